From an optimization exercise on the open Yosys and OpenROAD flow, aimed at small area; shortcuts taken in it are not production practice. The RTL was checked by simulation tests, not by an equivalence proof against the original design. Order is by start time. A run may have started before the one above it ended, and the first run may already hold edits. The series may have gaps, and a smaller design here may also do less where the tests do not look. No activity file was given, so power comes from the tool's default toggle rates.

`flow/config.mk`:
```
export PLATFORM = sky130hd
export DESIGN_NAME = switch_debounce_fsm
export DESIGN_NICKNAME = switch_debounce_fsm
export VERILOG_FILES = /design/flow/design.v
export SDC_FILE = /design/flow/constraint.sdc
export NUM_CORES = 4
export LEC_CHECK = 0
export CAP_MARGIN = 20
export CORE_MARGIN = 2
export CORE_UTILIZATION = 40
export SLEW_MARGIN = 20
```
`flow/run.sh`:
```
#!/bin/bash
# synth_recipe.tcl (not shown) runs the flow's synth.tcl, then flattens the netlist and writes it again
# the make line also repeats each setting of config.mk as NAME=value (left out here)
make -C /OpenROAD-flow-scripts/flow DESIGN_CONFIG=/design/flow/config.mk WORK_HOME=/design/flow/orfs CLKGATE_MAP_FILE= SYNTH_SCRIPT=/design/flow/synth_recipe.tcl finish
```
`flow/design.v`:
```
module fs_config (
    input  wire [5:0] idx,
    output reg        mom,
    output reg        has_led,
    output reg  [7:0] chan,
    output reg  [7:0] cc,
    output reg  [7:0] onv,
    output reg  [7:0] offv
);
  always @* begin
    mom = 1'b0; has_led = 1'b0; chan = 8'd0; cc = 8'd0; onv = 8'd0; offv = 8'd0;
    case (idx)
      6'd0 : begin mom = 1'b1; has_led = 1'b0; chan = 8'd7  ; cc = 8'd102; onv = 8'd127; offv = 8'd0  ; end
      6'd1 : begin mom = 1'b0; has_led = 1'b1; chan = 8'd16 ; cc = 8'd127; onv = 8'd55 ; offv = 8'd79 ; end
      6'd2 : begin mom = 1'b0; has_led = 1'b1; chan = 8'd10 ; cc = 8'd105; onv = 8'd37 ; offv = 8'd54 ; end
      6'd3 : begin mom = 1'b0; has_led = 1'b0; chan = 8'd200; cc = 8'd50 ; onv = 8'd127; offv = 8'd0  ; end
      6'd4 : begin mom = 1'b0; has_led = 1'b1; chan = 8'd10 ; cc = 8'd71 ; onv = 8'd83 ; offv = 8'd109; end
      6'd5 : begin mom = 1'b1; has_led = 1'b1; chan = 8'd5  ; cc = 8'd117; onv = 8'd0  ; offv = 8'd127; end
      6'd6 : begin mom = 1'b0; has_led = 1'b0; chan = 8'd2  ; cc = 8'd170; onv = 8'd107; offv = 8'd28 ; end
      6'd7 : begin mom = 1'b1; has_led = 1'b1; chan = 8'd14 ; cc = 8'd120; onv = 8'd127; offv = 8'd0  ; end
      6'd8 : begin mom = 1'b1; has_led = 1'b1; chan = 8'd1  ; cc = 8'd72 ; onv = 8'd0  ; offv = 8'd127; end
      6'd9 : begin mom = 1'b0; has_led = 1'b1; chan = 8'd11 ; cc = 8'd110; onv = 8'd33 ; offv = 8'd84 ; end
      6'd10: begin mom = 1'b0; has_led = 1'b1; chan = 8'd9  ; cc = 8'd50 ; onv = 8'd127; offv = 8'd0  ; end
      6'd11: begin mom = 1'b0; has_led = 1'b1; chan = 8'd15 ; cc = 8'd51 ; onv = 8'd0  ; offv = 8'd127; end
      6'd12: begin mom = 1'b1; has_led = 1'b1; chan = 8'd9  ; cc = 8'd108; onv = 8'd127; offv = 8'd0  ; end
      6'd13: begin mom = 1'b0; has_led = 1'b1; chan = 8'd6  ; cc = 8'd102; onv = 8'd127; offv = 8'd0  ; end
      6'd14: begin mom = 1'b1; has_led = 1'b1; chan = 8'd14 ; cc = 8'd0  ; onv = 8'd127; offv = 8'd0  ; end
      6'd15: begin mom = 1'b0; has_led = 1'b0; chan = 8'd7  ; cc = 8'd114; onv = 8'd11 ; offv = 8'd96 ; end
      6'd16: begin mom = 1'b0; has_led = 1'b0; chan = 8'd2  ; cc = 8'd37 ; onv = 8'd0  ; offv = 8'd127; end
      6'd17: begin mom = 1'b1; has_led = 1'b1; chan = 8'd11 ; cc = 8'd44 ; onv = 8'd127; offv = 8'd0  ; end
      6'd18: begin mom = 1'b1; has_led = 1'b0; chan = 8'd6  ; cc = 8'd82 ; onv = 8'd0  ; offv = 8'd127; end
      6'd19: begin mom = 1'b0; has_led = 1'b0; chan = 8'd13 ; cc = 8'd15 ; onv = 8'd80 ; offv = 8'd0  ; end
      6'd20: begin mom = 1'b1; has_led = 1'b1; chan = 8'd8  ; cc = 8'd53 ; onv = 8'd53 ; offv = 8'd53 ; end
      6'd21: begin mom = 1'b0; has_led = 1'b1; chan = 8'd13 ; cc = 8'd32 ; onv = 8'd0  ; offv = 8'd127; end
      6'd22: begin mom = 1'b1; has_led = 1'b1; chan = 8'd12 ; cc = 8'd111; onv = 8'd107; offv = 8'd34 ; end
      6'd23: begin mom = 1'b0; has_led = 1'b1; chan = 8'd3  ; cc = 8'd100; onv = 8'd127; offv = 8'd0  ; end
      6'd24: begin mom = 1'b0; has_led = 1'b1; chan = 8'd7  ; cc = 8'd1  ; onv = 8'd107; offv = 8'd9  ; end
      6'd25: begin mom = 1'b1; has_led = 1'b1; chan = 8'd16 ; cc = 8'd25 ; onv = 8'd127; offv = 8'd0  ; end
      6'd26: begin mom = 1'b1; has_led = 1'b0; chan = 8'd1  ; cc = 8'd80 ; onv = 8'd0  ; offv = 8'd127; end
      6'd27: begin mom = 1'b0; has_led = 1'b0; chan = 8'd8  ; cc = 8'd34 ; onv = 8'd127; offv = 8'd0  ; end
      6'd28: begin mom = 1'b1; has_led = 1'b1; chan = 8'd1  ; cc = 8'd125; onv = 8'd0  ; offv = 8'd127; end
      6'd29: begin mom = 1'b0; has_led = 1'b0; chan = 8'd15 ; cc = 8'd39 ; onv = 8'd0  ; offv = 8'd127; end
      6'd30: begin mom = 1'b0; has_led = 1'b1; chan = 8'd7  ; cc = 8'd92 ; onv = 8'd127; offv = 8'd0  ; end
      6'd31: begin mom = 1'b0; has_led = 1'b0; chan = 8'd3  ; cc = 8'd118; onv = 8'd0  ; offv = 8'd127; end
      6'd32: begin mom = 1'b0; has_led = 1'b1; chan = 8'd12 ; cc = 8'd55 ; onv = 8'd68 ; offv = 8'd111; end
      6'd33: begin mom = 1'b0; has_led = 1'b0; chan = 8'd1  ; cc = 8'd63 ; onv = 8'd0  ; offv = 8'd127; end
      6'd34: begin mom = 1'b0; has_led = 1'b1; chan = 8'd10 ; cc = 8'd88 ; onv = 8'd74 ; offv = 8'd70 ; end
      6'd35: begin mom = 1'b0; has_led = 1'b1; chan = 8'd15 ; cc = 8'd79 ; onv = 8'd127; offv = 8'd0  ; end
      6'd36: begin mom = 1'b0; has_led = 1'b1; chan = 8'd14 ; cc = 8'd116; onv = 8'd127; offv = 8'd0  ; end
      6'd37: begin mom = 1'b1; has_led = 1'b0; chan = 8'd8  ; cc = 8'd99 ; onv = 8'd64 ; offv = 8'd97 ; end
      6'd38: begin mom = 1'b0; has_led = 1'b1; chan = 8'd5  ; cc = 8'd68 ; onv = 8'd127; offv = 8'd0  ; end
      6'd39: begin mom = 1'b0; has_led = 1'b0; chan = 8'd17 ; cc = 8'd47 ; onv = 8'd127; offv = 8'd0  ; end
      6'd40: begin mom = 1'b1; has_led = 1'b1; chan = 8'd3  ; cc = 8'd71 ; onv = 8'd122; offv = 8'd93 ; end
      6'd41: begin mom = 1'b0; has_led = 1'b1; chan = 8'd1  ; cc = 8'd32 ; onv = 8'd25 ; offv = 8'd108; end
      6'd42: begin mom = 1'b0; has_led = 1'b1; chan = 8'd200; cc = 8'd38 ; onv = 8'd127; offv = 8'd0  ; end
      6'd43: begin mom = 1'b0; has_led = 1'b0; chan = 8'd6  ; cc = 8'd96 ; onv = 8'd42 ; offv = 8'd49 ; end
      6'd44: begin mom = 1'b0; has_led = 1'b0; chan = 8'd9  ; cc = 8'd108; onv = 8'd0  ; offv = 8'd127; end
      6'd45: begin mom = 1'b0; has_led = 1'b1; chan = 8'd2  ; cc = 8'd50 ; onv = 8'd0  ; offv = 8'd127; end
      6'd46: begin mom = 1'b0; has_led = 1'b1; chan = 8'd4  ; cc = 8'd70 ; onv = 8'd98 ; offv = 8'd27 ; end
      6'd47: begin mom = 1'b0; has_led = 1'b1; chan = 8'd11 ; cc = 8'd42 ; onv = 8'd5  ; offv = 8'd71 ; end
      6'd48: begin mom = 1'b1; has_led = 1'b1; chan = 8'd6  ; cc = 8'd3  ; onv = 8'd0  ; offv = 8'd127; end
      6'd49: begin mom = 1'b0; has_led = 1'b1; chan = 8'd7  ; cc = 8'd97 ; onv = 8'd0  ; offv = 8'd127; end
      6'd50: begin mom = 1'b1; has_led = 1'b1; chan = 8'd1  ; cc = 8'd12 ; onv = 8'd108; offv = 8'd107; end
      6'd51: begin mom = 1'b1; has_led = 1'b1; chan = 8'd12 ; cc = 8'd56 ; onv = 8'd127; offv = 8'd0  ; end
      6'd52: begin mom = 1'b0; has_led = 1'b1; chan = 8'd7  ; cc = 8'd16 ; onv = 8'd127; offv = 8'd0  ; end
      6'd53: begin mom = 1'b1; has_led = 1'b0; chan = 8'd2  ; cc = 8'd56 ; onv = 8'd127; offv = 8'd0  ; end
      6'd54: begin mom = 1'b1; has_led = 1'b1; chan = 8'd7  ; cc = 8'd9  ; onv = 8'd0  ; offv = 8'd127; end
      6'd55: begin mom = 1'b1; has_led = 1'b1; chan = 8'd1  ; cc = 8'd72 ; onv = 8'd127; offv = 8'd0  ; end
      6'd56: begin mom = 1'b1; has_led = 1'b1; chan = 8'd11 ; cc = 8'd42 ; onv = 8'd127; offv = 8'd0  ; end
      6'd57: begin mom = 1'b1; has_led = 1'b1; chan = 8'd16 ; cc = 8'd119; onv = 8'd77 ; offv = 8'd124; end
      6'd58: begin mom = 1'b1; has_led = 1'b1; chan = 8'd12 ; cc = 8'd114; onv = 8'd127; offv = 8'd0  ; end
      6'd59: begin mom = 1'b0; has_led = 1'b1; chan = 8'd6  ; cc = 8'd71 ; onv = 8'd66 ; offv = 8'd88 ; end
      6'd60: begin mom = 1'b1; has_led = 1'b1; chan = 8'd2  ; cc = 8'd33 ; onv = 8'd127; offv = 8'd0  ; end
      6'd61: begin mom = 1'b0; has_led = 1'b0; chan = 8'd4  ; cc = 8'd25 ; onv = 8'd127; offv = 8'd0  ; end
      6'd62: begin mom = 1'b1; has_led = 1'b1; chan = 8'd7  ; cc = 8'd83 ; onv = 8'd0  ; offv = 8'd127; end
      6'd63: begin mom = 1'b1; has_led = 1'b1; chan = 8'd10 ; cc = 8'd56 ; onv = 8'd31 ; offv = 8'd87 ; end
    endcase
  end
endmodule
module switch_debounce_fsm #(
    parameter integer N              = 64,
    parameter integer DEBOUNCE_TICKS = 1000,
    parameter integer IDX_W          = 6,
    parameter integer TIMER_W        = 10
) (
    input  wire             clk,
    input  wire             rst,         
    input  wire             init_done,
    input  wire [N-1:0]     sw,
    output wire             led_we,
    output wire [IDX_W-1:0] led_idx,
    output wire             led_val,
    output wire             tx_valid,
    output reg  [7:0]       tx_data,
    input  wire             tx_ready
);
  localparam [3:0] P_HOLD     = 4'd0;
  localparam [3:0] P_BREAD    = 4'd1;
  localparam [3:0] P_SAMPLE   = 4'd2;
  localparam [3:0] P_WAIT     = 4'd3;
  localparam [3:0] P_RESAMPLE = 4'd4;
  localparam [3:0] P_LED      = 4'd5;
  localparam [3:0] P_TX0      = 4'd6;
  localparam [3:0] P_TX1      = 4'd7;
  localparam [3:0] P_TX2      = 4'd8;
  reg [3:0]         phase;
  reg [IDX_W-1:0]   idx;
  reg               boot;
  reg               cand;
  reg [TIMER_W-1:0] timer;
  reg [N-1:0]       is_on;
  reg [N-1:0]       last_raw;
  wire       cfg_mom;
  wire       cfg_has_led;
  wire [7:0] cfg_chan;
  wire [7:0] cfg_cc;
  wire [7:0] cfg_onv;
  wire [7:0] cfg_offv;
  fs_config u_cfg (
      .idx    (idx),
      .mom    (cfg_mom),
      .has_led(cfg_has_led),
      .chan   (cfg_chan),
      .cc     (cfg_cc),
      .onv    (cfg_onv),
      .offv   (cfg_offv)
  );
  wire             raw      = sw[idx];
  wire             cur_on   = is_on[idx];
  wire             ref_val  = cfg_mom ? last_raw[idx] : is_on[idx];
  wire             last_idx = (idx == N - 1);
  wire [IDX_W-1:0] nxt_idx  = last_idx ? {IDX_W{1'b0}} : idx + 1'b1;
  always @(posedge clk) begin
    if (rst) begin
      phase    <= P_HOLD;
      idx      <= {IDX_W{1'b0}};
      boot     <= 1'b0;
      cand     <= 1'b0;
      timer    <= {TIMER_W{1'b0}};
      is_on    <= {N{1'b0}};
      last_raw <= {N{1'b0}};
    end else begin
      case (phase)
        P_HOLD: begin
          if (init_done) begin
            idx   <= {IDX_W{1'b0}};
            phase <= P_BREAD;
          end
        end
        P_BREAD: begin
          if (!cfg_mom) begin
            is_on[idx]    <= raw;
            last_raw[idx] <= raw;
          end
          if (last_idx) begin
            idx   <= {IDX_W{1'b0}};
            boot  <= 1'b1;
            phase <= P_LED;
          end else begin
            idx <= idx + 1'b1;
          end
        end
        P_SAMPLE: begin
          if (raw != ref_val) begin
            cand  <= raw;
            timer <= DEBOUNCE_TICKS[TIMER_W-1:0];
            phase <= P_WAIT;
          end else begin
            idx <= nxt_idx;
          end
        end
        P_WAIT: begin
          timer <= timer - 1'b1;
          if (timer == 1) phase <= P_RESAMPLE;
        end
        P_RESAMPLE: begin
          if (raw == cand) begin
            last_raw[idx] <= raw;
            if (cfg_mom) begin
              if (raw) begin
                is_on[idx] <= ~cur_on;
                phase      <= P_LED;
              end else begin
                idx   <= nxt_idx;
                phase <= P_SAMPLE;
              end
            end else begin
              is_on[idx] <= raw;
              phase      <= P_LED;
            end
          end else begin
            idx   <= nxt_idx;
            phase <= P_SAMPLE;
          end
        end
        P_LED: phase <= P_TX0;
        P_TX0: if (tx_ready) phase <= P_TX1;
        P_TX1: if (tx_ready) phase <= P_TX2;
        P_TX2: begin
          if (tx_ready) begin
            if (boot) begin
              if (last_idx) begin
                boot  <= 1'b0;
                idx   <= {IDX_W{1'b0}};
                phase <= P_SAMPLE;
              end else begin
                idx   <= idx + 1'b1;
                phase <= P_LED;
              end
            end else begin
              idx   <= nxt_idx;
              phase <= P_SAMPLE;
            end
          end
        end
        default: phase <= P_HOLD;
      endcase
    end
  end
  assign led_we   = (phase == P_LED) && cfg_has_led;
  assign led_idx  = led_we ? idx : {IDX_W{1'b0}};
  assign led_val  = led_we ? cur_on : 1'b0;
  assign tx_valid = (phase == P_TX0) || (phase == P_TX1) || (phase == P_TX2);
  always @* begin
    case (phase)
      P_TX0:   tx_data = 8'hB0 | {4'h0, (cfg_chan[3:0] - 4'd1)};
      P_TX1:   tx_data = cfg_cc;
      P_TX2:   tx_data = cur_on ? cfg_onv : cfg_offv;
      default: tx_data = 8'h00;
    endcase
  end
endmodule
```
`flow/constraint.sdc`:
```
create_clock -name core_clock -period 10.0 [get_ports {clk}]
set_input_delay 2.0000 -clock core_clock [delete_from_list [all_inputs] [get_ports {clk}]]
set_output_delay 2.0000 -clock core_clock [all_outputs]
set_load 0.01 [all_outputs]
```
==> flow_summary_export.csv, run 1 <==
group,metric,value,unit
synth,synth_seq_area_share,27.89,%
synth,synth.top_cell.area_share,27.89,%
detailed_routing,drtPass1Iterations,6,
pwr,sequentialPowerShare,27.6,%
layout,mostFrequentLayoutCells,"sky130_fd_sc_hd__nand2_1 (225), sky130_fd_sc_hd__dfxtp_1 (175), sky130_fd_sc_hd__nor2_1 (171), sky130_fd_sc_hd__a21oi_1 (171), sky130_fd_sc_hd__o21ai_0 (168)",
pwr,fraction_of_power_consumed_by_the_clock_network,23.2,%
timing,worst_slew_pin_slew,1.124,ns
worst_setup_path,kind_of_end_point_of_the_critical_path,"flop",
timing,slew_violations,0,
detailed_routing,totalWireLength,53850,um
pwr,power_switching_share,47.56,%
floorplanning,die_x,182.7,um
global_route,grt_pass1_wl,81680,um
synth,synth-edff-count,0,
placed_design,placement.io_buffers,84,
timing,final_critical_path_setup_slack,1.812,ns
clock_tree,cts_root_buffer,"sky130_fd_sc_hd__clkbuf_16",
pwr,irDropWorstVdd,0.0001339,V
worst_setup_path,timing.critical_path.fanout_max,22,
min_path,hold_start,"last_raw[56]$_SDFFE_PP0P_",
worst_setup_path,regToRegSetupSlack,2.80,ns
placed_design,post-place-ws,1.504,ns
detailed_routing,drc,0,
min_path,hp-class,"flop to flop",
timing,worst_clock_skew,0.01581,ns
global_route,global_route.overflow_total,0,
floorplanning,pin_count,85,
synth,synthesis.nets,1800,
timing,period_minus_slack,8.188,ns
clock_tree,cts-resized-gates,0,
placed_design,gp_congestion,0.9880,
clock_tree,post-cts-setup-buffer-count,0,
synth,synth_top_cells_by_area,"sky130_fd_sc_hd__dfxtp_1 (28%), sky130_fd_sc_hd__a21oi_1 (6.7%), sky130_fd_sc_hd__nand2_1 (6.6%)",
worst_setup_path,critPathKind,"primary input to flop",
global_route,antenna_found_initial,2,
worst_setup_path,worstPathArrival,8.54,ns
worst_setup_path,capture_instance_of_the_worst_register_to_register_path,"cfg_onv[0]$_DFF_P_",
clock_tree,cts.path.max_buffers,2,
timing,final_hold_viol_count,0,
floorplanning,placeableCoreArea,31470,um2
worst_setup_path,timing.critical_path.from,"sw[2]",
synth,async_reset_ff_share,0,%
global_route,maximum_number_of_pins_on_one_net_before_global_route_repair,81,
clock_tree,worst_skew_pair.late_latency,0.46,ns
worst_setup_path,startpoint_type,"primary input",
worst_setup_path,r2r_start,"idx[0]$_SDFFE_PP0N_",
layout,most_frequent_standard_cell_in_the_layout_excluding_fill_and_tap_cells,"sky130_fd_sc_hd__nand2_1",
detailed_routing,drt_iter0_markers,1908,
timing,setup-tns-final,0,ns
worst_setup_path,crit_required,10.35,ns
detailed_routing,ant_nets,0,
min_path,holdPathStages,2,
layout,multi_input_combinational_cell_area,8467,um2
synth,synth_cell_type_count,88,
clock_tree,clock_tree.htree_level_count,4,
synth,syn-cell-area,12770,um2
placed_design,dpl.hpwl,38130,um
pwr,power.switching,0.001512,W
detailed_routing,drt-vias-per-instance,6.713,
timing,timing.final.setup_violations,0,
clock_tree,cts-buffers-inserted,17,
global_route,grtUsageTotal,31.80,%
timing,period_share,81.88,%
flow_run,maxCapViolCount,0,
timing,rsz0062_at_grt,"false",
detailed_routing,avgRoutedWirePerCell,25.33,um
pwr,cellPowerDensity,220.9,nW/um2
synth,synthDominantAreaCellType,"sky130_fd_sc_hd__dfxtp_1",
timing,maxSlewHeadroom,25.10,%
pwr,leakage,4.613,nW
pwr,power.share.combinational,49.3,%
floorplanning,floorplan.die.height,182.7,um
worst_setup_path,rr_worst_depth,20,
synth,synth-seq-cells,178,
clock_tree,clkSlewWorstSetupHoldPaths,0.09,ns
synth,syn_avg_cell_area,7.440,um2
min_path,min_to,"last_raw[56]$_SDFFE_PP0P_",
floorplanning,fp-row-count,65,
clock_tree,cts_hold_buf,0,
clock_tree,tritoncts,"built",
global_route,grt_pass1_vias,13080,
timing,clock.fmax,122.1,MHz
layout,proportion_of_layout_cells_with_a_drive_suffix_above_1,8.183,%
layout,final_net_count,1793,
layout,filler_cells,3209,
layout,area.growth.synth_to_final,12.65,%
synth,number_of_instances_in_the_synthesized_netlist,1717,
pwr,power.internal,0.001667,W
synth,synthFlopType,"sky130_fd_sc_hd__dfxtp_1",
synth,ys_warn_count,2,
layout,sequential_cell_area,3570,um2
clock_tree,cts.sink_count,178,
floorplanning,die_area,33380,um2
floorplanning,floorplan.initialDensity,40.59,%
detailed_routing,num_vias,14270,
status,status,"timing/DRC/antenna clean",
==> layout make-up <==
cell class | count | share of cell area, %
Timing Repair Buffer | 123 | 7.859
Clock buffer | 18 | 3.130
Tap cell | 402 | 3.495
Multi-Input combinational cell | 1368 | 58.83
Clock inverter | 14 | 1.287
Antenna cell | 1 | 0.01739
Inverter | 22 | 0.5738
Sequential cell | 178 | 24.80
==> layer usage <==
metal,GRT usage (%),routed length [um],up-vias
met5,0,13,-
met4,13.81,2239,2
met3,6.466,5810,155
met2,45.52,22500,979
met1,45.91,23280,6763
li1,-,-,6372
==> state kept, by name (all words and copies together) (netlist names) <==
name,cells
is_on,64
last_raw,64
timer,10
cfg_cc,8
cfg_offv,7
cfg_onv,7
idx,6
cfg_chan,4
phase,4
boot,1
cand,1
cfg_has_led,1
cfg_mom,1
==> cell families after synthesis <==
family                   Yosys count  share of synthesized area, %
buffers and inverters            171                         6.072
AO/OA/AOI/OAI                    615                         30.80
AND/OR/NAND/NOR                  628                         22.34
XOR/XNOR                          14                        0.9598
multiplexers                      96                         10.46
adder cells (fa/ha/maj)           15                         1.469
flip-flops                       178                         27.89
==> cells in the mapped netlist, types with 18 or more instances <==
cell type / number
sky130_fd_sc_hd__inv_1: 19
sky130_fd_sc_hd__nor2_1: 172
sky130_fd_sc_hd__mux4_2: 28
sky130_fd_sc_hd__nand2_1: 225
sky130_fd_sc_hd__dfxtp_1: 178
sky130_fd_sc_hd__a31oi_1: 29
sky130_fd_sc_hd__a22oi_1: 40
sky130_fd_sc_hd__a311oi_1: 18
sky130_fd_sc_hd__nor3_1: 58
sky130_fd_sc_hd__mux2i_1: 60
sky130_fd_sc_hd__a21oi_1: 171
sky130_fd_sc_hd__clkbuf_1: 92
sky130_fd_sc_hd__buf_2: 25
sky130_fd_sc_hd__nand3_1: 55
sky130_fd_sc_hd__a211oi_1: 19
sky130_fd_sc_hd__o21ai_0: 168
==> worst max-delay path by stage <==
stage | slack (ns) | to
3_3_place_gp | 1.45 | cfg_onv[0]$_DFF_P_
5_1_grt | 1.54 | cfg_offv[2]$_DFF_P_
4_1_cts | 1.98 | cfg_onv[0]$_DFF_P_
6_report | 1.81 | cfg_onv[0]$_DFF_P_
2_1_floorplan | 2.78 | cfg_cc[4]$_DFF_P_
3_5_place_dp | 1.50 | cfg_onv[0]$_DFF_P_
==> metrics by stage <==
step / cells / util (%) / cell area [um2] / hold slack (ns) / power [W]
after floorplan: 1717 / - / 12770 / 0.4334 / 0.001938
after global placement: 2093 / 43.67 / 13740 / 0.4432 / 0.002403
after detailed placement: 2093 / 43.67 / 13740 / 0.4487 / 0.002402
after CTS: 2125 / 45.69 / 14380 / 0.4603 / 0.003136
after global routing: 2125 / 45.72 / 14390 / 0.4760 / 0.003330
final: 2126 / 45.72 / 14390 / 0.4625 / 0.003180
==> power groups by stage <==
stage	logic [W]	clock network [W]	registers (W)
after global routing	0.00167	0.000773	0.000889
after floorplan	0.00110	0	0.000834
after global placement	0.00151	0	0.000893
after detailed placement	0.00151	0	0.000892
after CTS	0.00151	0.000745	0.000876
final	0.00157	0.000736	0.000877
==> critical path, stage by stage <==
cell and delay, ns:
sky130_fd_sc_hd__clkdlybuf4s50_1 0.42, sky130_fd_sc_hd__mux4_2 0.46, sky130_fd_sc_hd__a22oi_1 0.39, sky130_fd_sc_hd__nand4_1 0.32, sky130_fd_sc_hd__o211a_1 0.33, sky130_fd_sc_hd__ha_1 0.35
sky130_fd_sc_hd__o21ba_2 0.14, sky130_fd_sc_hd__mux2i_1 0.07, sky130_fd_sc_hd__o22ai_1 0.15, sky130_fd_sc_hd__a21oi_1 0.09, sky130_fd_sc_hd__o21a_1 0.24, sky130_fd_sc_hd__a31o_2 0.28
sky130_fd_sc_hd__nor3_4 0.47, sky130_fd_sc_hd__mux2i_4 0.30, sky130_fd_sc_hd__inv_2 0.42, sky130_fd_sc_hd__ha_1 0.94, sky130_fd_sc_hd__nor2_1 0.18, sky130_fd_sc_hd__o31ai_2 0.42
sky130_fd_sc_hd__o21ai_0 0.23, sky130_fd_sc_hd__a222oi_1 0.33
==> inputs of run 2 (changes only) <==
==> flow/design.v (replaced) <==
module fs_config (
    input  wire [5:0] idx,
    output wire       mom,
    output wire       has_led,
    output wire [3:0] stat,
    output wire [7:0] cc,
    output wire [7:0] onv,
    output wire [7:0] offv
);
  localparam [63:0] T_MOM_0 = 64'hD7ED0120165651A1;
  localparam [63:0] T_HAS_LED_0 = 64'hDFDFE75D53F27FB6;
  localparam [63:0] T_STAT_0 = 64'hBE296C350A5560DE;
  localparam [63:0] T_STAT_1 = 64'h675AC529EBD28A0B;
  localparam [63:0] T_STAT_2 = 64'h4A530C786B3CE8AB;
  localparam [63:0] T_STAT_3 = 64'h8708901D226A5E96;
  localparam [63:0] T_CC_0 = 64'h7A4301AB33590836;
  localparam [63:0] T_CC_1 = 64'h4F01E5ABA84CAE5B;
  localparam [63:0] T_CC_2 = 64'h0A0455DBF0DB3233;
  localparam [63:0] T_CC_3 = 64'hA1EC908E524A13C6;
  localparam [63:0] T_CC_4 = 64'hE6382017D6148CAA;
  localparam [63:0] T_CC_5 = 64'h972ABEB3B8F3BEEF;
  localparam [63:0] T_CC_6 = 64'h4E82597CD4C4B3B7;
  localparam [63:0] T_CC_7 = 64'h0000000000000040;
  localparam [63:0] T_ONV_0 = 64'hB7B886D84BD2F6DF;
  localparam [63:0] T_ONV_1 = 64'hBDB84DDC4BC2F4DB;
  localparam [63:0] T_ONV_2 = 64'hB7BC84D94A92748F;
  localparam [63:0] T_ONV_3 = 64'hB7BC0FDC4BC2F4C9;
  localparam [63:0] T_ONV_4 = 64'hB5B807D84A9A749B;
  localparam [63:0] T_ONV_5 = 64'h35BC4DD84BD276CF;
  localparam [63:0] T_ONV_6 = 64'h3FBC45FD4BCA74D9;
  localparam [63:0] T_ONV_7 = 64'h0000000000000000;
  localparam [63:0] T_OFFV_0 = 64'hC047F923B5350932;
  localparam [63:0] T_OFFV_1 = 64'hC047F007B4650926;
  localparam [63:0] T_OFFV_2 = 64'hC243B307B4350B76;
  localparam [63:0] T_OFFV_3 = 64'h4A477303B5250972;
  localparam [63:0] T_OFFV_4 = 64'hCA437902B4350B64;
  localparam [63:0] T_OFFV_5 = 64'h42473A23B4758934;
  localparam [63:0] T_OFFV_6 = 64'hCA47B327B4258B32;
  localparam [63:0] T_OFFV_7 = 64'h0000000000000000;
  assign mom = T_MOM_0[idx];
  assign has_led = T_HAS_LED_0[idx];
  assign stat[0] = T_STAT_0[idx];
  assign stat[1] = T_STAT_1[idx];
  assign stat[2] = T_STAT_2[idx];
  assign stat[3] = T_STAT_3[idx];
  assign cc[0] = T_CC_0[idx];
  assign cc[1] = T_CC_1[idx];
  assign cc[2] = T_CC_2[idx];
  assign cc[3] = T_CC_3[idx];
  assign cc[4] = T_CC_4[idx];
  assign cc[5] = T_CC_5[idx];
  assign cc[6] = T_CC_6[idx];
  assign cc[7] = T_CC_7[idx];
  assign onv[0] = T_ONV_0[idx];
  assign onv[1] = T_ONV_1[idx];
  assign onv[2] = T_ONV_2[idx];
  assign onv[3] = T_ONV_3[idx];
  assign onv[4] = T_ONV_4[idx];
  assign onv[5] = T_ONV_5[idx];
  assign onv[6] = T_ONV_6[idx];
  assign onv[7] = T_ONV_7[idx];
  assign offv[0] = T_OFFV_0[idx];
  assign offv[1] = T_OFFV_1[idx];
  assign offv[2] = T_OFFV_2[idx];
  assign offv[3] = T_OFFV_3[idx];
  assign offv[4] = T_OFFV_4[idx];
  assign offv[5] = T_OFFV_5[idx];
  assign offv[6] = T_OFFV_6[idx];
  assign offv[7] = T_OFFV_7[idx];
endmodule
module switch_debounce_fsm #(
    parameter integer N              = 64,
    parameter integer DEBOUNCE_TICKS = 1000,
    parameter integer IDX_W          = 6,
    parameter integer TIMER_W        = 10
) (
    input  wire             clk,
    input  wire             rst,         
    input  wire             init_done,
    input  wire [N-1:0]     sw,
    output wire             led_we,
    output wire [IDX_W-1:0] led_idx,
    output wire             led_val,
    output wire             tx_valid,
    output reg  [7:0]       tx_data,
    input  wire             tx_ready
);
  localparam integer M = 27;   
  localparam [3:0] P_HOLD     = 4'd0;
  localparam [3:0] P_BREAD    = 4'd1;
  localparam [3:0] P_SAMPLE   = 4'd2;
  localparam [3:0] P_WAIT     = 4'd3;
  localparam [3:0] P_RESAMPLE = 4'd4;
  localparam [3:0] P_LED      = 4'd5;
  localparam [3:0] P_TX0      = 4'd6;
  localparam [3:0] P_TX1      = 4'd7;
  localparam [3:0] P_TX2      = 4'd8;
  reg [3:0]         phase;
  reg [IDX_W-1:0]   idx;
  reg               boot;
  reg [TIMER_W-1:0] timer;
  reg [N-1:0]       rref;
  reg [M-1:0]       mon;
  wire       cfg_mom;
  wire       cfg_has_led;
  wire [3:0] cfg_stat;
  wire [7:0] cfg_cc;
  wire [7:0] cfg_onv;
  wire [7:0] cfg_offv;
  fs_config u_cfg (
      .idx    (idx),
      .mom    (cfg_mom),
      .has_led(cfg_has_led),
      .stat   (cfg_stat),
      .cc     (cfg_cc),
      .onv    (cfg_onv),
      .offv   (cfg_offv)
  );
  wire raw      = sw[idx];
  wire ref_val  = rref[0];
  wire cur_on   = cfg_mom ? mon[0] : rref[0];
  wire last_idx = (idx == N - 1);
  wire same     = (raw == ref_val);
  localparam [TIMER_W-1:0] T_LAST = 10'h2B2;   
  wire [TIMER_W-1:0] t_step = {timer[8:0], ~(timer[9] ^ timer[6])};
  wire               t_end  = (timer == T_LAST);
  reg [3:0] phase_n;
  reg       adv;       
  reg       wr_ref;    
  reg       ref_n;
  reg       wr_mon;    
  reg       mon_n;
  reg       boot_n;
  always @* begin
    phase_n = phase;
    adv     = 1'b0;
    wr_ref  = 1'b0;
    ref_n   = raw;
    wr_mon  = 1'b0;
    mon_n   = 1'b0;
    boot_n  = boot;
    case (phase)
      P_HOLD: if (init_done) phase_n = P_BREAD;
      P_BREAD: begin
        adv    = 1'b1;
        wr_ref = 1'b1;
        ref_n  = raw & ~cfg_mom;
        wr_mon = cfg_mom;
        mon_n  = 1'b0;
        if (last_idx) begin
          boot_n  = 1'b1;
          phase_n = P_LED;
        end
      end
      P_SAMPLE: begin
        if (same) adv = 1'b1;
        else phase_n = P_WAIT;
      end
      P_WAIT: if (t_end) phase_n = P_RESAMPLE;
      P_RESAMPLE: begin
        wr_ref = 1'b1;
        ref_n  = raw;
        if (same || (cfg_mom && !raw)) begin
          adv     = 1'b1;
          phase_n = P_SAMPLE;
        end else begin
          phase_n = P_LED;
          wr_mon  = cfg_mom;
          mon_n   = ~mon[0];
        end
      end
      P_LED: phase_n = P_TX0;
      P_TX0: if (tx_ready) phase_n = P_TX1;
      P_TX1: if (tx_ready) phase_n = P_TX2;
      P_TX2: begin
        if (tx_ready) begin
          adv = 1'b1;
          if (boot) begin
            if (last_idx) begin
              boot_n  = 1'b0;
              phase_n = P_SAMPLE;
            end else begin
              phase_n = P_LED;
            end
          end else begin
            phase_n = P_SAMPLE;
          end
        end
      end
      default: phase_n = P_HOLD;
    endcase
  end
  always @(posedge clk) begin
    if (rst) begin
      phase <= P_HOLD;
      idx   <= {IDX_W{1'b0}};
      boot  <= 1'b0;
    end else begin
      phase <= phase_n;
      boot  <= boot_n;
      if (adv) idx <= idx + 1'b1;
    end
  end
  always @(posedge clk) begin
    timer <= (phase == P_WAIT) ? t_step : {TIMER_W{1'b0}};
  end
  wire ref_head = wr_ref ? ref_n : rref[0];
  wire mon_head = wr_mon ? mon_n : mon[0];
  always @(posedge clk) begin
    if (adv) rref <= {ref_head, rref[N-1:1]};
    else     rref[0] <= ref_head;
    if (adv && cfg_mom) mon <= {mon_head, mon[M-1:1]};
    else                mon[0] <= mon_head;
  end
  assign led_we   = (phase == P_LED) && cfg_has_led;
  assign led_idx  = led_we ? idx : {IDX_W{1'b0}};
  assign led_val  = led_we ? cur_on : 1'b0;
  assign tx_valid = (phase == P_TX0) || (phase == P_TX1) || (phase == P_TX2);
  always @* begin
    case (phase)
      P_TX0:   tx_data = {4'hB, cfg_stat};
      P_TX1:   tx_data = cfg_cc;
      P_TX2:   tx_data = cur_on ? cfg_onv : cfg_offv;
      default: tx_data = 8'h00;
    endcase
  end
endmodule
--- a/flow/config.mk
+++ b/flow/config.mk
@@ -5,6 +5,7 @@
 export SDC_FILE = /design/flow/constraint.sdc
 export NUM_CORES = 4
 export LEC_CHECK = 0
+export ABC_AREA = 1
 export CAP_MARGIN = 20
 export CORE_MARGIN = 2
 export CORE_UTILIZATION = 40
==> flow_summary_export.csv, run 2 <==
group,metric,value,unit
status,status,"timing/DRC/antenna clean",
worst_setup_path,critPathKind,"flop to output pin",
global_route,grt_pass1_vias,6496,
synth,syn_avg_cell_area,7.845,um2
worst_setup_path,worstPathCellList,"buf_4 -> inv_4 -> ha_1 -> nor2_1 -> nand2_1 -> nand3_1 -> a21oi_2 -> nand2_2 -> nand2_2 -> nand2_2 -> ha_1 -> nand2_1 -> a21oi_1 -> nand2_1 -> o211ai_1 -> a21oi_1 -> nand2_1 -> a21oi_1 -> nand2_1 -> o21ai_1 -> clkdlybuf4s50_1",
layout,final_net_count,1086,
global_route,maximum_number_of_pins_on_one_net_before_global_route_repair,74,
synth,synthDominantAreaCellType,"sky130_fd_sc_hd__edfxtp_1",
floorplanning,floorplan.die.height,139.5,um
min_path,hp-class,"flop to flop",
worst_setup_path,worstPathArrival,4.94,ns
placed_design,gp_congestion,1.015,
detailed_routing,avgRoutedWirePerCell,18.91,um
detailed_routing,detailed_route_wirelength_on_metal3,2586,um
detailed_routing,highest_layer,"met4",
layout,most_frequent_standard_cell_in_the_layout_excluding_fill_and_tap_cells,"sky130_fd_sc_hd__nand2_1",
layout,stdcell_count,1229,
worst_setup_path,timing.critical_path.fanout_max,17,
timing,clock.fmax,144.2,MHz
detailed_routing,wl_met1,10390,um
clock_tree,clock_tree.htree_level_count,3,
synth,synth.cells.most_frequent,"sky130_fd_sc_hd__nand2_1 (269), sky130_fd_sc_hd__edfxtp_1 (89), sky130_fd_sc_hd__nor2_1 (86)",
timing,period_minus_slack,6.936,ns
timing,worst_slew_pin_slew,0.9801,ns
detailed_routing,drt_iter0_markers,748,
detailed_routing,drt-vias-per-instance,5.662,
clock_tree,cts-buffers-inserted,9,
synth,synth_seq_area_share,42.66,%
detailed_routing,num_vias,6958,
worst_setup_path,critical-path-slowest-cell,"sky130_fd_sc_hd__dfxtp_1",
synth,synth_top_cells_by_area,"sky130_fd_sc_hd__edfxtp_1 (36%), sky130_fd_sc_hd__nand2_1 (14%), sky130_fd_sc_hd__dfxtp_1 (6.3%)",
synth,synth-edff-count,89,
clock_tree,tritoncts,"built",
floorplanning,die_x,139.5,um
global_route,grt_pass1_wl,36010,um
layout,filler_cells,1797,
detailed_routing,detailed_route_wirelength_on_metal2,9417,um
layout,largest_register_ff_count,64,
clock_tree,cts.sink_count,112,
global_route,grtUsageTotal,23.33,%
synth,synthFlopType,"sky130_fd_sc_hd__edfxtp_1",
placed_design,placedCellCount,1213,
timing,setup-tns-final,0,ns
global_route,global_route.overflow_total,0,
placed_design,placement.io_buffers,84,
synth,number_of_instances_in_the_synthesized_netlist,936,
synth,syn-cell-area,7343,um2
worst_setup_path,kind_of_end_point_of_the_critical_path,"output pin",
pwr,post_layout_power,0.002498,W
clock_tree,cts_hold_buf,0,
flow_run,maxCapViolCount,0,
timing,timing.final.setup_violations,0,
layout,antenna-diode-count,0,
worst_setup_path,path_buf_inv,3,
detailed_routing,totalWireLength,23240,um
synth,ys_warn_count,1,
synth,yosys.cell_count.top_type,"sky130_fd_sc_hd__nand2_1",
layout,multi_input_combinational_cell_area,3630,um2
layout,largestRegisters,"rref (64), mon (27), timer (10)",
clock_tree,cts-resized-gates,0,
layout,mostFrequentLayoutCells,"sky130_fd_sc_hd__nand2_1 (269), sky130_fd_sc_hd__edfxtp_1 (89), sky130_fd_sc_hd__nor2_1 (86)",
clock_tree,cts.path.max_buffers,2,
pwr,leakage,3.481,nW
layout,proportion_of_layout_cells_with_a_drive_suffix_above_1,8.100,%
floorplanning,placeableCoreArea,17960,um2
timing,rsz0062_at_grt,"false",
floorplanning,floorplan.initialDensity,40.88,%
worst_setup_path,timing.critical_path.slowest_cell_delay,0.97,ns
pwr,cellPowerDensity,291.6,nW/um2
timing,slew_violations,0,
synth,synthesis.nets,1027,
layout,area.growth.synth_to_final,16.66,%
floorplanning,fp-row-count,49,
synth,async_reset_ff_share,0,%
floorplanning,die_area,19460,um2
clock_tree,cts_root_buffer,"sky130_fd_sc_hd__clkbuf_16",
synth,synth.top_cell.area_share,36.39,%
worst_setup_path,cp_delay_by_family_top,"simple AND/OR/NAND/NOR gates",
global_route,antenna_found_initial,0,
worst_setup_path,critPathMostFrequentCell,"sky130_fd_sc_hd__nand2_1",
placed_design,dpl.hpwl,15710,um
timing,final_hold_viol_count,0,
timing,maxSlewHeadroom,34.57,%
synth,synth-seq-cells,112,
pwr,irDropWorstVdd,0.0001442,V
clock_tree,post-cts-setup-buffer-count,0,
synth,synth_cell_type_count,48,
detailed_routing,drc,0,
timing,period_share,69.36,%
detailed_routing,drtPass1Iterations,5,
worst_setup_path,startpoint_type,"flop",
worst_setup_path,regToRegSetupSlack,5.76,ns
worst_setup_path,crit_required,8.00,ns
layout,largest-register,"rref",
detailed_routing,ant_nets,0,
clock_tree,worst_skew_pair.late_latency,0.34,ns
timing,worst_clock_skew,0.007685,ns
layout,sequential_cell_area,3137,um2
floorplanning,pin_count,85,
clock_tree,clkSlewWorstSetupHoldPaths,0.07,ns
## run 2: changes by cell type after synthesis, moves of 60 or more
cell	change
sky130_fd_sc_hd__nor2_1	-86
sky130_fd_sc_hd__dfxtp_1	-155
sky130_fd_sc_hd__a21oi_1	-120
sky130_fd_sc_hd__mux2i_1	-60
sky130_fd_sc_hd__clkbuf_1	-70
sky130_fd_sc_hd__o21ai_0	-128
sky130_fd_sc_hd__edfxtp_1	+89
## run 2: area by class of cell
type	instances	area share, %
clock buffer	9	2.629
clock inverter	7	0.6718
inverter	86	3.856
multi-input combinational	694	42.37
sequential	112	36.61
tap	229	3.345
timing repair buffer	92	10.52
## run 2: kinds of logic (layout without fill, tap and decap cells)
logic type	after synthesis	count (layout)	synth area share, %
compound gates	170	170	15.16
buf+inv	130	194	7.906
xor+xnor	3	3	0.3579
fa+ha+maj	23	23	3.919
simple gates	498	498	29.99
flops	112	112	42.66
## run 2: layer usage
metal | vias to the layer above | track usage (%)
met5 | - | 0
met4 | 0 | 8.028
met3 | 80 | 5.988
met2 | 433 | 33.02
met1 | 3142 | 34.49
li1 | 3303 | -
## run 2: path summary, 6_finish.rpt
kind	startpoint	endpoint	depth (start not counted)
setup / recovery	idx[0]$_SDFFE_PP0P_	tx_data[2]	21
hold / removal	rref[61]$_DFFE_PP_	rref[60]$_DFFE_PP_	0
setup reg to reg	idx[0]$_SDFFE_PP0P_	idx[1]$_SDFFE_PP0P_	18
hold reg to reg	rref[61]$_DFFE_PP_	rref[60]$_DFFE_PP_	0
## run 2: worst register-to-register path, delay by kind of cell (launching register included)
kind	cells	cell delay (ns)
buf+inv	4	1.53
simple gates	13	1.52
flops	1	0.97
compound gates	1	0.13
## run 2: where the power goes
group          internal (W)  total (W)  leakage [nW]  switching [W]
Sequential         0.000849   0.000957          1.02       0.000108
Clock              0.000171   0.000327         0.134       0.000156
Combinational      0.000374    0.00121          2.33       0.000840
Total               0.00139    0.00250          3.48        0.00110
## run 2: through the flow
step           worst slack, ns  cell area [um2]  util, %  hold WS (ns)
3_3_place_gp             3.497             8282    46.10        0.4007
3_5_place_dp             3.428             8282    46.10        0.4045
5_1_grt                  2.758             8567    47.69        0.4223
2_1_floorplan            4.716             7343        -        0.4003
4_1_cts                  3.037             8564    47.68        0.4176
6_report                 3.064             8567    47.69        0.4184
==> inputs of run 3 (changes only) <==
==> flow/design.v (replaced) <==
module fs_config (
    input  wire [5:0] idx,
    input  wire [1:0] s,
    input  wire       c,
    output wire [7:0] tx,
    output wire       mom,
    output wire       has_led
);
  wire i5 = idx[5], i4 = idx[4], i3 = idx[3], i2 = idx[2], i1 = idx[1], i0 = idx[0];
  wire s1 = s[1], s0 = s[0];
  wire t7, t6, t5, t4, t3, t2, t1, t0, led;
  assign tx = {t7, t6, t5, t4, t3, t2, t1, t0};
  assign has_led = led;
  wire new_n20, new_n21, new_n22, new_n23, new_n24, new_n25, new_n26,
    new_n27, new_n29, new_n30, new_n31, new_n32, new_n33, new_n34, new_n35,
    new_n36, new_n37, new_n38, new_n39, new_n40, new_n41, new_n42, new_n43,
    new_n44, new_n45, new_n46, new_n47, new_n48, new_n49, new_n50, new_n51,
    new_n52, new_n53, new_n54, new_n55, new_n56, new_n57, new_n58, new_n59,
    new_n60, new_n61, new_n62, new_n63, new_n64, new_n65, new_n66, new_n67,
    new_n68, new_n69, new_n70, new_n71, new_n72, new_n73, new_n74, new_n75,
    new_n76, new_n77, new_n78, new_n79, new_n80, new_n81, new_n82, new_n83,
    new_n84, new_n85, new_n86, new_n87, new_n88, new_n89, new_n90, new_n91,
    new_n92, new_n93, new_n94, new_n95, new_n96, new_n97, new_n98, new_n99,
    new_n100, new_n101, new_n102, new_n103, new_n104, new_n105, new_n106,
    new_n107, new_n108, new_n109, new_n110, new_n111, new_n112, new_n113,
    new_n114, new_n115, new_n116, new_n117, new_n118, new_n119, new_n120,
    new_n121, new_n122, new_n123, new_n124, new_n125, new_n126, new_n127,
    new_n128, new_n129, new_n130, new_n131, new_n132, new_n133, new_n134,
    new_n135, new_n136, new_n137, new_n138, new_n139, new_n140, new_n141,
    new_n142, new_n143, new_n144, new_n145, new_n146, new_n147, new_n148,
    new_n149, new_n150, new_n151, new_n152, new_n153, new_n154, new_n155,
    new_n156, new_n157, new_n158, new_n159, new_n160, new_n161, new_n162,
    new_n163, new_n164, new_n165, new_n166, new_n167, new_n168, new_n169,
    new_n170, new_n171, new_n172, new_n173, new_n174, new_n175, new_n176,
    new_n177, new_n178, new_n179, new_n180, new_n181, new_n182, new_n183,
    new_n184, new_n185, new_n186, new_n187, new_n188, new_n189, new_n190,
    new_n191, new_n192, new_n193, new_n194, new_n196, new_n197, new_n198,
    new_n199, new_n200, new_n201, new_n202, new_n203, new_n204, new_n205,
    new_n206, new_n207, new_n208, new_n209, new_n210, new_n211, new_n212,
    new_n213, new_n214, new_n215, new_n216, new_n217, new_n218, new_n219,
    new_n220, new_n221, new_n222, new_n223, new_n224, new_n225, new_n226,
    new_n227, new_n228, new_n229, new_n230, new_n231, new_n232, new_n233,
    new_n234, new_n235, new_n236, new_n237, new_n238, new_n239, new_n240,
    new_n241, new_n242, new_n243, new_n244, new_n245, new_n246, new_n247,
    new_n248, new_n249, new_n250, new_n251, new_n252, new_n253, new_n254,
    new_n255, new_n256, new_n257, new_n258, new_n259, new_n260, new_n262,
    new_n263, new_n264, new_n265, new_n266, new_n267, new_n268, new_n269,
    new_n270, new_n271, new_n272, new_n273, new_n274, new_n275, new_n276,
    new_n277, new_n278, new_n279, new_n280, new_n281, new_n282, new_n283,
    new_n284, new_n285, new_n286, new_n287, new_n288, new_n289, new_n291,
    new_n292, new_n293, new_n294, new_n295, new_n296, new_n297, new_n298,
    new_n299, new_n300, new_n301, new_n302, new_n303, new_n304, new_n305,
    new_n306, new_n307, new_n308, new_n309, new_n310, new_n311, new_n312,
    new_n313, new_n314, new_n315, new_n316, new_n317, new_n318, new_n319,
    new_n320, new_n321, new_n322, new_n323, new_n324, new_n325, new_n326,
    new_n327, new_n328, new_n329, new_n330, new_n331, new_n332, new_n333,
    new_n334, new_n335, new_n336, new_n337, new_n338, new_n339, new_n340,
    new_n341, new_n342, new_n343, new_n344, new_n345, new_n346, new_n347,
    new_n348, new_n350, new_n351, new_n352, new_n353, new_n354, new_n355,
    new_n356, new_n357, new_n358, new_n359, new_n360, new_n361, new_n362,
    new_n363, new_n364, new_n365, new_n366, new_n367, new_n368, new_n369,
    new_n370, new_n371, new_n372, new_n373, new_n374, new_n375, new_n376,
    new_n377, new_n378, new_n379, new_n380, new_n381, new_n382, new_n383,
    new_n384, new_n385, new_n386, new_n387, new_n388, new_n389, new_n390,
    new_n392, new_n393, new_n394, new_n395, new_n396, new_n397, new_n398,
    new_n399, new_n400, new_n401, new_n402, new_n403, new_n404, new_n405,
    new_n406, new_n407, new_n408, new_n409, new_n410, new_n411, new_n412,
    new_n413, new_n414, new_n415, new_n416, new_n417, new_n418, new_n419,
    new_n420, new_n421, new_n422, new_n423, new_n424, new_n425, new_n426,
    new_n427, new_n428, new_n429, new_n430, new_n432, new_n433, new_n434,
    new_n435, new_n436, new_n437, new_n438, new_n439, new_n440, new_n441,
    new_n442, new_n443, new_n444, new_n445, new_n446, new_n447, new_n448,
    new_n449, new_n450, new_n451, new_n452, new_n453, new_n454, new_n455,
    new_n456, new_n457, new_n458, new_n459, new_n460, new_n461, new_n462,
    new_n463, new_n464, new_n465, new_n466, new_n467, new_n468, new_n469,
    new_n470, new_n471, new_n472, new_n473, new_n474, new_n475, new_n476,
    new_n477, new_n478, new_n480, new_n481, new_n482, new_n483, new_n484,
    new_n485, new_n486, new_n487, new_n488, new_n489, new_n490, new_n491,
    new_n492, new_n493, new_n495, new_n496, new_n497, new_n498, new_n499,
    new_n500, new_n501, new_n502, new_n503, new_n504;
  assign new_n20 = s1 & ~s0;
  assign new_n21 = ~i4 & ~i0;
  assign new_n22 = ~i5 & i2;
  assign new_n23 = ~i3 & new_n22;
  assign new_n24 = i1 & new_n23;
  assign new_n25 = new_n21 & new_n24;
  assign new_n26 = new_n20 & new_n25;
  assign new_n27 = ~s1 & s0;
  assign t7 = new_n26 | new_n27;
  assign new_n29 = i4 & i2;
  assign new_n30 = ~i4 & ~i2;
  assign new_n31 = ~new_n29 & ~new_n30;
  assign new_n32 = i5 & ~new_n31;
  assign new_n33 = i0 & new_n32;
  assign new_n34 = ~i5 & ~i4;
  assign new_n35 = i2 & new_n34;
  assign new_n36 = ~new_n33 & ~new_n35;
  assign new_n37 = i1 & i0;
  assign new_n38 = i5 & ~i2;
  assign new_n39 = i4 & new_n38;
  assign new_n40 = i4 & i1;
  assign new_n41 = ~i2 & new_n37;
  assign new_n42 = new_n40 & ~new_n41;
  assign new_n43 = ~new_n39 & ~new_n42;
  assign new_n44 = new_n37 & new_n43;
  assign new_n45 = new_n36 & new_n44;
  assign new_n46 = i4 & ~i2;
  assign new_n47 = ~i3 & new_n37;
  assign new_n48 = new_n46 & new_n47;
  assign new_n49 = i3 & i0;
  assign new_n50 = i5 & i2;
  assign new_n51 = new_n49 & new_n50;
  assign new_n52 = ~new_n48 & ~new_n51;
  assign new_n53 = i1 & new_n21;
  assign new_n54 = ~i3 & ~i2;
  assign new_n55 = ~new_n50 & ~new_n54;
  assign new_n56 = new_n53 & new_n55;
  assign new_n57 = ~i5 & ~i2;
  assign new_n58 = i4 & new_n57;
  assign new_n59 = ~i1 & new_n58;
  assign new_n60 = ~i4 & ~new_n38;
  assign new_n61 = ~i1 & i0;
  assign new_n62 = ~new_n46 & new_n61;
  assign new_n63 = ~new_n60 & new_n62;
  assign new_n64 = ~new_n59 & ~new_n63;
  assign new_n65 = ~new_n56 & new_n64;
  assign new_n66 = new_n52 & new_n65;
  assign new_n67 = i5 & i4;
  assign new_n68 = i3 & ~new_n67;
  assign new_n69 = ~i1 & ~i0;
  assign new_n70 = ~new_n60 & new_n69;
  assign new_n71 = ~new_n68 & new_n70;
  assign new_n72 = ~i3 & ~i0;
  assign new_n73 = new_n67 & new_n72;
  assign new_n74 = new_n20 & ~new_n73;
  assign new_n75 = ~new_n71 & new_n74;
  assign new_n76 = new_n66 & new_n75;
  assign new_n77 = ~new_n45 & new_n76;
  assign new_n78 = s1 & s0;
  assign new_n79 = ~i5 & new_n69;
  assign new_n80 = ~new_n46 & new_n79;
  assign new_n81 = ~new_n50 & ~new_n58;
  assign new_n82 = i4 & ~new_n81;
  assign new_n83 = i1 & ~i0;
  assign new_n84 = ~new_n54 & ~new_n83;
  assign new_n85 = new_n82 & new_n84;
  assign new_n86 = new_n47 & ~new_n58;
  assign new_n87 = c & ~new_n86;
  assign new_n88 = ~i4 & i3;
  assign new_n89 = new_n22 & new_n88;
  assign new_n90 = new_n87 & ~new_n89;
  assign new_n91 = ~i3 & i0;
  assign new_n92 = ~new_n21 & ~new_n91;
  assign new_n93 = new_n57 & new_n61;
  assign new_n94 = new_n50 & new_n72;
  assign new_n95 = ~new_n93 & ~new_n94;
  assign new_n96 = ~new_n92 & ~new_n95;
  assign new_n97 = new_n90 & ~new_n96;
  assign new_n98 = ~new_n85 & new_n97;
  assign new_n99 = ~new_n80 & new_n98;
  assign new_n100 = i0 & new_n57;
  assign new_n101 = ~i1 & new_n50;
  assign new_n102 = i5 & new_n21;
  assign new_n103 = ~new_n101 & ~new_n102;
  assign new_n104 = ~new_n100 & new_n103;
  assign new_n105 = ~i4 & new_n69;
  assign new_n106 = ~new_n37 & ~new_n105;
  assign new_n107 = ~i5 & i1;
  assign new_n108 = new_n29 & new_n107;
  assign new_n109 = i1 & new_n38;
  assign new_n110 = ~new_n108 & ~new_n109;
  assign new_n111 = new_n106 & new_n110;
  assign new_n112 = new_n104 & new_n111;
  assign new_n113 = ~c & ~new_n112;
  assign new_n114 = ~new_n99 & ~new_n113;
  assign new_n115 = ~i3 & ~new_n114;
  assign new_n116 = ~i4 & i2;
  assign new_n117 = i4 & i0;
  assign new_n118 = ~new_n116 & ~new_n117;
  assign new_n119 = new_n115 & ~new_n118;
  assign new_n120 = ~i2 & new_n88;
  assign new_n121 = ~i4 & new_n23;
  assign new_n122 = ~new_n120 & ~new_n121;
  assign new_n123 = ~i5 & i3;
  assign new_n124 = new_n29 & new_n123;
  assign new_n125 = i5 & ~i3;
  assign new_n126 = ~i2 & new_n125;
  assign new_n127 = ~i1 & ~new_n126;
  assign new_n128 = ~new_n124 & new_n127;
  assign new_n129 = ~new_n46 & ~new_n50;
  assign new_n130 = new_n91 & new_n129;
  assign new_n131 = new_n50 & new_n88;
  assign new_n132 = ~c & ~new_n131;
  assign new_n133 = ~new_n130 & new_n132;
  assign new_n134 = new_n128 & new_n133;
  assign new_n135 = new_n122 & new_n134;
  assign new_n136 = i2 & ~i1;
  assign new_n137 = i5 & ~i4;
  assign new_n138 = new_n91 & new_n137;
  assign new_n139 = new_n136 & new_n138;
  assign new_n140 = new_n135 & ~new_n139;
  assign new_n141 = ~new_n22 & ~new_n54;
  assign new_n142 = ~new_n88 & new_n141;
  assign new_n143 = ~i1 & ~new_n142;
  assign new_n144 = new_n90 & new_n143;
  assign new_n145 = ~new_n140 & ~new_n144;
  assign new_n146 = ~i3 & new_n57;
  assign new_n147 = ~i0 & c;
  assign new_n148 = ~new_n146 & new_n147;
  assign new_n149 = ~new_n82 & new_n148;
  assign new_n150 = i0 & ~c;
  assign new_n151 = ~new_n46 & new_n123;
  assign new_n152 = new_n150 & new_n151;
  assign new_n153 = i1 & ~new_n152;
  assign new_n154 = c & new_n91;
  assign new_n155 = ~c & new_n50;
  assign new_n156 = new_n92 & new_n155;
  assign new_n157 = ~new_n154 & ~new_n156;
  assign new_n158 = new_n153 & new_n157;
  assign new_n159 = ~new_n149 & new_n158;
  assign new_n160 = new_n145 & ~new_n159;
  assign new_n161 = c & ~new_n81;
  assign new_n162 = ~c & new_n81;
  assign new_n163 = new_n83 & ~new_n162;
  assign new_n164 = ~new_n161 & new_n163;
  assign new_n165 = i3 & ~new_n164;
  assign new_n166 = ~new_n38 & new_n165;
  assign new_n167 = new_n160 & ~new_n166;
  assign new_n168 = new_n38 & new_n147;
  assign new_n169 = ~new_n43 & new_n150;
  assign new_n170 = ~new_n168 & ~new_n169;
  assign new_n171 = new_n165 & new_n170;
  assign new_n172 = new_n31 & ~new_n98;
  assign new_n173 = ~new_n171 & new_n172;
  assign new_n174 = ~new_n167 & ~new_n173;
  assign new_n175 = ~new_n119 & ~new_n174;
  assign new_n176 = i4 & new_n175;
  assign new_n177 = new_n46 & new_n49;
  assign new_n178 = c & new_n177;
  assign new_n179 = ~new_n176 & ~new_n178;
  assign new_n180 = new_n21 & new_n126;
  assign new_n181 = ~new_n160 & ~new_n180;
  assign new_n182 = c & new_n66;
  assign new_n183 = ~c & ~new_n66;
  assign new_n184 = new_n30 & ~new_n183;
  assign new_n185 = ~new_n182 & new_n184;
  assign new_n186 = new_n136 & new_n145;
  assign new_n187 = new_n165 & ~new_n186;
  assign new_n188 = ~new_n185 & new_n187;
  assign new_n189 = new_n170 & new_n188;
  assign new_n190 = ~new_n115 & ~new_n189;
  assign new_n191 = new_n105 & new_n190;
  assign new_n192 = new_n181 & ~new_n191;
  assign new_n193 = new_n179 & new_n192;
  assign new_n194 = new_n78 & ~new_n193;
  assign t6 = new_n77 | new_n194;
  assign new_n196 = new_n38 & new_n61;
  assign new_n197 = ~c & ~new_n196;
  assign new_n198 = ~new_n186 & new_n197;
  assign new_n199 = new_n179 & new_n188;
  assign new_n200 = i2 & c;
  assign new_n201 = ~i4 & ~new_n200;
  assign new_n202 = ~new_n188 & ~new_n201;
  assign new_n203 = ~i5 & ~new_n47;
  assign new_n204 = ~new_n135 & new_n203;
  assign new_n205 = ~new_n202 & new_n204;
  assign new_n206 = ~new_n199 & new_n205;
  assign new_n207 = new_n39 & new_n83;
  assign new_n208 = ~new_n93 & ~new_n207;
  assign new_n209 = new_n87 & new_n208;
  assign new_n210 = ~new_n206 & new_n209;
  assign new_n211 = ~new_n198 & ~new_n210;
  assign new_n212 = ~new_n98 & ~new_n134;
  assign new_n213 = new_n21 & ~new_n167;
  assign new_n214 = new_n190 & new_n213;
  assign new_n215 = ~new_n212 & ~new_n214;
  assign new_n216 = i4 & new_n72;
  assign new_n217 = ~new_n215 & new_n216;
  assign new_n218 = i2 & ~i0;
  assign new_n219 = new_n160 & new_n218;
  assign new_n220 = ~i0 & ~new_n116;
  assign new_n221 = ~new_n105 & new_n220;
  assign new_n222 = new_n190 & new_n221;
  assign new_n223 = ~new_n219 & ~new_n222;
  assign new_n224 = ~new_n217 & new_n223;
  assign new_n225 = ~i5 & ~i3;
  assign new_n226 = ~new_n153 & ~new_n215;
  assign new_n227 = ~new_n225 & new_n226;
  assign new_n228 = i5 & i3;
  assign new_n229 = ~new_n61 & ~new_n117;
  assign new_n230 = i0 & new_n81;
  assign new_n231 = new_n229 & new_n230;
  assign new_n232 = new_n228 & new_n231;
  assign new_n233 = s1 & ~new_n232;
  assign new_n234 = ~new_n227 & new_n233;
  assign new_n235 = new_n224 & new_n234;
  assign new_n236 = ~new_n211 & new_n235;
  assign new_n237 = s0 & ~new_n236;
  assign new_n238 = new_n69 & ~new_n122;
  assign new_n239 = new_n46 & new_n107;
  assign new_n240 = ~i3 & new_n239;
  assign new_n241 = new_n74 & ~new_n240;
  assign new_n242 = i1 & new_n125;
  assign new_n243 = ~new_n31 & new_n242;
  assign new_n244 = i2 & new_n83;
  assign new_n245 = ~new_n225 & new_n244;
  assign new_n246 = ~new_n243 & ~new_n245;
  assign new_n247 = new_n241 & new_n246;
  assign new_n248 = ~new_n238 & new_n247;
  assign new_n249 = ~i3 & ~i1;
  assign new_n250 = ~i2 & ~i0;
  assign new_n251 = i4 & new_n250;
  assign new_n252 = ~new_n228 & new_n251;
  assign new_n253 = ~new_n59 & ~new_n252;
  assign new_n254 = ~new_n249 & ~new_n253;
  assign new_n255 = i3 & new_n136;
  assign new_n256 = ~new_n41 & ~new_n255;
  assign new_n257 = new_n67 & ~new_n256;
  assign new_n258 = new_n49 & new_n257;
  assign new_n259 = ~new_n254 & ~new_n258;
  assign new_n260 = new_n248 & new_n259;
  assign t5 = new_n237 | new_n260;
  assign new_n262 = new_n91 & new_n109;
  assign new_n263 = new_n50 & new_n61;
  assign new_n264 = new_n57 & new_n83;
  assign new_n265 = ~new_n263 & ~new_n264;
  assign new_n266 = i3 & ~i2;
  assign new_n267 = new_n61 & new_n266;
  assign new_n268 = new_n265 & ~new_n267;
  assign new_n269 = ~new_n262 & new_n268;
  assign new_n270 = i4 & ~new_n269;
  assign new_n271 = ~new_n42 & new_n265;
  assign new_n272 = i3 & ~new_n271;
  assign new_n273 = i3 & ~i1;
  assign new_n274 = ~i4 & i0;
  assign new_n275 = ~new_n50 & new_n274;
  assign new_n276 = ~new_n273 & new_n275;
  assign new_n277 = ~new_n109 & new_n276;
  assign new_n278 = i2 & new_n69;
  assign new_n279 = ~new_n34 & new_n278;
  assign new_n280 = ~new_n228 & new_n279;
  assign new_n281 = ~new_n180 & ~new_n280;
  assign new_n282 = ~new_n277 & new_n281;
  assign new_n283 = ~new_n272 & new_n282;
  assign new_n284 = ~new_n270 & new_n283;
  assign new_n285 = s1 & ~new_n284;
  assign new_n286 = ~s0 & ~new_n285;
  assign new_n287 = new_n117 & new_n161;
  assign new_n288 = new_n78 & ~new_n287;
  assign new_n289 = ~new_n190 & new_n288;
  assign t4 = ~new_n286 & ~new_n289;
  assign new_n291 = new_n37 & new_n123;
  assign new_n292 = new_n20 & ~new_n291;
  assign new_n293 = new_n83 & new_n228;
  assign new_n294 = ~i3 & new_n69;
  assign new_n295 = ~new_n293 & ~new_n294;
  assign new_n296 = new_n292 & new_n295;
  assign new_n297 = ~i3 & ~new_n50;
  assign new_n298 = new_n53 & ~new_n297;
  assign new_n299 = ~i5 & new_n251;
  assign new_n300 = ~new_n298 & ~new_n299;
  assign new_n301 = new_n38 & new_n105;
  assign new_n302 = ~new_n57 & new_n61;
  assign new_n303 = new_n31 & new_n302;
  assign new_n304 = ~new_n301 & ~new_n303;
  assign new_n305 = new_n300 & new_n304;
  assign new_n306 = new_n296 & new_n305;
  assign new_n307 = ~new_n34 & ~new_n54;
  assign new_n308 = new_n230 & new_n307;
  assign new_n309 = ~new_n21 & new_n229;
  assign new_n310 = ~new_n104 & new_n309;
  assign new_n311 = ~new_n308 & ~new_n310;
  assign new_n312 = new_n306 & new_n311;
  assign new_n313 = ~new_n61 & ~new_n83;
  assign new_n314 = new_n206 & new_n313;
  assign new_n315 = ~new_n34 & new_n226;
  assign new_n316 = c & new_n36;
  assign new_n317 = ~c & ~new_n299;
  assign new_n318 = ~new_n249 & ~new_n317;
  assign new_n319 = ~new_n316 & new_n318;
  assign new_n320 = s1 & ~new_n319;
  assign new_n321 = ~new_n175 & new_n320;
  assign new_n322 = ~new_n315 & new_n321;
  assign new_n323 = ~new_n314 & new_n322;
  assign new_n324 = ~s1 & ~new_n93;
  assign new_n325 = ~new_n262 & new_n324;
  assign new_n326 = ~i3 & new_n83;
  assign new_n327 = new_n30 & new_n326;
  assign new_n328 = ~new_n48 & ~new_n327;
  assign new_n329 = new_n24 & new_n309;
  assign new_n330 = new_n328 & ~new_n329;
  assign new_n331 = new_n325 & new_n330;
  assign new_n332 = new_n228 & new_n250;
  assign new_n333 = ~new_n50 & ~new_n125;
  assign new_n334 = new_n61 & new_n333;
  assign new_n335 = ~new_n332 & ~new_n334;
  assign new_n336 = i4 & ~new_n335;
  assign new_n337 = ~new_n120 & ~new_n298;
  assign new_n338 = new_n107 & ~new_n337;
  assign new_n339 = i1 & new_n51;
  assign new_n340 = new_n105 & new_n125;
  assign new_n341 = new_n21 & new_n136;
  assign new_n342 = ~new_n340 & ~new_n341;
  assign new_n343 = ~new_n339 & new_n342;
  assign new_n344 = ~new_n338 & new_n343;
  assign new_n345 = ~new_n336 & new_n344;
  assign new_n346 = new_n331 & new_n345;
  assign new_n347 = s0 & ~new_n346;
  assign new_n348 = ~new_n323 & new_n347;
  assign t3 = new_n312 | new_n348;
  assign new_n350 = new_n117 & ~new_n333;
  assign new_n351 = s1 & ~new_n327;
  assign new_n352 = ~new_n350 & new_n351;
  assign new_n353 = ~new_n255 & ~new_n294;
  assign new_n354 = ~i5 & ~new_n353;
  assign new_n355 = ~new_n39 & new_n307;
  assign new_n356 = ~new_n229 & ~new_n355;
  assign new_n357 = ~new_n29 & new_n242;
  assign new_n358 = ~new_n102 & ~new_n108;
  assign new_n359 = ~new_n357 & new_n358;
  assign new_n360 = ~new_n356 & new_n359;
  assign new_n361 = ~new_n354 & new_n360;
  assign new_n362 = new_n352 & ~new_n361;
  assign new_n363 = ~s1 & ~new_n177;
  assign new_n364 = new_n22 & new_n61;
  assign new_n365 = ~new_n94 & ~new_n364;
  assign new_n366 = ~new_n240 & new_n365;
  assign new_n367 = new_n363 & new_n366;
  assign new_n368 = ~new_n137 & new_n245;
  assign new_n369 = ~i1 & new_n46;
  assign new_n370 = i1 & new_n30;
  assign new_n371 = ~new_n369 & ~new_n370;
  assign new_n372 = new_n355 & ~new_n371;
  assign new_n373 = ~new_n368 & ~new_n372;
  assign new_n374 = new_n367 & new_n373;
  assign new_n375 = ~i5 & new_n31;
  assign new_n376 = ~new_n32 & new_n249;
  assign new_n377 = ~new_n375 & new_n376;
  assign new_n378 = ~new_n231 & ~new_n377;
  assign new_n379 = new_n374 & new_n378;
  assign new_n380 = s0 & ~new_n379;
  assign new_n381 = ~new_n362 & ~new_n380;
  assign new_n382 = new_n78 & ~new_n339;
  assign new_n383 = ~new_n222 & new_n382;
  assign new_n384 = ~new_n206 & new_n383;
  assign new_n385 = ~new_n67 & new_n160;
  assign new_n386 = ~new_n190 & new_n385;
  assign new_n387 = ~new_n181 & ~new_n386;
  assign new_n388 = ~i1 & new_n175;
  assign new_n389 = ~new_n387 & ~new_n388;
  assign new_n390 = new_n384 & new_n389;
  assign t2 = ~new_n381 & ~new_n390;
  assign new_n392 = ~new_n136 & ~new_n224;
  assign new_n393 = i1 & ~new_n387;
  assign new_n394 = new_n29 & new_n190;
  assign new_n395 = new_n78 & new_n132;
  assign new_n396 = ~new_n394 & new_n395;
  assign new_n397 = new_n393 & new_n396;
  assign new_n398 = new_n38 & new_n393;
  assign new_n399 = new_n78 & new_n215;
  assign new_n400 = ~new_n398 & new_n399;
  assign new_n401 = ~new_n397 & ~new_n400;
  assign new_n402 = ~new_n392 & ~new_n401;
  assign new_n403 = i5 & new_n120;
  assign new_n404 = ~new_n23 & ~new_n403;
  assign new_n405 = ~new_n34 & ~new_n68;
  assign new_n406 = new_n37 & ~new_n405;
  assign new_n407 = new_n404 & new_n406;
  assign new_n408 = new_n117 & new_n273;
  assign new_n409 = ~new_n293 & ~new_n332;
  assign new_n410 = ~new_n408 & new_n409;
  assign new_n411 = ~new_n72 & ~new_n107;
  assign new_n412 = new_n29 & ~new_n411;
  assign new_n413 = ~new_n139 & ~new_n412;
  assign new_n414 = new_n410 & new_n413;
  assign new_n415 = ~new_n30 & new_n72;
  assign new_n416 = ~new_n294 & ~new_n369;
  assign new_n417 = ~new_n415 & ~new_n416;
  assign new_n418 = new_n325 & ~new_n417;
  assign new_n419 = new_n414 & new_n418;
  assign new_n420 = ~new_n407 & new_n419;
  assign new_n421 = s0 & ~new_n420;
  assign new_n422 = ~new_n59 & ~new_n279;
  assign new_n423 = new_n352 & new_n422;
  assign new_n424 = i0 & ~new_n404;
  assign new_n425 = new_n123 & ~new_n370;
  assign new_n426 = ~new_n242 & ~new_n425;
  assign new_n427 = ~i0 & ~new_n426;
  assign new_n428 = ~new_n424 & ~new_n427;
  assign new_n429 = new_n423 & new_n428;
  assign new_n430 = ~new_n421 & ~new_n429;
  assign t1 = ~new_n402 & ~new_n430;
  assign new_n432 = ~new_n38 & ~new_n274;
  assign new_n433 = new_n249 & ~new_n432;
  assign new_n434 = new_n120 & new_n313;
  assign new_n435 = ~new_n252 & ~new_n434;
  assign new_n436 = new_n396 & new_n435;
  assign new_n437 = ~i5 & ~new_n328;
  assign new_n438 = ~s0 & ~new_n301;
  assign new_n439 = ~new_n138 & ~new_n408;
  assign new_n440 = i4 & new_n79;
  assign new_n441 = new_n439 & ~new_n440;
  assign new_n442 = new_n438 & new_n441;
  assign new_n443 = ~new_n41 & ~new_n244;
  assign new_n444 = ~new_n34 & ~new_n67;
  assign new_n445 = new_n92 & ~new_n444;
  assign new_n446 = ~new_n443 & new_n445;
  assign new_n447 = ~new_n273 & ~new_n326;
  assign new_n448 = new_n29 & ~new_n447;
  assign new_n449 = ~new_n446 & ~new_n448;
  assign new_n450 = new_n442 & new_n449;
  assign new_n451 = ~new_n437 & new_n450;
  assign new_n452 = ~new_n436 & ~new_n451;
  assign new_n453 = ~new_n433 & ~new_n452;
  assign new_n454 = new_n30 & new_n91;
  assign new_n455 = ~new_n415 & ~new_n454;
  assign new_n456 = ~i5 & ~new_n455;
  assign new_n457 = i4 & new_n339;
  assign new_n458 = new_n72 & ~new_n371;
  assign new_n459 = ~new_n457 & ~new_n458;
  assign new_n460 = ~new_n456 & new_n459;
  assign new_n461 = new_n116 & ~new_n313;
  assign new_n462 = ~new_n109 & ~new_n461;
  assign new_n463 = i3 & ~new_n462;
  assign new_n464 = ~new_n263 & ~new_n340;
  assign new_n465 = new_n363 & new_n464;
  assign new_n466 = ~new_n257 & ~new_n329;
  assign new_n467 = new_n465 & new_n466;
  assign new_n468 = ~new_n463 & new_n467;
  assign new_n469 = new_n460 & new_n468;
  assign new_n470 = ~new_n453 & ~new_n469;
  assign new_n471 = new_n22 & new_n294;
  assign new_n472 = ~new_n470 & ~new_n471;
  assign new_n473 = ~s1 & ~s0;
  assign new_n474 = new_n23 & ~new_n61;
  assign new_n475 = ~new_n267 & ~new_n474;
  assign new_n476 = new_n98 & new_n475;
  assign new_n477 = new_n384 & new_n476;
  assign new_n478 = ~new_n473 & ~new_n477;
  assign t0 = ~new_n472 & new_n478;
  assign new_n480 = ~i2 & ~new_n313;
  assign new_n481 = ~new_n350 & new_n480;
  assign new_n482 = ~new_n326 & ~new_n481;
  assign new_n483 = i4 & ~new_n482;
  assign new_n484 = ~new_n101 & ~new_n121;
  assign new_n485 = new_n91 & ~new_n484;
  assign new_n486 = ~new_n39 & ~new_n89;
  assign new_n487 = ~i0 & ~new_n486;
  assign new_n488 = new_n40 & ~new_n333;
  assign new_n489 = new_n69 & ~new_n125;
  assign new_n490 = ~new_n31 & new_n489;
  assign new_n491 = ~new_n488 & ~new_n490;
  assign new_n492 = ~new_n487 & new_n491;
  assign new_n493 = ~new_n485 & new_n492;
  assign mom = new_n483 | ~new_n493;
  assign new_n495 = ~new_n291 & new_n439;
  assign new_n496 = i2 & ~new_n495;
  assign new_n497 = ~i0 & new_n131;
  assign new_n498 = ~new_n146 & ~new_n497;
  assign new_n499 = new_n313 & ~new_n498;
  assign new_n500 = new_n62 & new_n125;
  assign new_n501 = ~new_n239 & ~new_n500;
  assign new_n502 = ~new_n25 & new_n501;
  assign new_n503 = ~new_n499 & new_n502;
  assign new_n504 = ~new_n496 & new_n503;
  assign led = ~new_n232 & new_n504;
endmodule
module switch_debounce_fsm #(
    parameter integer N              = 64,
    parameter integer DEBOUNCE_TICKS = 1000,
    parameter integer IDX_W          = 6,
    parameter integer TIMER_W        = 10
) (
    input  wire             clk,
    input  wire             rst,         
    input  wire             init_done,
    input  wire [N-1:0]     sw,
    output wire             led_we,
    output wire [IDX_W-1:0] led_idx,
    output wire             led_val,
    output wire             tx_valid,
    output wire [7:0]       tx_data,
    input  wire             tx_ready
);
  localparam integer M = 27;   
  localparam [4:0] P_HOLD     = 5'b00000;
  localparam [4:0] P_BREAD    = 5'b00100;
  localparam [4:0] P_SAMPLE   = 5'b01000;
  localparam [4:0] P_WAIT     = 5'b01100;
  localparam [4:0] P_RESAMPLE = 5'b10000;
  localparam [4:0] P_LED      = 5'b10100;   
  localparam [4:0] P_BLED     = 5'b11100;   
  localparam [4:0] P_TX0      = 5'b00001;   
  localparam [4:0] P_TX1      = 5'b00010;
  localparam [4:0] P_TX2      = 5'b00011;
  localparam [4:0] P_BTX0     = 5'b00101;
  localparam [4:0] P_BTX1     = 5'b00110;
  localparam [4:0] P_BTX2     = 5'b00111;
  reg [4:0]         phase;
  reg [IDX_W-1:0]   idx;
  reg [TIMER_W-1:0] timer;
  reg [N-1:0]       rref;
  reg [M-1:0]       mon;
  wire       cfg_mom;
  wire       cfg_has_led;
  wire       cur_on = cfg_mom ? mon[0] : rref[0];
  fs_config u_cfg (
      .idx    (idx),
      .s      (phase[1:0]),
      .c      (cur_on),
      .tx     (tx_data),
      .mom    (cfg_mom),
      .has_led(cfg_has_led)
  );
  wire raw      = sw[idx];
  wire same     = (raw == rref[0]);
  wire last_idx = &idx;
  localparam [TIMER_W-1:0] T_LAST = 10'h2B2;
  wire [TIMER_W-1:0] t_step = {timer[8:0], ~(timer[9] ^ timer[6])};
  wire               t_end  = (timer == T_LAST);
  reg [4:0] phase_n;
  reg       adv;       
  reg       wr_ref;    
  reg       ref_n;
  reg       tog;       
  always @* begin
    phase_n = phase;
    adv     = 1'b0;
    wr_ref  = 1'b0;
    ref_n   = raw;
    tog     = 1'b0;
    case (phase)
      P_HOLD: if (init_done) phase_n = P_BREAD;
      P_BREAD: begin
        adv    = 1'b1;
        wr_ref = 1'b1;
        ref_n  = raw & ~cfg_mom;
        if (last_idx) phase_n = P_BLED;
      end
      P_SAMPLE: begin
        if (same) adv = 1'b1;
        else      phase_n = P_WAIT;
      end
      P_WAIT: if (t_end) phase_n = P_RESAMPLE;
      P_RESAMPLE: begin
        wr_ref = 1'b1;
        if (same || (cfg_mom && !raw)) begin
          adv     = 1'b1;
          phase_n = P_SAMPLE;
        end else begin
          tog     = cfg_mom;
          phase_n = P_LED;
        end
      end
      P_LED:  phase_n = P_TX0;
      P_BLED: phase_n = P_BTX0;
      P_TX0:  if (tx_ready) phase_n = P_TX1;
      P_TX1:  if (tx_ready) phase_n = P_TX2;
      P_BTX0: if (tx_ready) phase_n = P_BTX1;
      P_BTX1: if (tx_ready) phase_n = P_BTX2;
      P_TX2: begin
        if (tx_ready) begin
          adv     = 1'b1;
          phase_n = P_SAMPLE;
        end
      end
      P_BTX2: begin
        if (tx_ready) begin
          adv     = 1'b1;
          phase_n = last_idx ? P_SAMPLE : P_BLED;
        end
      end
      default: phase_n = P_HOLD;
    endcase
  end
  always @(posedge clk) begin
    if (rst) begin
      phase <= P_HOLD;
      idx   <= {IDX_W{1'b0}};
    end else begin
      phase <= phase_n;
      if (adv) idx <= idx + 1'b1;
    end
  end
  always @(posedge clk) begin
    timer <= (phase == P_WAIT) ? t_step : {TIMER_W{1'b0}};
  end
  wire ref_head = wr_ref ? ref_n : rref[0];
  wire mon_head = (phase == P_BREAD) ? 1'b0 : (mon[0] ^ tog);
  always @(posedge clk) begin
    if (adv) rref <= {ref_head, rref[N-1:1]};
    else     rref[0] <= ref_head;
    if (adv && cfg_mom) mon <= {mon_head, mon[M-1:1]};
    else                mon[0] <= mon_head;
  end
  assign led_we   = phase[4] & phase[2] & cfg_has_led;
  assign led_idx  = led_we ? idx : {IDX_W{1'b0}};
  assign led_val  = led_we & cur_on;
  assign tx_valid = phase[1] | phase[0];
endmodule
==> flow_summary_export.csv, run 3 <==
group,metric,value,unit
timing,final_hold_viol_count,0,
timing,setup-tns-final,0,ns
placed_design,placement.io_buffers,84,
clock_tree,cts-buffers-inserted,9,
clock_tree,tritoncts,"built",
layout,largestRegisters,"rref (64), mon (27), timer (10)",
detailed_routing,totalWireLength,23730,um
synth,synthesis.nets,869,
floorplanning,placeableCoreArea,15710,um2
worst_setup_path,crit_required,8.00,ns
synth,number_of_instances_in_the_synthesized_netlist,789,
pwr,power.share.combinational,43.7,%
timing,worst_slew_pin_slew,0.9606,ns
timing,period_share,65.98,%
timing,rsz0062_at_grt,"false",
clock_tree,cts.sink_count,112,
synth,synthFlopType,"sky130_fd_sc_hd__edfxtp_1",
worst_setup_path,startpoint_type,"flop",
layout,largest_register_ff_count,64,
pwr,fraction_of_power_consumed_by_the_clock_network,17.6,%
clock_tree,cts.path.max_buffers,2,
synth,synth.cells.most_frequent,"sky130_fd_sc_hd__nor2_1 (142), sky130_fd_sc_hd__nand2_1 (141), sky130_fd_sc_hd__edfxtp_1 (89)",
detailed_routing,drt_iter0_markers,718,
synth,syn_avg_cell_area,8.089,um2
timing,slew_violations,0,
floorplanning,floorplan.die.height,130.3,um
pwr,cellPowerDensity,274.6,nW/um2
layout,final_net_count,935,
global_route,grtUsageTotal,28.16,%
layout,filler_cells,1516,
pwr,power.switching,0.0009107,W
layout,postLayoutCoreUtil,48.96,%
pwr,leakage,2.967,nW
placed_design,dpl.hpwl,17620,um
clock_tree,cts_root_buffer,"sky130_fd_sc_hd__clkbuf_16",
flow_run,maxCapViolCount,0,
floorplanning,die_x,130.3,um
synth,synth-seq-cells,112,
timing,final_critical_path_setup_slack,3.402,ns
global_route,grt.met3_usage,5.617,%
layout,antenna-diode-count,0,
clock_tree,clock_tree.htree_level_count,3,
worst_setup_path,timing.critical_path.fanout_max,50,
floorplanning,fp-row-count,46,
synth,synth-edff-count,89,
timing,clock.fmax,151.6,MHz
pwr,power_switching_share,43.12,%
detailed_routing,avgRoutedWirePerCell,22.06,um
global_route,grt_pass1_vias,6043,
detailed_routing,drtPass1Iterations,5,
worst_setup_path,critPathKind,"flop to output pin",
timing,period_minus_slack,6.598,ns
layout,proportion_of_layout_cells_with_a_drive_suffix_above_1,5.698,%
layout,most_frequent_standard_cell_in_the_layout_excluding_fill_and_tap_cells,"sky130_fd_sc_hd__nor2_1",
global_route,groute.layer.met1.usage,36.34,%
worst_setup_path,worstPathArrival,4.60,ns
global_route,grt_pass1_wl,35320,um
global_route,maximum_number_of_pins_on_one_net_before_global_route_repair,78,
synth,yosys.cell_count.top_type,"sky130_fd_sc_hd__nor2_1",
clock_tree,post-cts-setup-buffer-count,0,
timing,timing.final.setup_violations,0,
floorplanning,floorplan.initialDensity,40.62,%
placed_design,gp_congestion,1.011,
detailed_routing,num_vias,6192,
detailed_routing,ant_nets,0,
timing,worst_clock_skew,0.01018,ns
synth,syn-cell-area,6382,um2
global_route,global_route.overflow_total,0,
layout,area.growth.synth_to_final,20.53,%
floorplanning,die_area,16980,um2
worst_setup_path,kind_of_end_point_of_the_critical_path,"output pin",
synth,synth.top_cell.area_share,41.87,%
layout,largest-register,"rref",
clock_tree,clkSlewWorstSetupHoldPaths,0.08,ns
synth,synth_seq_area_share,49.09,%
pwr,power.internal,0.001201,W
synth,synthDominantAreaCellType,"sky130_fd_sc_hd__edfxtp_1",
pwr,post_layout_power,0.002112,W
clock_tree,cts_hold_buf,0,
pwr,sequentialPowerShare,38.7,%
synth,synth_cell_type_count,45,
placed_design,post-place-ws,3.887,ns
detailed_routing,drt-vias-per-instance,5.755,
synth,async_reset_ff_share,0,%
global_route,gr-usage-met2,44.78,%
pwr,irDropWorstVdd,0.0001289,V
floorplanning,pin_count,85,
clock_tree,cts-resized-gates,0,
synth,synth_top_cells_by_area,"sky130_fd_sc_hd__edfxtp_1 (42%), sky130_fd_sc_hd__nor2_1 (8.4%), sky130_fd_sc_hd__nand2_1 (8.3%)",
min_path,hp-class,"flop to flop",
global_route,busiest_layer,"met2",
timing,maxSlewHeadroom,35.96,%
layout,mostFrequentLayoutCells,"sky130_fd_sc_hd__nor2_1 (142), sky130_fd_sc_hd__nand2_1 (141), sky130_fd_sc_hd__edfxtp_1 (89)",
clock_tree,worst_skew_pair.late_latency,0.36,ns
status,status,"timing/DRC/antenna clean",
synth,ys_warn_count,1,
global_route,antenna_found_initial,1,
detailed_routing,drc,0,
==> run 3: through the flow <==
stage | cell area (um2) | cells | hold WS, ns
2_1_floorplan | 6382 | 789 | 0.4003
6_report | 7692 | 1076 | 0.4194
5_1_grt | 7692 | 1076 | 0.4205
4_1_cts | 7692 | 1076 | 0.4204
3_5_place_dp | 7370 | 1060 | 0.4045
3_3_place_gp | 7370 | 1060 | 0.4029
==> run 3: logic make-up (layout without fill, tap and decap cells) <==
group / count (synthesis) / in the layout / synth area share [%]
simple gates: 392 / 392 / 26.70
compound gates: 144 / 144 / 13.35
flops: 112 / 112 / 49.09
xor+xnor: 1 / 1 / 0.1373
fa+ha+maj: 12 / 12 / 2.352
buf+inv: 128 / 199 / 8.371
==> run 3: worst max-delay path, stage by stage, from the launching register on <==
cell and delay (ns):
sky130_fd_sc_hd__dfxtp_1 0.33, sky130_fd_sc_hd__buf_4 0.47, sky130_fd_sc_hd__inv_2 0.04, sky130_fd_sc_hd__buf_4 0.28, sky130_fd_sc_hd__ha_1 0.45, sky130_fd_sc_hd__inv_1 0.10
sky130_fd_sc_hd__nor2_1 0.12, sky130_fd_sc_hd__nand2_1 0.06, sky130_fd_sc_hd__nand2_1 0.05, sky130_fd_sc_hd__nand2_1 0.11, sky130_fd_sc_hd__nand2_4 0.14, sky130_fd_sc_hd__nand2_4 0.08
sky130_fd_sc_hd__nand2_2 0.21, sky130_fd_sc_hd__nand2_1 0.11, sky130_fd_sc_hd__nand3_1 0.12, sky130_fd_sc_hd__nand2_1 0.09, sky130_fd_sc_hd__nor2_2 0.11, sky130_fd_sc_hd__nand3_1 0.10
sky130_fd_sc_hd__nand2_2 0.10, sky130_fd_sc_hd__nand3_1 0.06, sky130_fd_sc_hd__o21ai_1 0.15, sky130_fd_sc_hd__nand2_1 0.08, sky130_fd_sc_hd__nand2_1 0.07, sky130_fd_sc_hd__nand2_1 0.05
sky130_fd_sc_hd__a21oi_1 0.14, sky130_fd_sc_hd__clkdlybuf4s50_1 0.57
==> run 3: power groups by stage <==
| stage | Combinational [W] | Clock [W] | Sequential (W) |
|---|---|---|---|
| floorplan | 0.000627 | 0 | 0.000793 |
| global placement | 0.000902 | 0 | 0.000823 |
| detailed placement | 0.000902 | 0 | 0.000821 |
| CTS | 0.000900 | 0.000381 | 0.000821 |
| global route | 0.00101 | 0.000397 | 0.000832 |
| finish | 0.000923 | 0.000371 | 0.000818 |
==> run 3: cell type report <==
cell class	instances	area [um2]	share of cell area (%)
clock inverter	7	97.59	1.269
tap	216	270.3	3.513
timing repair buffer	91	893.4	11.61
multi-input combinational	549	2728	35.46
sequential	112	3133	40.73
clock buffer	9	225.2	2.928
inverter	92	345.3	4.489
==> run 3: layer usage <==
layer	share of wire [%]	vias to the layer above
met2	45	364
met1	41	2909
met5	0.046	-
met3	8.4	101
met4	5.4	2
li1	-	2816
==> run 3: worst paths after layout <==
check	from	endpoint	slack, ns	depth (start not counted)
max reg2reg	idx[0]$_SDFFE_PP0P_	mon[21]$_DFFE_PP_	5.01	16
max	idx[0]$_SDFFE_PP0P_	tx_data[1]	3.40	25
min	rref[62]$_DFFE_PP_	rref[61]$_DFFE_PP_	0.42	0
min reg2reg	rref[62]$_DFFE_PP_	rref[61]$_DFFE_PP_	0.42	0

==> static timing again, ports no longer ideal <==
In the flow no input, the clock included, has a driving cell. The finished layouts below were timed again as built, in two steps. Step 1 sets driving cells, clkbuf_16 on the clock port and buf_2 on the other inputs (assumed; they add their load-dependent delay and slew). Step 2 times the ports against the registers' clock, not the clock port: input delays grow and output delays shrink by t, the midpoint of the rising clock arrivals with the driver on. Slacks: ideal / step 1 / step 2; pairs: ideal / step 1.
run	t (ns)	setup WS [ns]	worst setup path after step 2	clock arrival spread, ns	worst slew at a driven data input, ns
run 1	0.505	1.812 / 1.836 / 1.331	input to register	0.016 / 0.016	0.06
run 2	0.369	3.064 / 3.028 / 3.398	register to output	0.008 / 0.007	0.05
run 3	0.399	3.402 / 3.358 / 3.757	register to output	0.012 / 0.011	0.06
After both steps every run listed still meets setup and hold. The setup slack of run 1, which loses most, moves by +0.024 ns with the drivers and by -0.481 ns with both steps.
